Context: an optimization exercise on an open-source flow, tuned for small area. The choices shown serve that exercise and are no tape-out recipe. Function was checked by simulation only, so behaviour that the tests miss may differ from the original. Runs are listed by start time; runs that overlapped did not see each other's results, and the first one shown may already differ from the original design. The series may have gaps, and a smaller design here may also do less where the tests do not look. The clock port is modelled as an ideal driver; clocking choices that lean on that would not hold on a real chip. Power figures rest on the tool's default switching activity, not on a simulated workload.

==> flow/run.sh <==
#!/bin/bash
# synth_recipe.tcl (not shown) runs the flow's synth.tcl, then flattens the netlist and writes it again
# the make line also repeats each setting of config.mk as NAME=value (left out here)
make -C /OpenROAD-flow-scripts/flow DESIGN_CONFIG=/design/flow/config.mk WORK_HOME=/design/flow/orfs CLKGATE_MAP_FILE= SYNTH_SCRIPT=/design/flow/synth_recipe.tcl finish
==> flow/config.mk <==
export PLATFORM = sky130hd
export DESIGN_NAME = tc1000_scb
export DESIGN_NICKNAME = tc1000_scb
export VERILOG_FILES = /design/flow/design.v
export SDC_FILE = /design/flow/constraint.sdc
export NUM_CORES = 4
export LEC_CHECK = 0
export CAP_MARGIN = 20
export CORE_MARGIN = 2
export CORE_UTILIZATION = 40
export SLEW_MARGIN = 20
==> flow/constraint.sdc <==
create_clock -name core_clock -period 15.0 [get_ports {clk}]
set_input_delay 3.0000 -clock core_clock [delete_from_list [all_inputs] [get_ports {clk}]]
set_output_delay 3.0000 -clock core_clock [all_outputs]
set_load 0.01 [all_outputs]
==> flow/design.v <==
module tc1000_scb (
    input  wire        clk,
    input  wire        rst,
    input  wire [2:0]  cmd,
    input  wire        cmd_stb,
    output reg         done,
    input  wire        btn_p,
    input  wire        btn_i,
    input  wire        btn_d,
    input  wire [31:0] now_ms,
    input  wire [19:0] target,
    output reg         ow_req,
    output reg  [2:0]  ow_op,
    input  wire        ow_ack,
    input  wire [7:0]  ow_rdata,
    output reg         ev_p,
    output reg         ev_i,
    output reg         ev_d,
    output reg         nodev,
    output reg         temp_neg,
    output reg  [11:0] temp_whole,
    output reg  [6:0]  temp_fract,
    output reg  [19:0] temp_h,
    output reg  [31:0] ctrl4,
    output reg         heater,
    output reg         ill
);
    localparam [2:0] C_NOP  = 3'd0,
                     C_BTN  = 3'd1,
                     C_SENS = 3'd2,
                     C_PID  = 3'd3,
                     C_HYS  = 3'd4,
                     C_RDT  = 3'd5;
    localparam [2:0] OW_SEARCH   = 3'd0,
                     OW_CONVERT  = 3'd1,
                     OW_PRESENCE = 3'd2,
                     OW_READCMD  = 3'd3,
                     OW_READBYTE = 3'd4;
    localparam [2:0] S_IDLE = 3'd0,
                     S_BUS  = 3'd1,
                     S_DEC  = 3'd2,
                     S_PID  = 3'd3,
                     S_HYS  = 3'd4;
    reg [2:0]  state;
    reg        is_rdt;
    reg [3:0]  byte_idx;
    reg [31:0] last_ms;
    reg [7:0]  sp [0:8];
    reg [31:0] err0, err1, err2;
    reg [1:0]  run;
    reg [31:0] prev;
    wire [31:0] elapsed  = now_ms - last_ms;
    wire        win_open = (elapsed >= 32'd250);
    wire [15:0] raw      = {sp[1], sp[0]};
    wire        dec_neg  = raw[15];
    wire [16:0] mag      = dec_neg ? (17'h10000 - {1'b0, raw}) : {1'b0, raw};
    wire [17:0] hund     = 18'd6 * mag + (mag >> 2);
    wire [17:0] hund_div = hund / 18'd100;
    wire [17:0] hund_mod = hund % 18'd100;
    wire [19:0] hund_s   = dec_neg ? (20'd0 - {2'b00, hund}) : {2'b00, hund};
    wire signed [31:0] tgt   = {{12{target[19]}}, target};
    wire signed [31:0] cur   = {{12{temp_h[19]}}, temp_h};
    wire signed [31:0] p_term = tgt - cur;
    wire signed [31:0] d_term = prev - cur;
    wire signed [31:0] e0 = (run == 2'd0) ? p_term : err0;
    wire signed [31:0] e1 = (run == 2'd1) ? p_term : err1;
    wire signed [31:0] e2 = (run == 2'd2) ? p_term : err2;
    wire signed [31:0] i_term = e0 + e1 + e2;
    wire signed [31:0] ctrl_next = 32'sd4 * p_term + 32'sd5 * d_term + 32'sd3 * i_term;
    integer k;
    always @(posedge clk) begin
        if (rst) begin
            state      <= S_IDLE;
            is_rdt     <= 1'b0;
            byte_idx   <= 4'd0;
            done       <= 1'b0;
            ow_req     <= 1'b0;
            ow_op      <= OW_SEARCH;
            last_ms    <= 32'd0;
            for (k = 0; k < 9; k = k + 1)
                sp[k]  <= 8'd0;
            err0       <= 32'd0;
            err1       <= 32'd0;
            err2       <= 32'd0;
            run        <= 2'd0;
            prev       <= 32'd0;
            ev_p       <= 1'b0;
            ev_i       <= 1'b0;
            ev_d       <= 1'b0;
            nodev      <= 1'b0;
            temp_neg   <= 1'b0;
            temp_whole <= 12'd0;
            temp_fract <= 7'd0;
            temp_h     <= 20'd0;
            ctrl4      <= 32'd0;
            heater     <= 1'b0;
            ill        <= 1'b0;
        end else begin
            done <= 1'b0;
            case (state)
                S_IDLE: begin
                    if (cmd_stb) begin
                        is_rdt <= (cmd == C_RDT);
                        case (cmd)
                            C_NOP: begin
                                done <= 1'b1;
                            end
                            C_BTN: begin
                                ev_p <= 1'b0;
                                ev_i <= 1'b0;
                                ev_d <= 1'b0;
                                if (win_open && btn_p) begin
                                    ev_p    <= 1'b1;
                                    last_ms <= now_ms;
                                end else if (win_open && btn_i) begin
                                    ev_i    <= 1'b1;
                                    last_ms <= now_ms;
                                end else if (win_open && btn_d) begin
                                    ev_d    <= 1'b1;
                                    last_ms <= now_ms;
                                end
                                done <= 1'b1;
                            end
                            C_SENS, C_RDT: begin
                                ow_req <= 1'b1;
                                ow_op  <= OW_SEARCH;
                                state  <= S_BUS;
                            end
                            C_PID: begin
                                state <= S_PID;
                            end
                            C_HYS: begin
                                state <= S_HYS;
                            end
                            default: begin
                                ill  <= 1'b1;
                                done <= 1'b1;
                            end
                        endcase
                    end
                end
                S_BUS: begin
                    if (ow_ack) begin
                        case (ow_op)
                            OW_SEARCH: begin
                                if (ow_rdata[0]) begin
                                    ow_op <= OW_CONVERT;
                                end else begin
                                    ow_req <= 1'b0;
                                    nodev  <= 1'b1;
                                    done   <= 1'b1;
                                    state  <= S_IDLE;
                                end
                            end
                            OW_CONVERT: begin
                                ow_op <= OW_PRESENCE;
                            end
                            OW_PRESENCE: begin
                                ow_op <= OW_READCMD;
                            end
                            OW_READCMD: begin
                                ow_op    <= OW_READBYTE;
                                byte_idx <= 4'd0;
                            end
                            default: begin
                                sp[byte_idx] <= ow_rdata;
                                if (byte_idx == 4'd8) begin
                                    ow_req <= 1'b0;
                                    state  <= S_DEC;
                                end else begin
                                    byte_idx <= byte_idx + 4'd1;
                                end
                            end
                        endcase
                    end
                end
                S_DEC: begin
                    nodev      <= 1'b0;
                    temp_neg   <= dec_neg;
                    temp_whole <= hund_div[11:0];
                    temp_fract <= hund_mod[6:0];
                    temp_h     <= hund_s;
                    if (is_rdt) begin
                        state <= S_PID;
                    end else begin
                        done  <= 1'b1;
                        state <= S_IDLE;
                    end
                end
                S_PID: begin
                    case (run)
                        2'd0:    err0 <= p_term;
                        2'd1:    err1 <= p_term;
                        default: err2 <= p_term;
                    endcase
                    ctrl4 <= ctrl_next;
                    prev  <= cur;
                    run   <= (run == 2'd2) ? 2'd0 : run + 2'd1;
                    if (is_rdt) begin
                        state <= S_HYS;
                    end else begin
                        done  <= 1'b1;
                        state <= S_IDLE;
                    end
                end
                S_HYS: begin
                    if ($signed(ctrl4) > 32'sd4)
                        heater <= 1'b1;
                    else if ($signed(ctrl4) < -32'sd4)
                        heater <= 1'b0;
                    done  <= 1'b1;
                    state <= S_IDLE;
                end
                default: begin
                    state <= S_IDLE;
                end
            endcase
        end
    end
endmodule
==> impl_metrics.yaml, run 1 <==
sta:
  skew_ns: 0.0209
  tns_ns: 0
  period_share: 0.901
  setup_viol: 0
  drv_slew: 0
  hold_viol: 0
  rsz0062_at_grt: "false"
  layout_min_cycle_time_ns: 13.51
  clock.fmax_ghz: 0.0740
  tightestPinTransition_ns: 0.901
  layout_setup_ws_ns: 1.49
  relSlewSlack: 0.395
min_path:
  hold_class: "reg -> reg"
global_routing:
  grt_max_degree: 107
  overflow: 0
  grt_pass1_vias: 20700
  antenna_found_initial: 4
  track_usage: 0.203
  grt_pass1_wl_um: 103000
place:
  dp_hpwl_um: 49100
  gp_congestion: 0.884
  dpl_cell_area_um2: 25900
  pre_cts_slack_ns: 1.28
  port_buffers: 152
floorplan:
  die-area_um2: 61500
  io_pins: 153
  coreArea_um2: 58900
  die_h_um: 248
  start_util: 0.404
  std_cell_rows: 89
  die_w_um: 248
yosys:
  synth_cell_type_count: 121
  ys_warn_count: 1
  synth_area_leaders: "dfxtp_1 19%, ha_1 12%, fa_1 10%"
  synth_area_um2: 23800
  syn_area_per_cell_um2: 7.98
  synthCells: 2984
  synthMostInstantiatedCell: "nand2_1"
  synth_nets: 3400
  yosysSeqAreaShare: 0.211
  async_flop_share: 0
  synth_area_leader_cell: "dfxtp_1"
  synthTopCellsByCount: "394 x nand2_1, 297 x a21oi_1, 271 x inv_1"
  ys_seq_elements: 243
  synthFlopType: "dfxtp_1"
  synth-edff-count: 16
  synth_top_area_frac: 0.191
worst_setup_path:
  end_kind: "register"
  arrival_ns: 14.01
  critPathTopFamily: "compound AO/OA/AOI/OAI gates"
  cp_num_buf_inv: 1
  crit_slowest_cell: "o41ai_2"
  critPathMaxStageDelay_ns: 0.76
  path_class: "reg -> reg"
  critPathMaxFanout: 10
  start_kind: "register"
  crit_required_ns: 15.49
final_layout:
  fillers: 5784
  layout-drive-gt1-share: 0.0542
  syn_to_final_growth_pct: 13.5
  postLayoutCellArea_um2: 27000
  fin_nets: 3474
detailed_routing:
  antenna_left: 0
  route.detailed.drc: 0
  firstDrtPassIters: 6
  viasPerCell: 5.43
  wire_per_inst_um: 16.4
  first_iter_violations: 1175
  routed_wl_um: 63100
  vias: 21000
cts:
  post_cts_buffers: 0
  clock_sink_count: 243
  clock_insertion_delay_worst_skew_ns: 0.60
  postCtsResizedCells: 0
  path_clk_slew_ns: 0.06
  holdBufCountCts: 0
  cts-root-buf: "clkbuf_16"
  clk_path_buf_depth: 3
  cts_tree: "done"
  cts_buffers: 31
  htreeDepth: 1
run_status:
  status: "finished clean"
run:
  maxCapViolations: 0
## worst min-delay path: stages (launching register included)
cell and delay, ns:
dfxtp_1 0.31, nand2_1 0.05, a21oi_1 0.05
## metal layers
metal	GRT usage	vias to the layer above	routed length, um	share of wire
met5	0	-	13	0.00021
met4	0.0708	2	2070	0.033
met3	0.0231	111	2620	0.042
met2	0.362	451	30500	0.48
met1	0.251	9877	27900	0.44
li1	-	10500	-	-
## metrics by stage
step | utilization | hold slack [ns] | cells
floorplan | - | 0.436 | 2984
global placement | 0.440 | 0.441 | 3798
detailed placement | 0.440 | 0.447 | 3798
CTS | 0.459 | 0.456 | 3855
global route | 0.459 | 0.470 | 3858
finish | 0.459 | 0.455 | 3858
## registers in the layout, summed over array words and instances, names as in the netlist, 2 cells and up
signal      count
ctrl4          32
err0           32
err1           32
last_ms        32
err2           21
prev           19
temp_h         18
sp             16
temp_whole     12
temp_fract      7
byte_idx        4
ow_op           3
state           3
run             2
## logic make-up after synthesis
logic type	after synthesis	synth area share
and+or+nand+nor	902	0.176
AOI/OAI and AO/OA	847	0.232
buffers and inverters	400	0.0652
adders and majority gates	349	0.222
DFF	243	0.211
xor gates and xnor gates	189	0.0709
muxes	53	0.0236
other	1	0.000157
## cell usage in the layout (no fill, tap or decap), types with 9 or more instances in the layout
| cell | count |
|---|---|
| nand2_1 | 394 |
| a21oi_1 | 297 |
| inv_1 | 271 |
| dfxtp_1 | 227 |
| ha_1 | 223 |
| nor2_1 | 222 |
| xnor2_1 | 152 |
| clkdlybuf4s50_1 | 151 |
| o21ai_0 | 142 |
| fa_1 | 123 |
| o21bai_1 | 82 |
| a21o_1 | 43 |
| mux2i_1 | 43 |
| nand3_1 | 40 |
| o21a_1 | 37 |
| nor3_1 | 35 |
| a211oi_1 | 35 |
| xor2_1 | 34 |
| clkbuf_16 | 31 |
| and3_1 | 28 |
| nand4_1 | 19 |
| nand2b_1 | 18 |
| or3_1 | 17 |
| nor4_1 | 17 |
| o211ai_1 | 17 |
| a21boi_0 | 17 |
| nor2b_1 | 16 |
| buf_4 | 16 |
| edfxtp_1 | 16 |
| or2_2 | 15 |
| and2_1 | 15 |
| o21ai_1 | 13 |
| a31oi_1 | 13 |
| o31ai_1 | 12 |
| a211o_1 | 10 |
| or4_1 | 9 |
| nand3b_1 | 9 |
## cell type report
type	count	area (um2)	area share
clock buffer	38	852	0.0315
antenna	3	7.51	0.000278
clock inverter	19	221	0.00819
tap	773	967	0.0358
multi-input combinational	2341	17300	0.639
inverter	272	1020	0.0378
sequential	243	5020	0.186
timing repair buffer	169	1650	0.0612
## path summary, 6_finish.rpt
kind,startpoint,endpoint,slack [ns],depth (start not counted)
worst min register to register,err1[19]$_SDFFE_PP0P_,err1[19]$_SDFFE_PP0P_,0.46,2
worst min-delay path,err1[19]$_SDFFE_PP0P_,err1[19]$_SDFFE_PP0P_,0.46,2
worst max register to register,sp[0][0]$_SDFFCE_PN0P_,temp_fract[5]$_SDFFE_PP0P_,1.49,46
worst max-delay path,sp[0][0]$_SDFFCE_PN0P_,temp_fract[5]$_SDFFE_PP0P_,1.49,46
Power of run 1 is left out: the tool's default activity adds up to more than one toggle a clock period on the data nets, which glitch-free logic cannot reach.
==> run 2, diff against run 1 <==
==> flow/design.v (replaced) <==
module tc1000_scb (
    input  wire        clk,
    input  wire        rst,
    input  wire [2:0]  cmd,
    input  wire        cmd_stb,
    output reg         done,
    input  wire        btn_p,
    input  wire        btn_i,
    input  wire        btn_d,
    input  wire [31:0] now_ms,
    input  wire [19:0] target,
    output reg         ow_req,
    output wire [2:0]  ow_op,
    input  wire        ow_ack,
    input  wire [7:0]  ow_rdata,
    output reg         ev_p,
    output reg         ev_i,
    output reg         ev_d,
    output reg         nodev,
    output wire        temp_neg,
    output wire [11:0] temp_whole,
    output reg  [6:0]  temp_fract,
    output wire [19:0] temp_h,
    output wire [31:0] ctrl4,
    output reg         heater,
    output reg         ill
);
    reg [4:0] c;           
    reg       busy;        
    reg       go;          
    reg       ph;          
    reg [3:0] idx;         
    wire is_btn  = (cmd == 3'd1);
    wire is_sens = (cmd == 3'd2);
    wire is_pid  = (cmd == 3'd3);
    wire is_hys  = (cmd == 3'd4);
    wire is_rdt  = (cmd == 3'd5);
    wire is_bus  = is_sens | is_rdt;
    wire do_pid  = is_pid | is_rdt;
    wire c22 = (c == 5'd22);
    wire c23 = (c == 5'd23);
    assign ow_op = (idx[3] | idx[2]) ? 3'd4 : {1'b0, idx[1:0]};
    reg [19:0] th;         
    reg [15:0] wr;         
    reg [24:0] cq;         
    reg [7:0]  lm0, lm1, lm2, lm3;    
    reg [23:0] kq;         
    reg [23:0] pq;         
    reg        lz, pz;     
    assign temp_h     = th;
    assign temp_neg   = th[19];
    assign temp_whole = wr[15:4];
    assign ctrl4      = {{7{cq[24]}}, cq};
    always @(*)
        temp_fract = {wr[3:0], 2'b00} + {1'b0, wr[3:0], 1'b0} + {5'd0, wr[3:2]};
    reg        bc;         
    reg        opn;        
    wire       btn_run = busy & go & ph & is_btn;
    wire       btn_cmp = btn_run & (c[4:3] == 2'd0);
    wire       btn_wr  = btn_run & (c[4:3] == 2'd1);
    wire [2:0] bi = c[2:0];
    wire [3:0] nb = {now_ms[{bi, 2'd3}], now_ms[{bi, 2'd2}], now_ms[{bi, 2'd1}], now_ms[{bi, 2'd0}]};
    wire [3:0] lb = {lm3[0], lm2[0], lm1[0], lm0[0]} & {4{~lz}};
    wire [4:0] esum = {1'b0, nb} + {1'b0, ~lb} + {4'd0, (c[2:0] == 3'd0) ? 1'b1 : bc};
    wire [3:0] e = esum[3:0];
    wire       opn_nx = (c[2:0] == 3'd0) ? (e[3] & (e[2] | e[1])) :
                        (c[2:0] == 3'd1) ? (opn & (&e)) : (opn | (|e));
    wire       anyb = btn_p | btn_i | btn_d;
    reg        dneg;       
    reg        seen;       
    reg [3:0]  dl;         
    reg [1:0]  dcy;        
    wire       dec_run = busy & go & is_bus & (~ph | (c <= 5'd19));
    wire       wr_sh   = busy & go & is_bus & (~ph | (c <= 5'd13));
    wire       r_s     = (ph & (c >= 5'd14)) ? dneg : wr[0];
    wire       m_s     = r_s ^ (dneg & seen);
    wire [2:0] xs      = {2'd0, r_s} + {2'd0, dl[2]} + {2'd0, dl[3]} + {2'd0, dneg & ~ph} + {1'b0, dcy};
    wire       xbit    = xs[0];
    reg [2:0]  td;         
    reg [2:0]  cd;         
    reg        pd;         
    reg        ks;         
    reg [2:0]  ccy;        
    reg [2:0]  kcy;        
    reg        pcy;        
    wire       pid_run = busy & go & ph & do_pid;
    wire       th_sh   = busy & go & ph & (c <= 5'd19) & ~is_btn;
    wire       th_in   = is_bus ? xbit : th[0];
    wire       lo20    = (c <= 5'd19);
    wire       t_k     = lo20 ? target[c] : td[0];
    wire       cu_k    = lo20 ? th_in : cd[0];
    wire       k_k     = c23 ? ks : (kq[0] & ~pz);
    wire       p_k     = (c >= 5'd21) ? pd : (pq[0] & ~pz);
    wire [3:0] cs      = {3'd0, td[2]} + {3'd0, ~t_k} + {3'd0, ~cd[2]} + {3'd0, ~cd[1]} +
                         {3'd0, k_k} + {1'b0, ccy};
    wire       cbit    = cs[0];
    wire       c24     = td[2] ^ ~t_k ^ ~cd[2] ^ ~cd[1] ^ k_k ^ cs[1];
    wire [3:0] kss     = {3'd0, cd[0]} + {3'd0, t_k} + {3'd0, td[0]} + {3'd0, p_k} +
                         {3'd0, pd} + {1'b0, kcy};
    wire [1:0] pss     = {1'b0, t_k} + {1'b0, ~cu_k} + {1'b0, pcy};
    wire ready = is_btn | is_pid | (is_bus & ~ow_req);
    wire gt4   = ~cq[24] & ((|cq[23:3]) | (cq[2] & (cq[1] | cq[0])));
    wire ltm4  = cq[24] & ~(&cq[23:2]);
    always @(posedge clk) begin
        lm0 <= {btn_wr ? nb[0] : lm0[0], lm0[7:1]};
        lm1 <= {btn_wr ? nb[1] : lm1[0], lm1[7:1]};
        lm2 <= {btn_wr ? nb[2] : lm2[0], lm2[7:1]};
        lm3 <= {btn_wr ? nb[3] : lm3[0], lm3[7:1]};
        kq  <= {pid_run ? kss[0] : kq[0], kq[23:1]};
        pq  <= {pid_run ? pss[0] : pq[0], pq[23:1]};
        dl  <= {dl[2:0], dec_run & r_s};
        td  <= {td[1:0], pid_run & t_k};
        cd  <= {cd[1:0], pid_run & cu_k};
        pd  <= pid_run & p_k;
        ks  <= k_k;
        bc  <= esum[4];
        opn <= opn_nx;
        seen <= dec_run & (seen | r_s);
        dcy <= dec_run ? xs[2:1] : 2'd0;
        ccy <= pid_run ? cs[3:1] : 3'd3;
        kcy <= pid_run ? kss[3:1] : 3'd0;
        pcy <= pid_run ? pss[1] : 1'b1;
    end
    always @(posedge clk) begin
        if (rst) begin
            c      <= 5'd0;
            busy   <= 1'b0;
            go     <= 1'b0;
            ph     <= 1'b0;
            idx    <= 4'd0;
            done   <= 1'b0;
            ow_req <= 1'b0;
            th     <= 20'd0;
            wr     <= 16'd0;
            cq     <= 25'd0;
            lz     <= 1'b1;
            pz     <= 1'b1;
            dneg   <= 1'b0;
            ev_p   <= 1'b0;
            ev_i   <= 1'b0;
            ev_d   <= 1'b0;
            nodev  <= 1'b0;
            heater <= 1'b0;
            ill    <= 1'b0;
        end else begin
            c    <= c23 ? 5'd0 : c + 5'd1;
            done <= 1'b0;
            if (!busy) begin
                if (cmd_stb) begin
                    ph <= 1'b0;
                    go <= 1'b0;
                    if (cmd == 3'd0) begin
                        done <= 1'b1;
                    end else if (cmd[2] & cmd[1]) begin
                        ill  <= 1'b1;
                        done <= 1'b1;
                    end else if (is_hys) begin
                        if (gt4)
                            heater <= 1'b1;
                        else if (ltm4)
                            heater <= 1'b0;
                        done <= 1'b1;
                    end else begin
                        busy <= 1'b1;
                        if (is_bus) begin
                            ow_req <= 1'b1;
                            idx    <= 4'd0;
                        end
                    end
                end
            end else begin
                if (ow_req & ow_ack) begin
                    if (idx == 4'd0 && !ow_rdata[0]) begin
                        ow_req <= 1'b0;
                        nodev  <= 1'b1;
                        done   <= 1'b1;
                        busy   <= 1'b0;
                    end else begin
                        idx <= idx + 4'd1;
                        if (idx == 4'd12)
                            ow_req <= 1'b0;
                        if (idx == 4'd4 || idx == 4'd5)
                            wr <= {ow_rdata, wr[15:8]};
                        if (idx == 4'd5)
                            dneg <= ow_rdata[7];
                    end
                end
                if (!go) begin
                    if (ph) begin
                        if (gt4)
                            heater <= 1'b1;
                        else if (ltm4)
                            heater <= 1'b0;
                        done <= 1'b1;
                        busy <= 1'b0;
                    end else if (ready & (c == 5'd21)) begin
                        go <= 1'b1;
                    end
                end else begin
                    if (c23)
                        ph <= 1'b1;
                    if (wr_sh)
                        wr <= {m_s, wr[15:1]};
                    if (th_sh)
                        th <= {th_in, th[19:1]};
                    if (pid_run) begin
                        cq[23:0] <= {cbit, cq[23:1]};
                        if (c23)
                            cq[24] <= c24;
                    end
                    if (btn_cmp & (c[2:0] == 3'd7)) begin
                        ev_p <= (opn_nx & btn_p);
                        ev_i <= (opn_nx & ~btn_p & btn_i);
                        ev_d <= (opn_nx & ~btn_p & ~btn_i & btn_d);
                        if (!(opn_nx & anyb)) begin
                            done <= 1'b1;
                            busy <= 1'b0;
                            go   <= 1'b0;
                        end
                    end
                    if (btn_wr & (c[2:0] == 3'd7)) begin
                        lz   <= 1'b0;
                        done <= 1'b1;
                        busy <= 1'b0;
                        go   <= 1'b0;
                    end
                    if (is_bus & ph & (c == 5'd19)) begin
                        nodev <= 1'b0;
                        if (is_sens) begin
                            done <= 1'b1;
                            busy <= 1'b0;
                            go   <= 1'b0;
                        end
                    end
                    if (pid_run & c23) begin
                        pz <= 1'b0;
                        go <= 1'b0;
                        if (is_pid) begin
                            done <= 1'b1;
                            busy <= 1'b0;
                        end
                    end
                end
            end
        end
    end
endmodule
==> flow/flow/run.sh (new file) <==
#!/bin/bash
# Standard ORFS layout with two changes: port buffers use the smallest
# buffer cell, and clock tree synthesis uses small clock buffers without
# dummy loads.  Everything else is the standard flow (standard.sh).
set -euo pipefail
CTS="-sink_clustering_enable -repair_clock_nets -dont_use_dummy_load"
CTS="$CTS -buf_list {sky130_fd_sc_hd__clkbuf_2 sky130_fd_sc_hd__clkbuf_4 sky130_fd_sc_hd__clkbuf_8}"
bash standard.sh \
  "BUFFER_PORTS_ARGS=-buffer_cell sky130_fd_sc_hd__buf_1" \
  "CTS_ARGS=$CTS" \
  finish > standard_flow.log 2>&1
==> flow/standard.sh (new file) <==
#!/bin/bash
# synth_recipe.tcl (not shown) runs the flow's synth.tcl, then flattens the netlist and writes it again
# the make line also repeats each setting of config.mk as NAME=value (left out here)
make -C /OpenROAD-flow-scripts/flow DESIGN_CONFIG=/design/flow/config.mk WORK_HOME=/design/flow/orfs CLKGATE_MAP_FILE= SYNTH_SCRIPT=/design/flow/synth_recipe.tcl "${@:-finish}"
removed: flow/run.sh
==> impl_metrics.yaml, run 2 <==
run_status:
  status: "finished clean"
floorplan:
  die-area_um2: 19900
  start_util: 0.405
  die_w_um: 141
  io_pins: 153
  std_cell_rows: 50
  coreArea_um2: 18600
  die_h_um: 141
yosys:
  yosysSeqAreaShare: 0.500
  synth_area_um2: 7520
  synth_nets: 882
  syn_area_per_cell_um2: 9.72
  synthFlopType: "dfxtp_1"
  synth_cell_type_count: 65
  synth_area_leaders: "dfxtp_1 50%, nand2_1 6.4%, ha_1 4.2%"
  async_flop_share: 0
  ys_warn_count: 1
  synth_area_leader_cell: "dfxtp_1"
  synth_top_area_frac: 0.500
  synth-edff-count: 0
  ys_seq_elements: 188
  synthCells: 774
  synthMostInstantiatedCell: "dfxtp_1"
  synthTopCellsByCount: "188 x dfxtp_1, 128 x nand2_1, 61 x a21oi_1"
sta:
  relSlewSlack: 0.337
  tns_ns: 0
  layout_min_cycle_time_ns: 6.57
  tightestPinTransition_ns: 0.993
  rsz0062_at_grt: "false"
  drv_slew: 0
  skew_ns: 0.0403
  clock.fmax_ghz: 0.152
  setup_viol: 0
  hold_viol: 0
  period_share: 0.438
worst_setup_path:
  end_kind: "register"
  critPathMaxFanout: 4
  ff2ff_setup_slack_ns: 9.70
  critPathMaxStageDelay_ns: 0.51
  crit_top_cell: "fa_1"
  crit_required_ns: 15.33
  cp_num_buf_inv: 3
  cp_cell_sequence: "buf_1 > nor2b_1 > a2111oi_0 > a31oi_1 > nand3_1 > a41o_1 > inv_1 > fa_1 > inv_1 > fa_1 > ha_1 > fa_1 > xor2_1 > xnor2_1 > xnor2_1 > or4_1 > o211ai_1"
  path_class: "in -> reg"
  start_kind: "input port"
  critPathTopFamily: "adder cells"
  arrival_ns: 6.90
  crit_slowest_cell: "fa_1"
final_layout:
  largest_reg_flops: 25
  fin_nets: 995
  mostFrequentLayoutCells: "188 x dfxtp_1, 151 x buf_1, 128 x nand2_1"
  final_common_cell: "dfxtp_1"
  reg_top3: "cq (25), kq (24), pq (24)"
  top_register: "cq"
  layout-drive-gt1-share: 0.0565
  syn_to_final_growth_pct: 9.98
  antenna_cells: 0
place:
  port_buffers: 152
  gp_congestion: 0.800
  dp_hpwl_um: 11200
cts:
  cts-root-buf: "clkbuf_8"
  path_clk_slew_ns: 0.09
  clock_insertion_delay_worst_skew_ns: 0.46
  htreeDepth: 4
  cts_tree: "done"
  post_cts_buffers: 0
  postCtsResizedCells: 0
  clock_sink_count: 188
  holdBufCountCts: 0
  cts_buffers: 17
  clk_path_buf_depth: 2
run:
  maxCapViolations: 0
power:
  p_clk_frac: 0.303
  power_frac_comb: 0.077
  pwr-share-seq: 0.620
  p_sw_frac: 0.230
  power_switching_uw: 189
  powerDensity_nw_per_um2: 99.2
  intPower_uw: 632
  peakVddDrop_v: 0.0000573
  power_uw: 821
  p_leak_nw: 3.05
detailed_routing:
  vias: 5569
  routed_wl_um: 16000
  route.detailed.drc: 0
  wire_per_inst_um: 14.3
  first_iter_violations: 300
  antenna_left: 0
  viasPerCell: 4.98
  firstDrtPassIters: 4
global_routing:
  grt_pass1_vias: 5158
  antenna_found_initial: 0
  overflow: 0
  grt_max_degree: 86
  grt_pass1_wl_um: 26500
  track_usage: 0.165
min_path:
  hold_class: "reg -> reg"
==> run 2: cell count changes after synthesis, sizes merged, moves of 31 or more <==
| cell | before | now |
|---|---|---|
| inv | 272 | 31 |
| clkbuf | 98 | 25 |
| fa | 123 | 13 |
| nand2 | 394 | 128 |
| xnor2 | 154 | 7 |
| nor2 | 225 | 47 |
| o21ai | 157 | 20 |
| o21a | 37 | 2 |
| dfxtp | 227 | 188 |
| o21bai | 82 | 3 |
| ha | 223 | 25 |
| a21oi | 301 | 62 |
| a21o | 43 | 12 |
| mux2i | 44 | 6 |
==> run 2: cells by family (layout without fill, tap and decap cells) <==
family	after synthesis	after routing	synth area share
xor+xnor	14	14	0.0163
mux	23	23	0.0499
buf+inv	96	207	0.0688
compound gates	153	153	0.127
flops	188	188	0.500
simple gates	262	262	0.161
fa+ha+maj	38	38	0.0762
==> run 2: final timing paths <==
kind / to / cells past startpoint / start
setup / recovery: cq[24]$_SDFFE_PP0P_ / 17 / target[0]
hold / removal: lm1[2]$_DFF_P_ / 0 / lm1[3]$_DFF_P_
hold reg to reg: lm1[2]$_DFF_P_ / 0 / lm1[3]$_DFF_P_
setup reg to reg: cq[24]$_SDFFE_PP0P_ / 16 / c[1]$_SDFF_PP0_
==> run 2: through the flow <==
stage / utilization / cell area [um2] / setup WS, ns / hold slack (ns) / cells
after floorplan: - / 7520 / 8.45 / 0.310 / 774
after global placement: 0.433 / 8040 / 8.00 / 0.311 / 1102
after detailed placement: 0.433 / 8040 / 7.98 / 0.312 / 1102
after CTS: 0.445 / 8270 / 8.42 / 0.309 / 1119
after global routing: 0.445 / 8270 / 8.14 / 0.306 / 1119
final: 0.445 / 8270 / 8.43 / 0.310 / 1119
==> run 2: layer usage <==
| layer | vias up | part of all wire | GRT usage |
|---|---|---|---|
| met2 | 93 | 0.46 | 0.252 |
| met3 | 15 | 0.040 | 0.0465 |
| met1 | 2628 | 0.49 | 0.230 |
| met4 | 0 | 0.013 | 0.0458 |
| met5 | - | 0 | 0 |
| li1 | 2833 | - | - |
==> run 2: layout make-up <==
cell class              instances  area (um2)
repair buffers                158         617
well taps                     234         293
flip-flops and latches        188        3760
clock buffers                  17         234
multi-input cells             490        3250
inverters                      32         120
fillers                      1860       10300
==> run 2: power by group through the flow <==
stage,logic [mW],clock network [mW],registers [mW]
3_5_place_dp,0.0640,0,0.520
2_1_floorplan,0.0508,0,0.516
3_3_place_gp,0.0633,0,0.520
5_1_grt,0.0727,0.282,0.510
4_1_cts,0.0643,0.261,0.509
6_report,0.0633,0.249,0.509
==> run 3, diff against run 2 <==
==> flow/flow/run.sh (replaced) <==
#!/bin/bash
# The standard ORFS layout (standard.sh) with three changes:
#  - synthesis: the standard script, but ABC maps for area (flow/synth.tcl)
#    and full adders are left to ABC instead of the adder cells;
#  - port buffers use the smallest buffer cell;
#  - clock tree synthesis uses small clock buffers and no dummy loads.
set -euo pipefail
here=$(pwd)
CTS="-sink_clustering_enable -repair_clock_nets -dont_use_dummy_load"
CTS="$CTS -buf_list {sky130_fd_sc_hd__clkbuf_2 sky130_fd_sc_hd__clkbuf_4 sky130_fd_sc_hd__clkbuf_8}"
MY_ABC=area5 MY_NOFA=1 bash standard.sh \
  "SYNTH_SCRIPT=$here/flow/synth.tcl" \
  "BUFFER_PORTS_ARGS=-buffer_cell sky130_fd_sc_hd__buf_1" \
  "CTS_ARGS=$CTS" \
  finish > standard_flow.log 2>&1
==> flow/flow/synth.tcl (new file) <==
proc synth {args} { yosys synth -nofsm -noshare {*}$args }
proc abc {args} {
  set lib [lindex $::env(LIB_FILES) 0]
  set du {}
  foreach cell $::env(DONT_USE_CELLS) { lappend du -dont_use $cell }
  set mode [expr {[info exists ::env(MY_ABC)] ? $::env(MY_ABC) : "def"}]
  if { $mode eq "def" } {
    yosys abc -D 15000 -liberty $lib {*}$du
  } elseif { $mode eq "area" } {
    yosys abc -liberty $lib {*}$du -script "+strash;dch;map -a;topo;dnsize;stime -p"
  } elseif { $mode eq "area2" } {
    yosys abc -liberty $lib {*}$du -script "+strash;&get -n;&dch;&nf -R 1000;&put;topo;dnsize"
  } elseif { $mode eq "area4" } {
    yosys abc -liberty $lib {*}$du -script "+strash;dc2;&get -n;&dch;&nf -R 1000;&put;mfs2;topo;dnsize"
  } elseif { $mode eq "area5" } {
    yosys abc -liberty $lib {*}$du -script "+strash;&get -n;&fraig -x;&dc2;&dch;&nf -R 1000;&put;&get -n;&dch;&nf -R 1000;&put;topo;dnsize"
  } elseif { $mode eq "area6" } {
    yosys abc -liberty $lib {*}$du -script "+strash;&get -n;&syn2;&dch;&nf -R 1000;&put;topo;dnsize"
  } elseif { $mode eq "area3" } {
    yosys abc -liberty $lib {*}$du -script "+strash;ifraig;scorr;dc2;dretime;strash;&get -n;&dch -f;&nf {D};&put;dch;map -a;mfs2;topo;dnsize"
  }
}
if { [info exists ::env(MY_NOFA)] } { proc extract_fa {args} {} }
source $::env(SCRIPTS_DIR)/synth.tcl
# left out here: clear keep_hierarchy, flatten, clean up, hide names made inside functions, write 1_2_yosys.v
==> impl_metrics.yaml, run 3 <==
run_status:
  status: "finished clean"
final_layout:
  syn_to_final_growth_pct: 14.6
  mostFrequentLayoutCells: "188 x dfxtp_1, 151 x buf_1, 142 x nor2_1"
  largest_reg_flops: 25
  antenna_cells: 0
  final_common_cell: "dfxtp_1"
  fin_nets: 966
  reg_top3: "cq (25), kq (24), pq (24)"
  post-route-util: 0.470
  top_register: "cq"
  layout-drive-gt1-share: 0.0313
cts:
  clock_sink_count: 188
  htreeDepth: 4
  clock_insertion_delay_worst_skew_ns: 0.45
  path_clk_slew_ns: 0.08
  cts-root-buf: "clkbuf_8"
  postCtsResizedCells: 0
  cts_buffers: 17
  post_cts_buffers: 0
  cts_tree: "done"
  holdBufCountCts: 0
  clk_path_buf_depth: 2
yosys:
  syn_area_per_cell_um2: 9.19
  muxShareOfSynthArea: 0.00791
  synth_nets: 810
  synth_area_um2: 6800
  yosysSeqAreaShare: 0.554
  synth_comb_area_leader: "simple AND/OR/NAND/NOR gates"
  synth_cell_type_count: 47
  async_flop_share: 0
  synthFlopType: "dfxtp_1"
  synth_area_leader_cell: "dfxtp_1"
  synthCells: 740
  synth-edff-count: 0
  synthMostInstantiatedCell: "dfxtp_1"
  synth_area_leaders: "dfxtp_1 55%, nor2_1 7.8%, nand2_1 4.5%"
  synth_xor_area_frac: 0.0486
  synthTopCellsByCount: "188 x dfxtp_1, 142 x nor2_1, 82 x nand2_1"
  ys_warn_count: 1
  synth-adder-area-share: 0.0103
  ys_seq_elements: 188
  synth_top_area_frac: 0.554
  synth-simple-area-share: 0.224
  synth_compound_area_frac: 0.129
worst_setup_path:
  arrival_ns: 5.99
  end_kind: "register"
  crit_start: "now_ms[20]"
  critPathMaxFanout: 5
  worstRegToRegCells: 15
  crit_required_ns: 15.27
  start_kind: "input port"
  path_class: "in -> reg"
  rr_startpoint: "c[1]$_SDFF_PP0_"
floorplan:
  die-area_um2: 18100
  coreArea_um2: 16600
  std_cell_rows: 47
  die_h_um: 134
  io_pins: 153
  die_w_um: 134
  start_util: 0.410
sta:
  tns_ns: 0
  hold_viol: 0
  tightestPinTransition_ns: 0.971
  period_share: 0.381
  drv_slew: 0
  relSlewSlack: 0.349
  setup_viol: 0
  skew_ns: 0.0208
  layout_min_cycle_time_ns: 5.72
  clock.fmax_ghz: 0.175
  hold_ws_ns: 0.312
  rsz0062_at_grt: "false"
global_routing:
  grt_pass1_vias: 5040
  antenna_found_initial: 0
  grt_max_degree: 85
  track_usage: 0.170
  overflow: 0
  grt_pass1_wl_um: 24800
min_path:
  hold_class: "reg -> reg"
  hold_depth: 0
  hp-start: "td[1]$_DFF_P_"
power:
  intPower_uw: 623
  power_switching_uw: 182
  pwr-share-seq: 0.628
  powerDensity_nw_per_um2: 103
  p_leak_nw: 2.78
  p_sw_frac: 0.226
  power_frac_comb: 0.064
  p_clk_frac: 0.309
  peakVddDrop_v: 0.0000527
place:
  dp_hpwl_um: 10500
  gp_congestion: 0.816
  port_buffers: 152
detailed_routing:
  wire_per_inst_um: 13.7
  firstDrtPassIters: 5
  first_iter_violations: 337
  antenna_left: 0
  routed_wl_um: 15300
  route.detailed.drc: 0
  vias: 5649
  viasPerCell: 5.07
run:
  maxCapViolations: 0
-- run 3: changes by cell type after synthesis, sizes merged, moves of 25 or more --
cell and delta:
nand2 -46, inv -31, nor2 +95, clkbuf -25, nor3 +46, ha -25
-- run 3: area by class of cell --
type | count | area [um2]
tap | 220 | 275
timing repair buffer | 158 | 617
sequential | 188 | 3760
fill | 1691 | 8790
inverter | 6 | 22.5
clock buffer | 17 | 234
multi-input combinational | 525 | 2880
-- run 3: stage by stage --
stage / power, mW / worst slack [ns] / std cells / area [um2]
3_3_place_gp: 0.568 / 8.69 / 1097 / 7550
6_report: 0.805 / 9.28 / 1114 / 7790
4_1_cts: 0.816 / 9.00 / 1114 / 7790
2_1_floorplan: 0.546 / 9.17 / 740 / 6800
3_5_place_dp: 0.568 / 8.50 / 1097 / 7550
5_1_grt: 0.839 / 8.95 / 1114 / 7790
-- run 3: logic make-up (layout without fill, tap and decap cells) --
family / Yosys count / after routing
mux: 5 / 5
fa+ha+maj: 7 / 7
flops: 188 / 188
compound gates: 132 / 132
buf+inv: 27 / 181
simple gates: 345 / 345
xor+xnor: 36 / 36
-- run 3: per-layer routing --
| metal | routed length, um | share of wire | GRT usage | up-vias |
|---|---|---|---|---|
| met5 | 0 | 0 | 0 | - |
| met4 | 148 | 0.0097 | 0.0462 | 0 |
| met3 | 983 | 0.064 | 0.0506 | 14 |
| met2 | 6710 | 0.44 | 0.255 | 174 |
| met1 | 7460 | 0.49 | 0.239 | 2564 |
| li1 | - | - | - | 2897 |
-- run 3: path summary, 6_finish.rpt --
kind	slack, ns	endpoint
min reg2reg	0.31	td[2]$_DFF_P_
max	9.28	go$_SDFFE_PP0N_
max reg2reg	10.64	go$_SDFFE_PP0N_
min	0.31	td[2]$_DFF_P_
-- run 3: worst max-delay path: stages --
cell and delay [ns]:
buf_1 0.09, a222oi_1 0.09, and3_1 0.23, a21oi_1 0.22
clkinv_1 0.12, maj3_1 0.38, a21oi_1 0.25, xnor2_1 0.20
nor3_1 0.09, o41ai_1 0.33, nand2_1 0.21, o21ai_0 0.40
o21ai_0 0.16, o211ai_1 0.12, a21oi_1 0.09
-- run 3: power groups by stage --
stage,clock (mW),combinational [mW],sequential (mW)
after floorplan,0,0.0311,0.515
after global placement,0,0.0511,0.517
after detailed placement,0,0.0514,0.517
after CTS,0.260,0.0516,0.505
after global routing,0.276,0.0575,0.505
final,0.248,0.0512,0.505
==> run 4, diff against run 3 <==
--- a/flow/design.v
+++ b/flow/design.v
@@ -78,9 +78,8 @@
     wire       xbit    = xs[0];
-    reg [2:0]  td;         
-    reg [2:0]  cd;         
-    reg        pd;         
-    reg        ks;         
-    reg [2:0]  ccy;        
-    reg [2:0]  kcy;        
-    reg        pcy;        
+    reg [2:0]  pdl;        
+    reg [1:0]  cd;         
+    reg        qd;         
+    reg        pcy, qcy, fcy;
+    reg [1:0]  ccy;        
+    reg [1:0]  kcy;        
     wire       pid_run = busy & go & ph & do_pid;
@@ -89,13 +88,16 @@
     wire       lo20    = (c <= 5'd19);
-    wire       t_k     = lo20 ? target[c] : td[0];
+    wire       t_k     = lo20 ? target[c] : target[19];
     wire       cu_k    = lo20 ? th_in : cd[0];
-    wire       k_k     = c23 ? ks : (kq[0] & ~pz);
-    wire       p_k     = (c >= 5'd21) ? pd : (pq[0] & ~pz);
-    wire [3:0] cs      = {3'd0, td[2]} + {3'd0, ~t_k} + {3'd0, ~cd[2]} + {3'd0, ~cd[1]} +
-                         {3'd0, k_k} + {1'b0, ccy};
+    wire       k_k     = kq[0] & ~pz;
+    wire       l_k     = pq[0] & ~pz;
+    wire [1:0] pss     = {1'b0, t_k} + {1'b0, ~cu_k} + {1'b0, pcy};
+    wire       p_k     = pss[0];
+    wire [1:0] qss     = {1'b0, p_k} + {1'b0, l_k} + {1'b0, qcy};
+    wire       q_k     = qss[0];
+    wire [1:0] fss     = {1'b0, cu_k} + {1'b0, cd[1]} + {1'b0, fcy};
+    wire       f_k     = fss[0];
+    wire [2:0] cs      = {2'd0, pdl[2]} + {2'd0, ~p_k} + {2'd0, ~f_k} + {2'd0, k_k} + {1'b0, ccy};
     wire       cbit    = cs[0];
-    wire       c24     = td[2] ^ ~t_k ^ ~cd[2] ^ ~cd[1] ^ k_k ^ cs[1];
-    wire [3:0] kss     = {3'd0, cd[0]} + {3'd0, t_k} + {3'd0, td[0]} + {3'd0, p_k} +
-                         {3'd0, pd} + {1'b0, kcy};
-    wire [1:0] pss     = {1'b0, t_k} + {1'b0, ~cu_k} + {1'b0, pcy};
+    wire       c24     = pdl[2] ^ ~p_k ^ ~f_k ^ k_k ^ cs[1];
+    wire [2:0] kss     = {2'd0, f_k} + {2'd0, q_k} + {2'd0, qd} + {1'b0, kcy};
     wire ready = is_btn | is_pid | (is_bus & ~ow_req);
@@ -103,2 +105,19 @@
     wire ltm4  = cq[24] & ~(&cq[23:2]);
+    wire wr_cap = busy & ow_req & ow_ack & (idx[3:1] == 3'd2);    
+    wire th_s = ~rst & th_sh;
+    wire th_h = ~rst & ~th_sh;
+    wire wr_c = ~rst & wr_cap;
+    wire wr_s = ~rst & wr_sh;
+    wire wr_h = ~rst & ~wr_cap & ~wr_sh;
+    wire cq_s = ~rst & pid_run;
+    wire cq_h = ~rst & ~pid_run;
+    wire cq_t = ~rst & pid_run & c23;
+    wire cq_k = ~rst & ~(pid_run & c23);
+    always @(posedge clk) begin
+        th <= ({20{th_s}} & {th_in, th[19:1]}) | ({20{th_h}} & th);
+        wr <= ({16{wr_c}} & {ow_rdata, wr[15:8]}) | ({16{wr_s}} & {m_s, wr[15:1]}) |
+              ({16{wr_h}} & wr);
+        cq[23:0] <= ({24{cq_s}} & {cbit, cq[23:1]}) | ({24{cq_h}} & cq[23:0]);
+        cq[24]   <= (cq_t & c24) | (cq_k & cq[24]);
+    end
     always @(posedge clk) begin
@@ -109,8 +128,7 @@
         kq  <= {pid_run ? kss[0] : kq[0], kq[23:1]};
-        pq  <= {pid_run ? pss[0] : pq[0], pq[23:1]};
+        pq  <= {pid_run ? p_k : pq[0], pq[23:1]};
         dl  <= {dl[2:0], dec_run & r_s};
-        td  <= {td[1:0], pid_run & t_k};
-        cd  <= {cd[1:0], pid_run & cu_k};
-        pd  <= pid_run & p_k;
-        ks  <= k_k;
+        pdl <= {pdl[1:0], pid_run & p_k};
+        cd  <= {cd[0], pid_run & cu_k};
+        qd  <= pid_run & q_k;
         bc  <= esum[4];
@@ -119,5 +137,7 @@
         dcy <= dec_run ? xs[2:1] : 2'd0;
-        ccy <= pid_run ? cs[3:1] : 3'd3;
-        kcy <= pid_run ? kss[3:1] : 3'd0;
+        ccy <= pid_run ? cs[2:1] : 2'd2;
+        kcy <= pid_run ? kss[2:1] : 2'd0;
         pcy <= pid_run ? pss[1] : 1'b1;
+        qcy <= pid_run & qss[1];
+        fcy <= pid_run & fss[1];
     end
@@ -132,5 +152,2 @@
             ow_req <= 1'b0;
-            th     <= 20'd0;
-            wr     <= 16'd0;
-            cq     <= 25'd0;
             lz     <= 1'b1;
@@ -181,4 +198,2 @@
                             ow_req <= 1'b0;
-                        if (idx == 4'd4 || idx == 4'd5)
-                            wr <= {ow_rdata, wr[15:8]};
                         if (idx == 4'd5)
@@ -201,11 +216,2 @@
                         ph <= 1'b1;
-                    if (wr_sh)
-                        wr <= {m_s, wr[15:1]};
-                    if (th_sh)
-                        th <= {th_in, th[19:1]};
-                    if (pid_run) begin
-                        cq[23:0] <= {cbit, cq[23:1]};
-                        if (c23)
-                            cq[24] <= c24;
-                    end
                     if (btn_cmp & (c[2:0] == 3'd7)) begin
--- a/flow/flow/run.sh
+++ b/flow/flow/run.sh
@@ -9,3 +9,3 @@
 CTS="-sink_clustering_enable -repair_clock_nets -dont_use_dummy_load"
-CTS="$CTS -buf_list {sky130_fd_sc_hd__clkbuf_2 sky130_fd_sc_hd__clkbuf_4 sky130_fd_sc_hd__clkbuf_8}"
+CTS="$CTS -buf_list {sky130_fd_sc_hd__clkbuf_16}"
 MY_ABC=area5 MY_NOFA=1 bash standard.sh \
==> impl_metrics.yaml, run 4 <==
yosys:
  synth-simple-area-share: 0.133
  yosysSeqAreaShare: 0.578
  synth_area_leader_cell: "dfxtp_1"
  synth-edff-count: 0
  synth_area_leaders: "dfxtp_1 58%, a22o_1 6.1%, a222oi_1 3.4%"
  synthMostInstantiatedCell: "dfxtp_1"
  synth_top_area_frac: 0.578
  muxShareOfSynthArea: 0.00680
  synthFlopType: "dfxtp_1"
  synth_xor_area_frac: 0.0476
  syn_area_per_cell_um2: 10.5
  ys_warn_count: 1
  synth_comb_area_leader: "compound AO/OA/AOI/OAI gates"
  synth_cell_type_count: 44
  synth_compound_area_frac: 0.182
  synth-adder-area-share: 0.0124
  synth_area_um2: 6440
  synth_nets: 682
  synthCells: 612
  ys_seq_elements: 186
  async_flop_share: 0
  synthTopCellsByCount: "186 x dfxtp_1, 54 x nand2_1, 45 x a22o_1"
worst_setup_path:
  ff2ff_setup_slack_ns: 10.03
  crit_slowest_cell: "maj3_1"
  critPathTopFamily: "compound AO/OA/AOI/OAI gates"
  cp_num_buf_inv: 3
  critPathMaxFanout: 5
  start_kind: "input port"
  crit_top_cell: "maj3_1"
  path_class: "in -> reg"
  end_kind: "register"
  critPathMaxStageDelay_ns: 0.40
  crit_required_ns: 15.35
  arrival_ns: 6.35
  cp_cell_sequence: "buf_1 > a222oi_1 > and3_1 > a21oi_1 > clkinv_1 > maj3_1 > clkinv_1 > maj3_1 > maj3_1 > xor2_1 > nor4_1 > o21bai_1 > o2bb2ai_1 > o31ai_1 > nand2_1 > nand4_1 > o311ai_0 > and3b_1"
floorplan:
  coreArea_um2: 15800
  std_cell_rows: 46
  io_pins: 153
  die_w_um: 131
  start_util: 0.407
  die_h_um: 131
  die-area_um2: 17100
final_layout:
  antenna_cells: 0
  fin_nets: 839
  mostFrequentLayoutCells: "186 x dfxtp_1, 152 x buf_1, 54 x nand2_1"
  syn_to_final_growth_pct: 18.2
  post-route-util: 0.481
  reg_top3: "cq (25), kq (24), pq (24)"
  final_common_cell: "dfxtp_1"
  largest_reg_flops: 25
  postLayoutCellArea_um2: 7610
  layout-drive-gt1-share: 0.0352
  top_register: "cq"
detailed_routing:
  viasPerCell: 5.22
  wire_per_inst_um: 14.4
  route.detailed.drc: 0
  vias: 5134
  routed_wl_um: 14200
  firstDrtPassIters: 7
  first_iter_violations: 339
  antenna_left: 0
sta:
  tns_ns: 0
  rsz0062_at_grt: "false"
  layout_setup_ws_ns: 9.00
  hold_ws_ns: 0.321
  skew_ns: 0.0120
  layout_min_cycle_time_ns: 6.00
  setup_viol: 0
  tightestPinTransition_ns: 1.03
  drv_slew: 0
  period_share: 0.400
  clock.fmax_ghz: 0.167
  relSlewSlack: 0.309
  hold_viol: 0
power:
  p_leak_nw: 2.74
  peakVddDrop_v: 0.0000781
  powerDensity_nw_per_um2: 119
cts:
  clk_path_buf_depth: 2
  htreeDepth: 4
  post_cts_buffers: 0
  holdBufCountCts: 0
  clock_insertion_delay_worst_skew_ns: 0.41
  cts_buffers: 17
  postCtsResizedCells: 0
  path_clk_slew_ns: 0.06
  cts_tree: "done"
  cts-root-buf: "clkbuf_16"
  clock_sink_count: 186
global_routing:
  grt_util_met3: 0.0423
  busiest_layer: "met2"
  grt_max_degree: 32
  grt_pass1_wl_um: 22200
  antenna_found_initial: 0
  grt_use_met2: 0.268
  track_usage: 0.165
  grt_pass1_vias: 4589
  overflow: 0
  met1_usage: 0.220
place:
  dpl_cell_area_um2: 7190
  port_buffers: 152
  dp_hpwl_um: 10100
  gp_congestion: 0.809
  pre_cts_slack_ns: 8.64
run_status:
  status: "finished clean"
run:
  maxCapViolations: 0
min_path:
  hold_class: "reg -> reg"
run 4: worst register-to-register path, stage by stage (launching register included):
cell	delay [ns]
dfxtp_1	0.50
and3_1	0.27
o21ai_0	0.47
mux2i_1	0.53
xnor2_1	0.23
xor2_1	0.22
xnor2_1	0.16
nand2_1	0.07
o21ai_0	0.16
nor2_1	0.07
a21oi_1	0.42
xor2_1	0.15
xnor2_1	0.59
xnor2_1	0.22
nor2_1	0.09
or3_1	0.35
nand2_1	0.11
xnor2_1	0.08
a211oi_1	0.21
run 4: cells by family (layout without fill, tap and decap cells):
kind of cell               count (synthesis)  in the layout
AOI/OAI and AO/OA                        157            157
xor gates and xnor gates                  35             35
adders and majority gates                  8              8
buffers and inverters                     47            202
DFF                                      186            186
muxes                                      4              4
and+or+nand+nor                          175            175
run 4: cell type report:
cell class / count / area [um2]
Sequential cell: 186 / 3720
Inverter: 26 / 97.6
Multi-Input combinational cell: 379 / 2470
Clock buffer: 17 / 425
Fill cell: 1559 / 8210
Tap cell: 216 / 270
Timing Repair Buffer: 159 / 623
run 4: metrics by stage:
stage / std cells / total power, mW
2_1_floorplan: 612 / 0.545
3_3_place_gp: 966 / 0.563
3_5_place_dp: 966 / 0.565
4_1_cts: 983 / 0.919
5_1_grt: 983 / 0.945
6_report: 983 / 0.909
run 4: final timing paths:
kind / end / depth (start not counted) / start
max: busy$_SDFF_PP0_ / 18 / now_ms[24]
min: kq[11]$_DFF_P_ / 0 / kq[12]$_DFF_P_
max reg2reg: cq[24]$_DFF_P_ / 18 / c[2]$_SDFF_PP0_
min reg2reg: kq[11]$_DFF_P_ / 0 / kq[12]$_DFF_P_
run 4: routing by layer:
metal,vias up,routed length [um]
li1,2521,-
met4,0,134
met1,2454,6720
met3,14,629
met2,145,6690
met5,-,0
run 4: power breakdown:
group          leakage [nW]  switching [mW]  internal [mW]
registers              1.50         0.00296          0.496
clock network         0.209           0.157          0.197
logic                  1.03          0.0329         0.0224
==> run 5, diff against run 4 <==
--- a/flow/flow/run.sh
+++ b/flow/flow/run.sh
@@ -9,3 +9,3 @@
 CTS="-sink_clustering_enable -repair_clock_nets -dont_use_dummy_load"
-CTS="$CTS -buf_list {sky130_fd_sc_hd__clkbuf_16}"
+CTS="$CTS -buf_list {sky130_fd_sc_hd__clkbuf_8} -sink_clustering_size 30 -sink_clustering_max_diameter 200"
 MY_ABC=area5 MY_NOFA=1 bash standard.sh \
==> impl_metrics.yaml, run 5 <==
final_layout:
  layoutNonFillerInstCount: 983
  post-route-util: 0.469
  layout-drive-gt1-share: 0.0352
  postLayoutCellArea_um2: 7420
  fillers: 1588
  fin_nets: 839
  mostFrequentLayoutCells: "186 x dfxtp_1, 152 x buf_1, 54 x nand2_1"
  reg_top3: "cq (25), kq (24), pq (24)"
  syn_to_final_growth_pct: 15.3
  multiInputGateArea_um2: 2470
  top_register: "cq"
  largest_reg_flops: 25
  antenna_cells: 0
  regArea_um2: 3720
  final_common_cell: "dfxtp_1"
worst_setup_path:
  worstRegToRegCells: 18
  cp-endpoint: "busy$_SDFF_PP0_"
  start_kind: "input port"
  end_kind: "register"
  arrival_ns: 6.34
  crit_start: "now_ms[24]"
  ff2ff_setup_slack_ns: 10.07
  rr_startpoint: "c[2]$_SDFF_PP0_"
  path_class: "in -> reg"
  r2r-end: "cq[24]$_DFF_P_"
  crit_required_ns: 15.37
  critPathMaxFanout: 5
cts:
  cts_buffers: 17
  htreeDepth: 4
  postCtsResizedCells: 0
  cts_tree: "done"
  clk_path_buf_depth: 2
  post_cts_buffers: 0
  path_clk_slew_ns: 0.08
  cts-root-buf: "clkbuf_8"
  clock_sink_count: 186
  holdBufCountCts: 0
  clock_insertion_delay_worst_skew_ns: 0.44
sta:
  tns_ns: 0
  hold_ws_ns: 0.321
  tightestPinTransition_ns: 1.05
  relSlewSlack: 0.297
  skew_ns: 0.0180
  drv_slew: 0
  setup_viol: 0
  period_share: 0.398
  layout_min_cycle_time_ns: 5.97
  clock.fmax_ghz: 0.168
  rsz0062_at_grt: "false"
  hold_viol: 0
  layout_setup_ws_ns: 9.03
floorplan:
  std_cell_rows: 46
  io_pins: 153
  die_w_um: 131
  die_h_um: 131
  coreArea_um2: 15800
  die-area_um2: 17100
  start_util: 0.407
min_path:
  hold_class: "reg -> reg"
global_routing:
  overflow: 0
  track_usage: 0.166
  grt_pass1_wl_um: 22100
  grt_max_degree: 32
  antenna_found_initial: 0
  grt_pass1_vias: 4573
run:
  maxCapViolations: 0
place:
  dp_hpwl_um: 10100
  pre_cts_slack_ns: 8.64
  port_buffers: 152
  dpl_cell_area_um2: 7190
  gp_congestion: 0.809
  placedCellCount: 966
yosys:
  synthTopCellsByCount: "186 x dfxtp_1, 54 x nand2_1, 45 x a22o_1"
  synth_comb_area_leader: "compound AO/OA/AOI/OAI gates"
  synth_nets: 682
  synthFlopType: "dfxtp_1"
  synth_xor_area_frac: 0.0476
  synth_compound_area_frac: 0.182
  synthMostInstantiatedCell: "dfxtp_1"
  synth_cell_type_count: 44
  async_flop_share: 0
  synth-edff-count: 0
  synth_top_area_frac: 0.578
  ys_warn_count: 1
  synth-adder-area-share: 0.0124
  syn_area_per_cell_um2: 10.5
  yosysSeqAreaShare: 0.578
  synth_area_leader_cell: "dfxtp_1"
  synth_area_um2: 6440
  muxShareOfSynthArea: 0.00680
  ys_seq_elements: 186
  synth-simple-area-share: 0.133
  synthCells: 612
  synth_area_leaders: "dfxtp_1 58%, a22o_1 6.1%, a222oi_1 3.4%"
detailed_routing:
  vias: 5139
  firstDrtPassIters: 5
  route.detailed.drc: 0
  routed_wl_um: 14200
  first_iter_violations: 362
  wire_per_inst_um: 14.4
  antenna_left: 0
  viasPerCell: 5.23
power:
  pwr-share-seq: 0.625
  p_sw_frac: 0.225
  power_uw: 798
  powerDensity_nw_per_um2: 108
  peakVddDrop_v: 0.0000536
  intPower_uw: 618
  power_frac_comb: 0.069
  power_switching_uw: 180
  p_clk_frac: 0.306
  p_leak_nw: 2.65
run_status:
  status: "finished clean"
run 5: how the worst min path moves through the flow:
stage	slack, ns	start	cells after the start	endpoint
floorplan	0.31	dl[0]$_DFF_P_	0	dl[1]$_DFF_P_
global placement	0.31	lm1[2]$_DFF_P_	0	lm1[1]$_DFF_P_
detailed placement	0.31	kq[16]$_DFF_P_	0	kq[15]$_DFF_P_
CTS	0.32	lm0[4]$_DFF_P_	0	lm0[3]$_DFF_P_
global route	0.32	lm0[4]$_DFF_P_	0	lm0[3]$_DFF_P_
finish	0.32	lm0[4]$_DFF_P_	0	lm0[3]$_DFF_P_
run 5: cell families (layout without fill, tap and decap cells):
| kind of cell | after synthesis | count (layout) |
|---|---|---|
| buf+inv | 47 | 202 |
| simple gates | 175 | 175 |
| mux | 4 | 4 |
| flops | 186 | 186 |
| xor+xnor | 35 | 35 |
| fa+ha+maj | 8 | 8 |
| compound gates | 157 | 157 |
run 5: critical path, cell delays in order:
cell,delay (ns)
buf_1,0.07
a222oi_1,0.31
and3_1,0.20
a21oi_1,0.06
clkinv_1,0.07
maj3_1,0.20
clkinv_1,0.08
maj3_1,0.37
maj3_1,0.41
xor2_1,0.19
nor4_1,0.29
o21bai_1,0.09
o2bb2ai_1,0.32
o31ai_1,0.13
nand2_1,0.11
nand4_1,0.08
o311ai_0,0.14
and3b_1,0.22
run 5: per-layer routing:
metal | track usage | part of all wire
met1 | 0.220 | 0.48
met3 | 0.0452 | 0.044
met5 | 0 | 0
met2 | 0.263 | 0.46
met4 | 0.0582 | 0.016
run 5: final cells by class:
type                    count  share of cell area
well taps                 216              0.0364
multi-input cells         379               0.333
repair buffers            159              0.0840
clock buffers              17              0.0315
flip-flops and latches    186               0.502
inverters                  26              0.0131
run 5: power by group through the flow:
| stage | sequential [mW] | combinational, mW | clock, mW |
|---|---|---|---|
| final | 0.499 | 0.0554 | 0.244 |
| after global routing | 0.499 | 0.0616 | 0.275 |
| after CTS | 0.499 | 0.0554 | 0.254 |
| after detailed placement | 0.510 | 0.0552 | 0 |
| after global placement | 0.510 | 0.0531 | 0 |
| after floorplan | 0.509 | 0.0353 | 0 |
==> run 6, diff against run 5 <==
--- a/flow/design.v
+++ b/flow/design.v
@@ -42,3 +42,4 @@
     assign ow_op = (idx[3] | idx[2]) ? 3'd4 : {1'b0, idx[1:0]};
-    reg [19:0] th;         
+    reg [18:0] th;         
+    reg [1:0]  ev;         
     reg [15:0] wr;         
@@ -49,4 +50,4 @@
     reg        lz, pz;     
-    assign temp_h     = th;
-    assign temp_neg   = th[19];
+    assign temp_h     = {th[18], th};
+    assign temp_neg   = th[18];
     assign temp_whole = wr[15:4];
@@ -85,3 +86,3 @@
     wire       pid_run = busy & go & ph & do_pid;
-    wire       th_sh   = busy & go & ph & (c <= 5'd19) & ~is_btn;
+    wire       th_sh   = busy & go & ph & (c <= 5'd18) & ~is_btn;
     wire       th_in   = is_bus ? xbit : th[0];
@@ -89,3 +90,3 @@
     wire       t_k     = lo20 ? target[c] : target[19];
-    wire       cu_k    = lo20 ? th_in : cd[0];
+    wire       cu_k    = (c <= 5'd18) ? th_in : cd[0];
     wire       k_k     = kq[0] & ~pz;
@@ -116,3 +117,3 @@
     always @(posedge clk) begin
-        th <= ({20{th_s}} & {th_in, th[19:1]}) | ({20{th_h}} & th);
+        th <= ({19{th_s}} & {th_in, th[18:1]}) | ({19{th_h}} & th);
         wr <= ({16{wr_c}} & {ow_rdata, wr[15:8]}) | ({16{wr_s}} & {m_s, wr[15:1]}) |
--- a/flow/flow/run.sh
+++ b/flow/flow/run.sh
@@ -9,4 +9,4 @@
 CTS="-sink_clustering_enable -repair_clock_nets -dont_use_dummy_load"
-CTS="$CTS -buf_list {sky130_fd_sc_hd__clkbuf_8} -sink_clustering_size 30 -sink_clustering_max_diameter 200"
-MY_ABC=area5 MY_NOFA=1 bash standard.sh \
+CTS="$CTS -buf_list {sky130_fd_sc_hd__clkbuf_2 sky130_fd_sc_hd__clkbuf_4 sky130_fd_sc_hd__clkbuf_8}"
+PRE_CTS_TCL=$here/flow/pre_cts.tcl MY_ABC=area5 MY_NOFA=1 bash standard.sh \
   "SYNTH_SCRIPT=$here/flow/synth.tcl" \
==> flow/flow/pre_cts.tcl (new file) <==
set_max_fanout 48 [current_design]
==> impl_metrics.yaml, run 6 <==
run_status:
  status: "finished clean"
global_routing:
  grt_pass1_wl_um: 22500
  grt_pass1_vias: 4741
  overflow: 0
  grt_max_degree: 32
  track_usage: 0.166
  antenna_found_initial: 0
floorplan:
  start_util: 0.406
  std_cell_rows: 46
  die_w_um: 131
  die_h_um: 131
  coreArea_um2: 15800
  die-area_um2: 17100
  io_pins: 153
place:
  port_buffers: 152
  pre_cts_slack_ns: 8.37
  dp_hpwl_um: 9990
  gp_congestion: 0.838
  placedCellCount: 966
power:
  power_switching_uw: 178
  intPower_uw: 615
  power_frac_comb: 0.069
  p_clk_frac: 0.306
  p_leak_nw: 2.66
  power_uw: 793
  powerDensity_nw_per_um2: 108
  p_sw_frac: 0.224
  peakVddDrop_v: 0.0000767
  pwr-share-seq: 0.625
yosys:
  syn_area_per_cell_um2: 10.5
  synth-edff-count: 0
  async_flop_share: 0
  synth_top_area_frac: 0.578
  yosysSeqAreaShare: 0.578
  synth_nets: 683
  synth_area_leaders: "dfxtp_1 58%, a22o_1 5.9%, a222oi_1 3.7%"
  synthCells: 613
  ys_seq_elements: 185
  synth_area_um2: 6410
  synthTopCellsByCount: "185 x dfxtp_1, 45 x nand2_1, 45 x nor2_1"
  synthMostInstantiatedCell: "dfxtp_1"
  ys_warn_count: 1
  synth_cell_type_count: 46
  synth_area_leader_cell: "dfxtp_1"
  synthFlopType: "dfxtp_1"
worst_setup_path:
  path_class: "in -> reg"
  start_kind: "input port"
  cp_num_buf_inv: 2
  arrival_ns: 6.57
  critPathMaxFanout: 4
  critPathMaxStageDelay_ns: 0.52
  end_kind: "register"
  cp_cell_sequence: "buf_1 > a222oi_1 > and3_1 > a21oi_1 > clkinv_1 > maj3_1 > a21oi_1 > nor2_1 > nor2_1 > a21oi_1 > xnor2_1 > nor4_1 > a21oi_1 > a21oi_1 > o21ai_0 > a21oi_1 > or4_1 > o311ai_0 > and2_0"
  critPathTopFamily: "compound AO/OA/AOI/OAI gates"
  crit_top_cell: "a21oi_1"
  crit_slowest_cell: "or4_1"
  crit_required_ns: 15.37
sta:
  hold_viol: 0
  period_share: 0.414
  rsz0062_at_grt: "false"
  setup_viol: 0
  tns_ns: 0
  tightestPinTransition_ns: 1.08
  skew_ns: 0.0249
  drv_slew: 0
  layout_setup_ws_ns: 8.80
  layout_min_cycle_time_ns: 6.20
  relSlewSlack: 0.276
  clock.fmax_ghz: 0.161
final_layout:
  mostFrequentLayoutCells: "185 x dfxtp_1, 152 x buf_1, 45 x nand2_1"
  top_register: "cq"
  layoutNonFillerInstCount: 983
  syn_to_final_growth_pct: 15.0
  fin_nets: 839
  reg_top3: "cq (25), kq (24), pq (24)"
  post-route-util: 0.468
  antenna_cells: 0
  fillers: 1585
  layout-drive-gt1-share: 0.0326
  final_common_cell: "dfxtp_1"
  largest_reg_flops: 25
cts:
  cts_buffers: 17
  path_clk_slew_ns: 0.09
  holdBufCountCts: 0
  post_cts_buffers: 0
  postCtsResizedCells: 0
  clock_insertion_delay_worst_skew_ns: 0.45
  cts_tree: "done"
  clock_sink_count: 185
min_path:
  hold_class: "reg -> reg"
detailed_routing:
  routed_wl_um: 14000
  antenna_left: 0
  viasPerCell: 5.22
  route.detailed.drc: 0
  wire_per_inst_um: 14.2
  vias: 5131
  firstDrtPassIters: 7
  first_iter_violations: 345
run:
  maxCapViolations: 0
[run 6: cell types whose count changed after synthesis, moves of 5 or more]
cell      delta
clkinv_1     -5
xor2_1       -5
nand2_1      -9
maj3_1       -5
nor2_1       +7
a21oi_1      +9
nor3_1       +6
[run 6: kinds of logic (layout without fill, tap and decap cells)]
family,after synthesis,in the layout,share of synthesized area
AND/OR/NAND/NOR,181,181,0.139
XOR/XNOR,33,33,0.0451
AO/OA/AOI/OAI,164,164,0.189
buffers and inverters,43,197,0.0381
multiplexers,4,4,0.00664
flip-flops,185,185,0.578
adder cells (fa/ha/maj),3,3,0.00468
[run 6: routing by layer]
metal | vias up | wire length [um] | GRT usage
met5 | - | 0 | 0
met4 | 0 | 220 | 0.0738
met3 | 17 | 865 | 0.0460
met2 | 154 | 6350 | 0.256
met1 | 2424 | 6550 | 0.219
li1 | 2536 | - | -
[run 6: stage by stage]
stage	area [um2]	hold slack, ns
2_1_floorplan	6410	0.310
3_3_place_gp	7140	0.311
3_5_place_dp	7140	0.312
4_1_cts	7370	0.321
5_1_grt	7370	0.325
6_report	7370	0.315
[run 6: power groups by stage]
stage / combinational (mW) / sequential (mW) / clock, mW
finish: 0.0545 / 0.496 / 0.243
global route: 0.0614 / 0.496 / 0.273
CTS: 0.0548 / 0.496 / 0.256
detailed placement: 0.0546 / 0.507 / 0
global placement: 0.0523 / 0.507 / 0
floorplan: 0.0355 / 0.506 / 0
[run 6: final timing paths]
path / start / end / slack, ns / cells after the start
hold reg to reg: kq[8]$_DFF_P_ / kq[7]$_DFF_P_ / 0.31 / 0
hold / removal: kq[8]$_DFF_P_ / kq[7]$_DFF_P_ / 0.31 / 0
setup reg to reg: c[1]$_SDFF_PP0_ / busy$_SDFF_PP0_ / 10.02 / 19
setup / recovery: now_ms[28] / busy$_SDFF_PP0_ / 8.80 / 19
[run 6: area by class of cell]
cell class              count  area (um2)  area share
flip-flops and latches    185        3700       0.502
multi-input cells         385        2460       0.334
repair buffers            159         623      0.0845
well taps                 216         270      0.0366
clock buffers              17         234      0.0317
inverters                  21        78.8      0.0107
==> run 7, diff against run 6 <==
--- a/flow/design.v
+++ b/flow/design.v
@@ -31,3 +31,2 @@
     reg       ph;          
-    reg [3:0] idx;         
     wire is_btn  = (cmd == 3'd1);
@@ -41,3 +40,5 @@
     wire c23 = (c == 5'd23);
-    assign ow_op = (idx[3] | idx[2]) ? 3'd4 : {1'b0, idx[1:0]};
+    wire [3:0] idx = dl;
+    wire       opb = idx[3] | idx[2];
+    assign ow_op = {ow_req & opb, ow_req & ~opb & idx[1], ow_req & ~opb & idx[0]};
     reg [18:0] th;         
@@ -56,4 +57,2 @@
         temp_fract = {wr[3:0], 2'b00} + {1'b0, wr[3:0], 1'b0} + {5'd0, wr[3:2]};
-    reg        bc;         
-    reg        opn;        
     wire       btn_run = busy & go & ph & is_btn;
@@ -64,6 +63,6 @@
     wire [3:0] lb = {lm3[0], lm2[0], lm1[0], lm0[0]} & {4{~lz}};
-    wire [4:0] esum = {1'b0, nb} + {1'b0, ~lb} + {4'd0, (c[2:0] == 3'd0) ? 1'b1 : bc};
+    wire [4:0] esum = {1'b0, nb} + {1'b0, ~lb} + {4'd0, pcy};
     wire [3:0] e = esum[3:0];
     wire       opn_nx = (c[2:0] == 3'd0) ? (e[3] & (e[2] | e[1])) :
-                        (c[2:0] == 3'd1) ? (opn & (&e)) : (opn | (|e));
+                        (c[2:0] == 3'd1) ? (dneg & (&e)) : (dneg | (|e));
     wire       anyb = btn_p | btn_i | btn_d;
@@ -79,4 +78,2 @@
     wire       xbit    = xs[0];
-    reg [2:0]  pdl;        
-    reg [1:0]  cd;         
     reg        qd;         
@@ -90,3 +87,5 @@
     wire       t_k     = lo20 ? target[c] : target[19];
-    wire       cu_k    = (c <= 5'd18) ? th_in : cd[0];
+    wire       cu_k    = (c <= 5'd18) ? th_in : th[18];
+    wire       p3      = pq[21] & (c >= 5'd3);
+    wire       c2      = ((c >= 5'd20) ? th[18] : th[17]) & (c >= 5'd2);
     wire       k_k     = kq[0] & ~pz;
@@ -97,7 +96,7 @@
     wire       q_k     = qss[0];
-    wire [1:0] fss     = {1'b0, cu_k} + {1'b0, cd[1]} + {1'b0, fcy};
+    wire [1:0] fss     = {1'b0, cu_k} + {1'b0, c2} + {1'b0, fcy};
     wire       f_k     = fss[0];
-    wire [2:0] cs      = {2'd0, pdl[2]} + {2'd0, ~p_k} + {2'd0, ~f_k} + {2'd0, k_k} + {1'b0, ccy};
+    wire [2:0] cs      = {2'd0, p3} + {2'd0, ~p_k} + {2'd0, ~f_k} + {2'd0, k_k} + {1'b0, ccy};
     wire       cbit    = cs[0];
-    wire       c24     = pdl[2] ^ ~p_k ^ ~f_k ^ k_k ^ cs[1];
+    wire       c24     = p3 ^ ~p_k ^ ~f_k ^ k_k ^ cs[1];
     wire [2:0] kss     = {2'd0, f_k} + {2'd0, q_k} + {2'd0, qd} + {1'b0, kcy};
@@ -124,2 +123,8 @@
     always @(posedge clk) begin
+        if (wr_cap & idx[0])
+            dneg <= ow_rdata[7];
+        else if (btn_run)
+            dneg <= opn_nx;
+    end
+    always @(posedge clk) begin
         lm0 <= {btn_wr ? nb[0] : lm0[0], lm0[7:1]};
@@ -130,8 +135,9 @@
         pq  <= {pid_run ? p_k : pq[0], pq[23:1]};
-        dl  <= {dl[2:0], dec_run & r_s};
-        pdl <= {pdl[1:0], pid_run & p_k};
-        cd  <= {cd[0], pid_run & cu_k};
+        if (busy & ow_req)
+            dl <= ~ow_ack ? dl : (dl == 4'd12) ? 4'd0 : dl + 4'd1;
+        else if (~busy)
+            dl <= 4'd0;
+        else
+            dl <= {dl[2:0], dec_run & r_s};
         qd  <= pid_run & q_k;
-        bc  <= esum[4];
-        opn <= opn_nx;
         seen <= dec_run & (seen | r_s);
@@ -140,3 +146,3 @@
         kcy <= pid_run ? kss[2:1] : 2'd0;
-        pcy <= pid_run ? pss[1] : 1'b1;
+        pcy <= pid_run ? pss[1] : btn_cmp ? esum[4] : 1'b1;
         qcy <= pid_run & qss[1];
@@ -150,3 +156,2 @@
             ph     <= 1'b0;
-            idx    <= 4'd0;
             done   <= 1'b0;
@@ -155,3 +160,2 @@
             pz     <= 1'b1;
-            dneg   <= 1'b0;
             ev_p   <= 1'b0;
@@ -184,3 +188,2 @@
                             ow_req <= 1'b1;
-                            idx    <= 4'd0;
                         end
@@ -196,7 +199,4 @@
                     end else begin
-                        idx <= idx + 4'd1;
                         if (idx == 4'd12)
                             ow_req <= 1'b0;
-                        if (idx == 4'd5)
-                            dneg <= ow_rdata[7];
                     end
==> flow/flow/run.sh (replaced) <==
#!/bin/bash
# The standard ORFS layout (standard.sh) with three changes:
#  - synthesis: the standard script, but ABC maps for area (flow/synth.tcl);
#  - port buffers use the smallest buffer cell (one buffer per port, as before);
#  - clock tree synthesis uses small clock buffers and no dummy loads.
# The make output goes to standard_flow.log; ORFS keeps each tool's log
# under orfs/logs/.
set -euo pipefail
here=$(pwd)
CTS="-sink_clustering_enable -repair_clock_nets -dont_use_dummy_load"
CTS="$CTS -buf_list {sky130_fd_sc_hd__clkbuf_2 sky130_fd_sc_hd__clkbuf_4 sky130_fd_sc_hd__clkbuf_8} -sink_clustering_size 30 -sink_clustering_max_diameter 100 -sink_clustering_buffer sky130_fd_sc_hd__clkbuf_8 -balance_levels"
bash standard.sh \
  "SYNTH_SCRIPT=$here/flow/synth.tcl" \
  "BUFFER_PORTS_ARGS=-buffer_cell sky130_fd_sc_hd__buf_1" \
  "CTS_ARGS=$CTS" \
  finish > standard_flow.log 2>&1
==> flow/flow/synth.tcl (replaced) <==
# The standard synthesis (synth_recipe.tcl) with one change: the ABC
# technology mapping is area-oriented (four rounds of dc2/dch/nf), and the
# full/half adders are left to ABC instead of being mapped to adder cells.
# Flip-flop mapping, register names, flattening and renaming are unchanged.
proc synth {args} { yosys synth -nofsm -noshare {*}$args }
proc abc {args} {
  set lib [lindex $::env(LIB_FILES) 0]
  set du {}
  foreach cell $::env(DONT_USE_CELLS) { lappend du -dont_use $cell }
  set r "&get -n;&dc2;&dch;&nf -R 1000;&put;"
  yosys abc -liberty $lib {*}$du \
    -script "+strash;&get -n;&fraig -x;&dc2;&dch;&nf -R 1000;&put;$r$r&get -n;&dch;&nf -R 1000;&put;topo;dnsize"
}
proc extract_fa {args} {}
source $::env(SCRIPTS_DIR)/synth.tcl
# left out here: clear keep_hierarchy, flatten, clean up, hide names made inside functions, write 1_2_yosys.v
removed: flow/flow/pre_cts.tcl
==> impl_metrics.yaml, run 7 <==
run_status:
  status: "finished clean"
yosys:
  syn_area_per_cell_um2: 10.2
  synth_area_leaders: "dfxtp_1 54%, a22o_1 6.0%, nand2_1 3.8%"
  synthMostInstantiatedCell: "dfxtp_1"
  synthFlopType: "dfxtp_1"
  ys_seq_elements: 174
  synthTopCellsByCount: "169 x dfxtp_1, 63 x nand2_1, 46 x nor2_1"
  ys_warn_count: 1
  synthCells: 615
  async_flop_share: 0
  synth_cell_type_count: 49
  synth_area_um2: 6260
  synth_nets: 685
  synth_area_leader_cell: "dfxtp_1"
  synth-edff-count: 5
  yosysSeqAreaShare: 0.565
  synth_top_area_frac: 0.541
detailed_routing:
  wl_met2_um: 6520
  vias: 5165
  first_iter_violations: 406
  firstDrtPassIters: 5
  top_layer: "met4"
  viasPerCell: 5.27
  wire_per_inst_um: 14.7
  met3_length_um: 849
  antenna_left: 0
  routed_wl_um: 14400
  wirelength_met1_um: 6890
  route.detailed.drc: 0
global_routing:
  grt_max_degree: 27
  overflow: 0
  track_usage: 0.179
  antenna_found_initial: 0
  grt_pass1_vias: 4886
  grt_pass1_wl_um: 23700
final_layout:
  reg_top3: "cq (25), kq (24), pq (24)"
  fin_nets: 841
  antenna_cells: 0
  syn_to_final_growth_pct: 15.5
  fillers: 1479
  layout-drive-gt1-share: 0.0351
  mostFrequentLayoutCells: "169 x dfxtp_1, 152 x buf_1, 63 x nand2_1"
  largest_reg_flops: 25
  top_register: "cq"
  final_common_cell: "dfxtp_1"
  postLayoutCellArea_um2: 7230
sta:
  hold_viol: 0
  drv_slew: 0
  clock.fmax_ghz: 0.170
  tns_ns: 0
  setup_viol: 0
  layout_min_cycle_time_ns: 5.90
  rsz0062_at_grt: "false"
  period_share: 0.393
  tightestPinTransition_ns: 0.976
  skew_ns: 0.0437
  hold_ws_ns: 0.306
  relSlewSlack: 0.349
cts:
  htreeDepth: 4
  clock_sink_count: 174
  cts_tree: "done"
  path_clk_slew_ns: 0.10
  postCtsResizedCells: 0
  cts-root-buf: "clkbuf_8"
  holdBufCountCts: 0
  clock_insertion_delay_worst_skew_ns: 0.45
  clk_path_buf_depth: 2
  post_cts_buffers: 0
  cts_buffers: 17
worst_setup_path:
  crit_required_ns: 15.31
  cp_cell_sequence: "buf_1 > nand3b_1 > nand2_1 > a21oi_1 > mux2i_1 > xnor2_1 > xor2_1 > xnor2_1 > xor2_1 > nor2_1 > or3_1 > nand2_1 > o21ai_0 > a21oi_1 > nor3_1"
  arrival_ns: 6.21
  critPathTopFamily: "XOR/XNOR gates"
  critPathMaxStageDelay_ns: 0.52
  cp_num_buf_inv: 1
  critPathMaxFanout: 11
  crit_slowest_cell: "xnor2_1"
  path_class: "in -> reg"
  end_kind: "register"
  start_kind: "input port"
power:
  p_leak_nw: 2.60
  pwr-share-seq: 0.619
  power_switching_uw: 171
  intPower_uw: 587
  power_frac_comb: 0.071
  peakVddDrop_v: 0.0000526
  powerDensity_nw_per_um2: 105
  power_uw: 758
  p_sw_frac: 0.226
  p_clk_frac: 0.310
place:
  dpl_cell_area_um2: 6990
  gp_congestion: 0.848
  dp_hpwl_um: 10500
  port_buffers: 152
floorplan:
  io_pins: 153
  die-area_um2: 16700
  std_cell_rows: 45
  die_h_um: 129
  start_util: 0.410
  coreArea_um2: 15300
  die_w_um: 129
run:
  maxCapViolations: 0
min_path:
  hold_class: "reg -> reg"
## run 7: cell count changes in the layout (fill, tap and decap cells not counted), moves of 6 or more
| cell | change |
|---|---|
| xnor2_1 | -8 |
| a21oi_1 | -8 |
| o21ai_0 | +13 |
| nand2b_1 | -6 |
| nand2_1 | +18 |
| dfxtp_1 | -16 |
## run 7: stage by stage
step	util	instances	setup WS, ns
after global placement	0.458	963	8.79
after CTS	0.473	980	9.15
after detailed placement	0.458	963	8.68
final	0.474	980	9.10
after floorplan	-	615	9.11
after global routing	0.474	980	8.76
## run 7: worst paths after layout
check                           slack (ns)  cells past startpoint              to            start
worst max-delay path                  9.10                     15  cq[24]$_DFF_P_           cmd[1]
worst max register to register        9.63                     18  cq[24]$_DFF_P_  c[2]$_SDFF_PP0_
worst min register to register        0.31                      0  pq[19]$_DFF_P_   pq[20]$_DFF_P_
worst min-delay path                  0.31                      0  pq[19]$_DFF_P_   pq[20]$_DFF_P_
## run 7: area by class of cell
class / instances / area, um2 / area share
repair buffers: 159 / 623 / 0.0862
multi-input cells: 394 / 2480 / 0.343
well taps: 211 / 264 / 0.0365
inverters: 25 / 93.8 / 0.0130
clock buffers: 17 / 234 / 0.0324
flip-flops and latches: 174 / 3530 / 0.489
## run 7: logic make-up (layout without fill, tap and decap cells)
family | after synthesis | in the layout | synth area share
compound gates | 162 | 162 | 0.189
xor+xnor | 29 | 29 | 0.0406
fa+ha+maj | 4 | 4 | 0.00640
buf+inv | 47 | 201 | 0.0414
flops | 174 | 174 | 0.565
mux | 5 | 5 | 0.00840
simple gates | 194 | 194 | 0.150
## run 7: worst reg2reg max path: cells and delay by family (launching register included)
family           cells  cell delay, ns
AO/OA/AOI/OAI        4            0.64
XOR/XNOR             7            1.81
flip-flops           1            0.80
multiplexers         2            0.74
AND/OR/NAND/NOR      5            1.25
## run 7: layer usage
layer	vias to the layer above	GRT usage
li1	2540	-
met1	2427	0.235
met2	182	0.286
met3	16	0.0479
met4	0	0.0684
met5	-	0
## run 7: power groups by stage
| stage | Clock (mW) | Combinational, mW | Sequential, mW |
|---|---|---|---|
| floorplan | 0 | 0.0341 | 0.479 |
| global placement | 0 | 0.0514 | 0.480 |
| detailed placement | 0 | 0.0534 | 0.480 |
| CTS | 0.247 | 0.0535 | 0.469 |
| global route | 0.267 | 0.0598 | 0.469 |
| finish | 0.235 | 0.0536 | 0.469 |
==> run 8, diff against run 7 <==
--- a/flow/flow/run.sh
+++ b/flow/flow/run.sh
@@ -10,3 +10,3 @@
 CTS="-sink_clustering_enable -repair_clock_nets -dont_use_dummy_load"
-CTS="$CTS -buf_list {sky130_fd_sc_hd__clkbuf_2 sky130_fd_sc_hd__clkbuf_4 sky130_fd_sc_hd__clkbuf_8} -sink_clustering_size 30 -sink_clustering_max_diameter 100 -sink_clustering_buffer sky130_fd_sc_hd__clkbuf_8 -balance_levels"
+CTS="$CTS -buf_list {sky130_fd_sc_hd__clkbuf_2 sky130_fd_sc_hd__clkbuf_4 sky130_fd_sc_hd__clkbuf_8} -sink_clustering_size 30 -sink_clustering_max_diameter 100 -sink_clustering_levels 1"
 bash standard.sh \
==> impl_metrics.yaml, run 8 <==
run_status:
  status: "finished clean"
detailed_routing:
  viasPerCell: 5.27
  routed_wl_um: 14400
  route.detailed.drc: 0
  vias: 5165
  antenna_left: 0
  first_iter_violations: 406
  wire_per_inst_um: 14.7
  firstDrtPassIters: 5
yosys:
  synth_top_area_frac: 0.541
  synth-adder-area-share: 0.00640
  synth_area_um2: 6260
  synth_area_leaders: "dfxtp_1 54%, a22o_1 6.0%, nand2_1 3.8%"
  synth-simple-area-share: 0.150
  syn_area_per_cell_um2: 10.2
  synthMostInstantiatedCell: "dfxtp_1"
  synth_nets: 685
  synth_area_leader_cell: "dfxtp_1"
  synth_xor_area_frac: 0.0406
  synth-edff-count: 5
  synth_compound_area_frac: 0.189
  muxShareOfSynthArea: 0.00840
  synthFlopType: "dfxtp_1"
  synthCells: 615
  yosysSeqAreaShare: 0.565
  synth_comb_area_leader: "compound AO/OA/AOI/OAI gates"
  ys_warn_count: 1
  ys_seq_elements: 174
  synth_cell_type_count: 49
  synthTopCellsByCount: "169 x dfxtp_1, 63 x nand2_1, 46 x nor2_1"
  async_flop_share: 0
power:
  power_switching_uw: 171
  intPower_uw: 587
  peakVddDrop_v: 0.0000526
  pwr-share-seq: 0.619
  p_sw_frac: 0.226
  power_frac_comb: 0.071
  p_leak_nw: 2.60
  power_uw: 758
  p_clk_frac: 0.310
  powerDensity_nw_per_um2: 105
sta:
  clock.fmax_ghz: 0.170
  tns_ns: 0
  skew_ns: 0.0437
  setup_viol: 0
  hold_viol: 0
  layout_min_cycle_time_ns: 5.90
  drv_slew: 0
  period_share: 0.393
  tightestPinTransition_ns: 0.976
  rsz0062_at_grt: "false"
  hold_ws_ns: 0.306
  relSlewSlack: 0.349
cts:
  post_cts_buffers: 0
  clock_insertion_delay_worst_skew_ns: 0.45
  path_clk_slew_ns: 0.10
  cts_tree: "done"
  cts_buffers: 17
  htreeDepth: 4
  cts-root-buf: "clkbuf_8"
  postCtsResizedCells: 0
  clock_sink_count: 174
  holdBufCountCts: 0
  clk_path_buf_depth: 2
worst_setup_path:
  worstRegToRegCells: 18
  start_kind: "input port"
  crit_required_ns: 15.31
  end_kind: "register"
  critPathMaxFanout: 11
  path_class: "in -> reg"
  arrival_ns: 6.21
floorplan:
  std_cell_rows: 45
  io_pins: 153
  coreArea_um2: 15300
  die-area_um2: 16700
  die_w_um: 129
  die_h_um: 129
  start_util: 0.410
final_layout:
  largest_reg_flops: 25
  regArea_um2: 3530
  fillers: 1479
  mostFrequentLayoutCells: "169 x dfxtp_1, 152 x buf_1, 63 x nand2_1"
  syn_to_final_growth_pct: 15.5
  layout-drive-gt1-share: 0.0351
  final_common_cell: "dfxtp_1"
  multiInputGateArea_um2: 2480
  top_register: "cq"
  fin_nets: 841
  reg_top3: "cq (25), kq (24), pq (24)"
  post-route-util: 0.474
  antenna_cells: 0
place:
  gp_congestion: 0.848
  dp_hpwl_um: 10500
  port_buffers: 152
run:
  maxCapViolations: 0
global_routing:
  grt_pass1_vias: 4886
  overflow: 0
  antenna_found_initial: 0
  grt_pass1_wl_um: 23700
  grt_max_degree: 27
  track_usage: 0.179
min_path:
  hold_class: "reg -> reg"
  hold_depth: 0
run 8: cell counts after synthesis:
No cell type changed its count.
run 8: worst paths after layout:
| check | end | from | slack, ns |
|---|---|---|---|
| worst max-delay path | cq[24]$_DFF_P_ | cmd[1] | 9.10 |
| worst min-delay path | pq[19]$_DFF_P_ | pq[20]$_DFF_P_ | 0.31 |
| worst max register to register | cq[24]$_DFF_P_ | c[2]$_SDFF_PP0_ | 9.63 |
| worst min register to register | pq[19]$_DFF_P_ | pq[20]$_DFF_P_ | 0.31 |
run 8: worst max-delay path, stage by stage:
cell	delay, ns
buf_1	0.35
nand3b_1	0.21
nand2_1	0.14
a21oi_1	0.25
mux2i_1	0.22
xnor2_1	0.52
xor2_1	0.29
xnor2_1	0.20
xor2_1	0.25
nor2_1	0.07
or3_1	0.34
nand2_1	0.10
o21ai_0	0.09
a21oi_1	0.13
nor3_1	0.05
run 8: through the flow:
step	std cells	setup WS (ns)	area, um2
finish	980	9.10	7230
global placement	963	8.79	6990
floorplan	615	9.11	6260
global route	980	8.76	7230
CTS	980	9.15	7220
detailed placement	963	8.68	6990
run 8: cells by family after synthesis:
| family | Yosys count |
|---|---|
| flops | 174 |
| fa+ha+maj | 4 |
| compound gates | 162 |
| buf+inv | 47 |
| xor+xnor | 29 |
| simple gates | 194 |
| mux | 5 |
run 8: power groups by stage:
| stage | clock network (mW) | registers (mW) | logic, mW |
|---|---|---|---|
| 6_report | 0.235 | 0.469 | 0.0536 |
| 3_3_place_gp | 0 | 0.480 | 0.0514 |
| 2_1_floorplan | 0 | 0.479 | 0.0341 |
| 4_1_cts | 0.247 | 0.469 | 0.0535 |
| 3_5_place_dp | 0 | 0.480 | 0.0534 |
| 5_1_grt | 0.267 | 0.469 | 0.0598 |
run 8: final cells by class:
type	count	share of cell area
clock buffer	17	0.0324
inverter	25	0.0130
multi-input combinational	394	0.343
sequential	174	0.489
tap	211	0.0365
timing repair buffer	159	0.0862
run 8: routing by layer:
metal  routed length (um)  GRT usage  part of all wire
met1                 6890      0.235              0.48
met4                  172     0.0684             0.012
met5                    0          0                 0
met2                 6520      0.286              0.45
met3                  849     0.0479             0.059
==> run 9, diff against run 8 <==
--- a/flow/design.v
+++ b/flow/design.v
@@ -28,5 +28,5 @@
     reg [4:0] c;           
-    reg       busy;        
-    reg       go;          
-    reg       ph;          
+    reg       go;
+    reg       ph;
+    wire      busy = ow_req | go | ph;
     wire is_btn  = (cmd == 3'd1);
@@ -44,3 +44,2 @@
     reg [18:0] th;         
-    reg [1:0]  ev;         
     reg [15:0] wr;         
@@ -50,3 +49,3 @@
     reg [23:0] pq;         
-    reg        lz, pz;     
+    reg        fr;         
     assign temp_h     = {th[18], th};
@@ -57,3 +56,3 @@
         temp_fract = {wr[3:0], 2'b00} + {1'b0, wr[3:0], 1'b0} + {5'd0, wr[3:2]};
-    wire       btn_run = busy & go & ph & is_btn;
+    wire       btn_run = go & ph & is_btn;
     wire       btn_cmp = btn_run & (c[4:3] == 2'd0);
@@ -62,3 +61,3 @@
     wire [3:0] nb = {now_ms[{bi, 2'd3}], now_ms[{bi, 2'd2}], now_ms[{bi, 2'd1}], now_ms[{bi, 2'd0}]};
-    wire [3:0] lb = {lm3[0], lm2[0], lm1[0], lm0[0]} & {4{~lz}};
+    wire [3:0] lb = {lm3[0], lm2[0], lm1[0], lm0[0]};
     wire [4:0] esum = {1'b0, nb} + {1'b0, ~lb} + {4'd0, pcy};
@@ -72,4 +71,4 @@
     reg [1:0]  dcy;        
-    wire       dec_run = busy & go & is_bus & (~ph | (c <= 5'd19));
-    wire       wr_sh   = busy & go & is_bus & (~ph | (c <= 5'd13));
+    wire       dec_run = go & is_bus & (~ph | (c <= 5'd19));
+    wire       wr_sh   = go & is_bus & (~ph | (c <= 5'd13));
     wire       r_s     = (ph & (c >= 5'd14)) ? dneg : wr[0];
@@ -82,4 +81,4 @@
     reg [1:0]  kcy;        
-    wire       pid_run = busy & go & ph & do_pid;
-    wire       th_sh   = busy & go & ph & (c <= 5'd18) & ~is_btn;
+    wire       pid_run = go & ph & do_pid;
+    wire       th_sh   = go & ph & (c <= 5'd18) & ~is_btn;
     wire       th_in   = is_bus ? xbit : th[0];
@@ -90,4 +89,4 @@
     wire       c2      = ((c >= 5'd20) ? th[18] : th[17]) & (c >= 5'd2);
-    wire       k_k     = kq[0] & ~pz;
-    wire       l_k     = pq[0] & ~pz;
+    wire       k_k     = kq[0];
+    wire       l_k     = pq[0];
     wire [1:0] pss     = {1'b0, t_k} + {1'b0, ~cu_k} + {1'b0, pcy};
@@ -102,6 +101,3 @@
     wire [2:0] kss     = {2'd0, f_k} + {2'd0, q_k} + {2'd0, qd} + {1'b0, kcy};
-    wire ready = is_btn | is_pid | (is_bus & ~ow_req);
-    wire gt4   = ~cq[24] & ((|cq[23:3]) | (cq[2] & (cq[1] | cq[0])));
-    wire ltm4  = cq[24] & ~(&cq[23:2]);
-    wire wr_cap = busy & ow_req & ow_ack & (idx[3:1] == 3'd2);    
+    wire wr_cap = ow_req & ow_ack & (idx[3:1] == 3'd2);    
     wire th_s = ~rst & th_sh;
@@ -115,2 +111,4 @@
     wire cq_k = ~rst & ~(pid_run & c23);
+    wire [24:0] cqn = {(cq_t & c24) | (cq_k & cq[24]),
+                       ({24{cq_s}} & {cbit, cq[23:1]}) | ({24{cq_h}} & cq[23:0])};
     always @(posedge clk) begin
@@ -119,5 +117,6 @@
               ({16{wr_h}} & wr);
-        cq[23:0] <= ({24{cq_s}} & {cbit, cq[23:1]}) | ({24{cq_h}} & cq[23:0]);
-        cq[24]   <= (cq_t & c24) | (cq_k & cq[24]);
-    end
+        cq <= cqn;
+    end
+    wire gt4  = ~cqn[24] & ((|cqn[23:3]) | (cqn[2] & (cqn[1] | cqn[0])));
+    wire ltm4 = cqn[24] & ~(&cqn[23:2]);
     always @(posedge clk) begin
@@ -129,9 +128,9 @@
     always @(posedge clk) begin
-        lm0 <= {btn_wr ? nb[0] : lm0[0], lm0[7:1]};
-        lm1 <= {btn_wr ? nb[1] : lm1[0], lm1[7:1]};
-        lm2 <= {btn_wr ? nb[2] : lm2[0], lm2[7:1]};
-        lm3 <= {btn_wr ? nb[3] : lm3[0], lm3[7:1]};
-        kq  <= {pid_run ? kss[0] : kq[0], kq[23:1]};
-        pq  <= {pid_run ? p_k : pq[0], pq[23:1]};
-        if (busy & ow_req)
+        lm0 <= {~fr & (btn_wr ? nb[0] : lm0[0]), lm0[7:1]};
+        lm1 <= {~fr & (btn_wr ? nb[1] : lm1[0]), lm1[7:1]};
+        lm2 <= {~fr & (btn_wr ? nb[2] : lm2[0]), lm2[7:1]};
+        lm3 <= {~fr & (btn_wr ? nb[3] : lm3[0]), lm3[7:1]};
+        kq  <= {~fr & (pid_run ? kss[0] : kq[0]), kq[23:1]};
+        pq  <= {~fr & (pid_run ? p_k : pq[0]), pq[23:1]};
+        if (ow_req)
             dl <= ~ow_ack ? dl : (dl == 4'd12) ? 4'd0 : dl + 4'd1;
@@ -153,3 +152,2 @@
             c      <= 5'd0;
-            busy   <= 1'b0;
             go     <= 1'b0;
@@ -158,4 +156,3 @@
             ow_req <= 1'b0;
-            lz     <= 1'b1;
-            pz     <= 1'b1;
+            fr     <= 1'b1;
             ev_p   <= 1'b0;
@@ -168,2 +165,4 @@
             c    <= c23 ? 5'd0 : c + 5'd1;
+            if (c23)
+                fr <= 1'b0;
             done <= 1'b0;
@@ -171,4 +170,2 @@
                 if (cmd_stb) begin
-                    ph <= 1'b0;
-                    go <= 1'b0;
                     if (cmd == 3'd0) begin
@@ -184,7 +181,6 @@
                         done <= 1'b1;
+                    end else if (is_bus) begin
+                        ow_req <= 1'b1;
                     end else begin
-                        busy <= 1'b1;
-                        if (is_bus) begin
-                            ow_req <= 1'b1;
-                        end
+                        ph <= 1'b1;          
                     end
@@ -197,6 +193,5 @@
                         done   <= 1'b1;
-                        busy   <= 1'b0;
-                    end else begin
-                        if (idx == 4'd12)
-                            ow_req <= 1'b0;
+                    end else if (idx == 4'd12) begin
+                        ow_req <= 1'b0;
+                        ph     <= 1'b1;      
                     end
@@ -204,11 +199,5 @@
                 if (!go) begin
-                    if (ph) begin
-                        if (gt4)
-                            heater <= 1'b1;
-                        else if (ltm4)
-                            heater <= 1'b0;
-                        done <= 1'b1;
-                        busy <= 1'b0;
-                    end else if (ready & (c == 5'd21)) begin
+                    if (ph & (c == 5'd21)) begin
                         go <= 1'b1;
+                        ph <= 1'b0;
                     end
@@ -223,4 +212,4 @@
                             done <= 1'b1;
-                            busy <= 1'b0;
                             go   <= 1'b0;
+                            ph   <= 1'b0;
                         end
@@ -228,6 +217,5 @@
                     if (btn_wr & (c[2:0] == 3'd7)) begin
-                        lz   <= 1'b0;
-                        done <= 1'b1;
-                        busy <= 1'b0;
+                        done <= 1'b1;
                         go   <= 1'b0;
+                        ph   <= 1'b0;
                     end
@@ -237,4 +225,4 @@
                             done <= 1'b1;
-                            busy <= 1'b0;
                             go   <= 1'b0;
+                            ph   <= 1'b0;
                         end
@@ -242,8 +230,11 @@
                     if (pid_run & c23) begin
-                        pz <= 1'b0;
-                        go <= 1'b0;
-                        if (is_pid) begin
-                            done <= 1'b1;
-                            busy <= 1'b0;
+                        if (is_rdt) begin
+                            if (gt4)
+                                heater <= 1'b1;
+                            else if (ltm4)
+                                heater <= 1'b0;
                         end
+                        done <= 1'b1;
+                        go   <= 1'b0;
+                        ph   <= 1'b0;
                     end
==> flow/flow/run.sh (replaced) <==
#!/bin/bash
# The standard ORFS layout (standard.sh) with three changes:
#  - synthesis: the standard script, but ABC maps for area (flow/synth.tcl);
#  - port buffers use the smallest buffer cell (one buffer per port, as before);
#  - the clock tree is a two-level tree of clkbuf_8 built before ORFS's CTS
#    step (flow/clock_tree.tcl, run as the step's PRE_CTS_TCL hook): one
#    root buffer on the clock port, one leaf buffer per group of at most
#    CLK_GROUP_SIZE flip-flops.  TritonCTS is then given only the clock
#    port's net, which now has a single sink, so it adds nothing; the rest
#    of the CTS step (placement legalisation, timing repair) runs as usual.
# make's output goes to standard_flow.log; ORFS keeps each tool's log
# under orfs/logs/.
set -euo pipefail
here=$(pwd)
export PRE_CTS_TCL=$here/flow/clock_tree.tcl
export CLK_GROUP_SIZE=18
bash standard.sh \
  "SYNTH_SCRIPT=$here/flow/synth.tcl" \
  "BUFFER_PORTS_ARGS=-buffer_cell sky130_fd_sc_hd__buf_1" SLEW_MARGIN=0 CAP_MARGIN=0 \
  "CTS_ARGS=-clk_nets clk -repair_clock_nets -dont_use_dummy_load -buf_list sky130_fd_sc_hd__clkbuf_8" \
  finish > standard_flow.log 2>&1
==> flow/flow/clock_tree.tcl (new file) <==
# Two-level clock tree built before ORFS's CTS step (PRE_CTS_TCL):
# the flip-flops are split by recursive bisection of their placed
# positions into groups of at most CLK_GROUP_SIZE; each group gets a leaf
# clock buffer at its centre, and one root buffer, next to the clock
# port's sinks' centre, drives the leaf buffers.  The clock port then feeds
# only the root buffer.  ORFS's detailed placement legalises the buffers.

set clk_group_size [expr {[info exists ::env(CLK_GROUP_SIZE)] ? $::env(CLK_GROUP_SIZE) : 22}]
set clk_leaf_cell [expr {[info exists ::env(CLK_LEAF_CELL)] ? $::env(CLK_LEAF_CELL) : "sky130_fd_sc_hd__clkbuf_8"}]
set clk_root_cell [expr {[info exists ::env(CLK_ROOT_CELL)] ? $::env(CLK_ROOT_CELL) : "sky130_fd_sc_hd__clkbuf_8"}]

set block [ord::get_db_block]
set db [ord::get_db]
set clk_net [$block findNet clk]

# sinks: (x y iterm), x/y at the instance centre
set sinks {}
foreach it [$clk_net getITerms] {
  set inst [$it getInst]
  set bb [$inst getBBox]
  set x [expr {([$bb xMin] + [$bb xMax]) / 2}]
  set y [expr {([$bb yMin] + [$bb yMax]) / 2}]
  lappend sinks [list $x $y $it]
}
puts "manual clock tree: [llength $sinks] sinks, groups of at most $clk_group_size"

proc clk_bisect { items n } {
  if { [llength $items] <= $n } {
    return [list $items]
  }
  set xs [lmap i $items { lindex $i 0 }]
  set ys [lmap i $items { lindex $i 1 }]
  set dx [expr {[tcl::mathfunc::max {*}$xs] - [tcl::mathfunc::min {*}$xs]}]
  set dy [expr {[tcl::mathfunc::max {*}$ys] - [tcl::mathfunc::min {*}$ys]}]
  set k [expr {$dx >= $dy ? 0 : 1}]
  set sorted [lsort -integer -index $k $items]
  # split so that both halves need the same number of groups
  set groups [expr {int(ceil([llength $items] / double($n)))}]
  set left [expr {int(ceil($groups / 2.0)) * [llength $items] / $groups}]
  set a [lrange $sorted 0 [expr {$left - 1}]]
  set b [lrange $sorted $left end]
  return [concat [clk_bisect $a $n] [clk_bisect $b $n]]
}

set groups [clk_bisect $sinks $clk_group_size]

set leaf_master [$db findMaster $clk_leaf_cell]
set root_master [$db findMaster $clk_root_cell]

set root_net [odb::dbNet_create $block clk_root_net]
$root_net setSigType CLOCK
set root_inst [odb::dbInst_create $block $root_master clk_root_buf]

set gi 0
set sx 0
set sy 0
foreach g $groups {
  set net [odb::dbNet_create $block "clk_leaf_net_$gi"]
  $net setSigType CLOCK
  set inst [odb::dbInst_create $block $leaf_master "clk_leaf_buf_$gi"]
  set cx 0
  set cy 0
  foreach s $g {
    lassign $s x y it
    $it disconnect
    $it connect $net
    incr cx $x
    incr cy $y
  }
  set cx [expr {$cx / [llength $g]}]
  set cy [expr {$cy / [llength $g]}]
  $inst setLocation $cx $cy
  $inst setPlacementStatus PLACED
  [$inst findITerm X] connect $net
  [$inst findITerm A] connect $root_net
  incr sx $cx
  incr sy $cy
  puts "  leaf $gi: [llength $g] sinks at ($cx, $cy)"
  incr gi
}
$root_inst setLocation [expr {$sx / $gi}] [expr {$sy / $gi}]
$root_inst setPlacementStatus PLACED
[$root_inst findITerm X] connect $root_net
[$root_inst findITerm A] connect $clk_net
==> flow/flow/synth.tcl (replaced) <==
# The standard synthesis (synth_recipe.tcl) with one change: the ABC
# technology mapping is area-oriented (ABC's deterministic &deepsyn, then
# choice-based mapping with &nf), and the full/half adders are left to ABC
# instead of being mapped to adder cells.  Flip-flop mapping, register
# names, flattening and renaming are unchanged.
proc synth {args} { yosys synth -nofsm -noshare {*}$args }
proc abc {args} {
  set lib [lindex $::env(LIB_FILES) 0]
  set du {}
  foreach cell $::env(DONT_USE_CELLS) { lappend du -dont_use $cell }
  yosys abc -liberty $lib {*}$du \
    -script "+strash;&get -n;&fraig -x;&deepsyn -J 500;&dch;&nf -R 1000;&put;&get -n;&dc2;&dch;&nf -R 1000;&put;topo;dnsize"
}
proc extract_fa {args} {}
source $::env(SCRIPTS_DIR)/synth.tcl
# left out here: clear keep_hierarchy, flatten, clean up, hide names made inside functions, write 1_2_yosys.v
==> impl_metrics.yaml, run 9 <==
run_status:
  status: "finished clean"
yosys:
  synthTopCellsByCount: "167 x dfxtp_1, 64 x nor2_1, 47 x nand2_1"
  synth_area_um2: 6120
  synth_area_leaders: "dfxtp_1 55%, a22o_1 5.2%, nor2_1 3.9%"
  ys_warn_count: 1
  synth_top_area_frac: 0.546
  synth_cell_type_count: 45
  synthCells: 605
  async_flop_share: 0
  synthFlopType: "dfxtp_1"
  synthMostInstantiatedCell: "dfxtp_1"
  yosysSeqAreaShare: 0.571
  synth-edff-count: 5
  ys_seq_elements: 172
  synth_area_leader_cell: "dfxtp_1"
  syn_area_per_cell_um2: 10.1
  synth_nets: 675
worst_setup_path:
  worstRegToRegCells: 19
  rr_startpoint: "c[2]$_SDFF_PP0_"
  worstSetupPathDepth: 18
  arrival_ns: 6.41
  crit_required_ns: 15.30
  end_kind: "register"
  critPathMaxFanout: 5
  crit_slowest_cell: "mux2i_1"
  critPathMaxStageDelay_ns: 0.37
  cp_num_buf_inv: 1
  start_kind: "input port"
  r2r-end: "heater$_SDFFE_PP0P_"
  crit_top_cell: "xnor2_1"
  critPathTopFamily: "simple AND/OR/NAND/NOR gates"
  ff2ff_setup_slack_ns: 10.25
  cp-endpoint: "heater$_SDFFE_PP0P_"
  path_class: "in -> reg"
  cp_cell_sequence: "buf_1 > nand2_1 > o21ai_0 > nor2_1 > a21oi_1 > mux2i_1 > xnor2_1 > and2_0 > or2_0 > xnor2_1 > xnor2_1 > nor2_1 > nor2_1 > xor2_1 > xnor2_1 > mux2i_1 > a211oi_1 > nor3_1"
  crit_start: "cmd[1]"
detailed_routing:
  vias: 4959
  firstDrtPassIters: 6
  routed_wl_um: 13600
  antenna_left: 0
  first_iter_violations: 326
  wire_per_inst_um: 14.5
  route.detailed.drc: 0
  viasPerCell: 5.29
sta:
  rsz0062_at_grt: "false"
  clock.fmax_ghz: 0.164
  period_share: 0.408
  skew_ns: 0.0235
  relSlewSlack: 0.244
  tns_ns: 0
  layout_min_cycle_time_ns: 6.12
  drv_slew: 0
  hold_viol: 0
  layout_setup_ws_ns: 8.88
  setup_viol: 0
  tightestPinTransition_ns: 1.13
global_routing:
  track_usage: 0.159
  grt_pass1_wl_um: 22000
  grt_pass1_vias: 4550
  grt_max_degree: 25
  antenna_found_initial: 0
  overflow: 0
floorplan:
  std_cell_rows: 45
  start_util: 0.406
  io_pins: 153
  die_h_um: 128
  die-area_um2: 16300
  coreArea_um2: 15100
  die_w_um: 128
final_layout:
  final_common_cell: "dfxtp_1"
  syn_to_final_growth_pct: 13.7
  fin_nets: 822
  antenna_cells: 0
  reg_top3: "cq (25), kq (24), pq (24)"
  postLayoutCellArea_um2: 6960
  mostFrequentLayoutCells: "167 x dfxtp_1, 152 x buf_1, 64 x nor2_1"
  layout-drive-gt1-share: 0.0240
  top_register: "cq"
  largest_reg_flops: 25
  post-route-util: 0.461
  fillers: 1488
place:
  pre_cts_slack_ns: 8.48
  port_buffers: 152
  dp_hpwl_um: 10000
  gp_congestion: 0.848
  dpl_cell_area_um2: 6810
cts:
  clock_insertion_delay_worst_skew_ns: 0.41
  post_cts_buffers: 0
  path_clk_slew_ns: 0.10
  holdBufCountCts: 0
  postCtsResizedCells: 0
min_path:
  hp-start: "kq[12]$_DFF_P_"
  hold_class: "reg -> reg"
power:
  powerDensity_nw_per_um2: 104
  peakVddDrop_v: 0.0000618
  p_leak_nw: 2.50
run:
  maxCapViolations: 0
run 9: layer usage:
| metal | up-vias | global-route usage | wire length [um] |
|---|---|---|---|
| met5 | - | 0 | 0 |
| met4 | 0 | 0.0226 | 200 |
| met3 | 14 | 0.0192 | 872 |
| met2 | 172 | 0.263 | 5990 |
| met1 | 2315 | 0.229 | 6570 |
| li1 | 2458 | - | - |
run 9: how the worst min path moves through the flow:
stage                          end  slack (ns)  depth (start not counted)
detailed placement  pq[11]$_DFF_P_        0.31                          0
global route        lm3[6]$_DFF_P_        0.34                          0
floorplan            kq[0]$_DFF_P_        0.31                          0
CTS                  kq[4]$_DFF_P_        0.31                          0
finish              kq[11]$_DFF_P_        0.33                          0
global placement    lm0[0]$_DFF_P_        0.31                          0
run 9: cells by family after synthesis:
kind of cell               count (synthesis)  share of synthesized area
and+or+nand+nor                          185                      0.143
buffers and inverters                     52                     0.0454
adders and majority gates                  4                    0.00654
xor gates and xnor gates                  31                     0.0444
muxes                                      4                    0.00675
AOI/OAI and AO/OA                        157                      0.184
DFF                                      172                      0.571
run 9: cell type report:
type / count / area (um2) / area share
inverters: 30 / 113 / 0.0162
repair buffers: 156 / 601 / 0.0863
plain buffers: 11 / 151 / 0.0218
multi-input cells: 381 / 2360 / 0.340
well taps: 188 / 235 / 0.0338
flip-flops and latches: 172 / 3490 / 0.502
run 9: where the power goes:
group | total, mW | internal, mW | leakage, nW | switching, mW
clock | 0.192 | 0.0664 | 0.0791 | 0.126
combinational | 0.0609 | 0.0247 | 1.02 | 0.0362
sequential | 0.467 | 0.461 | 1.40 | 0.00543
run 9: stage by stage:
| step | std cells | hold slack [ns] | total power [mW] |
|---|---|---|---|
| 3_5_place_dp | 927 | 0.312 | 0.538 |
| 6_report | 938 | 0.327 | 0.720 |
| 2_1_floorplan | 605 | 0.310 | 0.517 |
| 5_1_grt | 938 | 0.339 | 0.753 |
| 4_1_cts | 938 | 0.312 | 0.684 |
| 3_3_place_gp | 927 | 0.311 | 0.536 |
==> run 10, diff against run 9 <==
--- a/flow/flow/run.sh
+++ b/flow/flow/run.sh
@@ -16,5 +16,6 @@
 export CLK_GROUP_SIZE=18
+export CLK_ROOT_CELL=sky130_fd_sc_hd__clkbuf_4
 bash standard.sh \
   "SYNTH_SCRIPT=$here/flow/synth.tcl" \
-  "BUFFER_PORTS_ARGS=-buffer_cell sky130_fd_sc_hd__buf_1" SLEW_MARGIN=0 CAP_MARGIN=0 \
+  "BUFFER_PORTS_ARGS=-buffer_cell sky130_fd_sc_hd__buf_1" \
   "CTS_ARGS=-clk_nets clk -repair_clock_nets -dont_use_dummy_load -buf_list sky130_fd_sc_hd__clkbuf_8" \
==> impl_metrics.yaml, run 10 <==
global_routing:
  grt_max_degree: 25
  grt_pass1_vias: 4554
  overflow: 0
  antenna_found_initial: 1
  track_usage: 0.159
  grt_pass1_wl_um: 22000
yosys:
  async_flop_share: 0
  synthCells: 605
  yosysSeqAreaShare: 0.571
  synth_area_leaders: "dfxtp_1 55%, a22o_1 5.2%, nor2_1 3.9%"
  syn_area_per_cell_um2: 10.1
  synth_nets: 675
  synth_area_leader_cell: "dfxtp_1"
  synth-edff-count: 5
  synth_cell_type_count: 45
  synthTopCellsByCount: "167 x dfxtp_1, 64 x nor2_1, 47 x nand2_1"
  synthFlopType: "dfxtp_1"
  synth_top_area_frac: 0.546
  synthMostInstantiatedCell: "dfxtp_1"
  ys_seq_elements: 172
  ys_warn_count: 1
  synth_area_um2: 6120
floorplan:
  die-area_um2: 16300
  std_cell_rows: 45
  io_pins: 153
  die_h_um: 128
  coreArea_um2: 15100
  start_util: 0.406
  die_w_um: 128
sta:
  period_share: 0.402
  skew_ns: 0.0223
  drv_slew: 0
  hold_viol: 0
  tightestPinTransition_ns: 1.11
  clock.fmax_ghz: 0.166
  layout_min_cycle_time_ns: 6.03
  tns_ns: 0
  setup_viol: 0
  relSlewSlack: 0.262
  rsz0062_at_grt: "false"
final_layout:
  syn_to_final_growth_pct: 13.6
  postLayoutCellArea_um2: 6950
  antenna_cells: 0
  layout-drive-gt1-share: 0.0253
  largest_reg_flops: 25
  layoutNonFillerInstCount: 938
  mostFrequentLayoutCells: "167 x dfxtp_1, 152 x buf_1, 64 x nor2_1"
  fillers: 1489
  fin_nets: 822
  reg_top3: "cq (25), kq (24), pq (24)"
  final_common_cell: "dfxtp_1"
  top_register: "cq"
detailed_routing:
  routed_wl_um: 13700
  top_layer: "met5"
  wl_met2_um: 6000
  firstDrtPassIters: 5
  antenna_left: 0
  met3_length_um: 859
  wirelength_met1_um: 6610
  viasPerCell: 5.29
  route.detailed.drc: 0
  wire_per_inst_um: 14.6
  vias: 4961
  first_iter_violations: 309
cts:
  holdBufCountCts: 0
  post_cts_buffers: 0
  path_clk_slew_ns: 0.10
  postCtsResizedCells: 0
  clock_insertion_delay_worst_skew_ns: 0.52
place:
  dp_hpwl_um: 10000
  placedCellCount: 927
  dpl_cell_area_um2: 6810
  port_buffers: 152
  gp_congestion: 0.848
run_status:
  status: "finished clean"
power:
  p_sw_frac: 0.234
  powerDensity_nw_per_um2: 103
  pwr-share-seq: 0.653
  p_leak_nw: 2.50
  p_clk_frac: 0.262
  power_uw: 715
  power_frac_comb: 0.085
  intPower_uw: 548
  peakVddDrop_v: 0.0000584
  power_switching_uw: 167
worst_setup_path:
  arrival_ns: 6.43
  path_class: "in -> reg"
  start_kind: "input port"
  end_kind: "register"
  crit_required_ns: 15.40
  critPathMaxFanout: 5
run:
  maxCapViolations: 0
min_path:
  hold_class: "reg -> reg"
==> run 10: cell types whose count changed in the layout (fill, tap and decap cells not counted) <==
cell	delta
clkbuf_4	+1
clkbuf_8	-1
nor2b_1	-1
nor2b_2	+1
==> run 10: power by group through the flow <==
stage | combinational (mW) | clock (mW) | sequential (mW)
floorplan | 0.0413 | 0 | 0.476
CTS | 0.0609 | 0.143 | 0.477
finish | 0.0611 | 0.188 | 0.467
detailed placement | 0.0602 | 0 | 0.477
global placement | 0.0583 | 0 | 0.477
global route | 0.0683 | 0.212 | 0.468
==> run 10: path summary, 6_finish.rpt <==
check | start | endpoint | slack, ns | cells past startpoint
max | cmd[1] | heater$_SDFFE_PP0P_ | 8.97 | 18
min | kq[12]$_DFF_P_ | kq[11]$_DFF_P_ | 0.33 | 0
max reg2reg | c[2]$_SDFF_PP0_ | heater$_SDFFE_PP0P_ | 10.24 | 19
min reg2reg | kq[12]$_DFF_P_ | kq[11]$_DFF_P_ | 0.33 | 0
==> run 10: cells by family after synthesis <==
logic type | count (synthesis) | share of synthesized area
xor gates and xnor gates | 31 | 0.0444
buffers and inverters | 52 | 0.0454
AOI/OAI and AO/OA | 157 | 0.184
DFF | 172 | 0.571
muxes | 4 | 0.00675
adders and majority gates | 4 | 0.00654
and+or+nand+nor | 185 | 0.143
==> run 10: metal layers <==
layer	vias up	track usage
met3	14	0.0192
met5	-	0
met4	2	0.0239
li1	2459	-
met2	170	0.264
met1	2316	0.228
==> run 10: final cells by class <==
cell class	count	area, um2	area share
tap	188	235	0.0338
inverter	30	113	0.0162
buffer	11	145	0.0209
timing repair buffer	156	601	0.0864
sequential	172	3490	0.502
multi-input combinational	381	2370	0.340
==> run 10: through the flow <==
step | hold WS (ns) | util | worst slack [ns]
global placement | 0.311 | 0.451 | 8.69
global route | 0.339 | 0.461 | 8.62
floorplan | 0.310 | - | 9.19
detailed placement | 0.312 | 0.451 | 8.48
CTS | 0.312 | 0.461 | 8.46
finish | 0.329 | 0.461 | 8.97
==> run 10: critical path, stage by stage <==
cell and delay, ns:
buf_1 0.12, nand2_1 0.11, o21ai_0 0.14, nor2_1 0.34
a21oi_1 0.15, mux2i_1 0.38, xnor2_1 0.22, and2_0 0.22
or2_0 0.25, xnor2_1 0.31, xnor2_1 0.20, nor2_1 0.09
nor2_1 0.12, xor2_1 0.24, xnor2_1 0.15, mux2i_1 0.12
a211oi_1 0.20, nor3_1 0.06
==> run 11, diff against run 10 <==
--- a/flow/flow/run.sh
+++ b/flow/flow/run.sh
@@ -15,4 +15,3 @@
 export PRE_CTS_TCL=$here/flow/clock_tree.tcl
-export CLK_GROUP_SIZE=18
-export CLK_ROOT_CELL=sky130_fd_sc_hd__clkbuf_4
+export CLK_GROUP_SIZE=20
 bash standard.sh \
==> impl_metrics.yaml, run 11 <==
detailed_routing:
  antenna_left: 0
  route.detailed.drc: 0
  vias: 4934
  firstDrtPassIters: 5
  first_iter_violations: 240
  viasPerCell: 5.27
  wire_per_inst_um: 14.6
  routed_wl_um: 13700
min_path:
  hold_class: "reg -> reg"
  hp-start: "lm3[4]$_DFF_P_"
worst_setup_path:
  crit_slowest_cell: "mux2i_1"
  path_class: "in -> reg"
  cp_num_buf_inv: 1
  ff2ff_setup_slack_ns: 10.22
  start_kind: "input port"
  worstSetupPathDepth: 18
  crit_required_ns: 15.29
  crit_start: "cmd[1]"
  cp-endpoint: "heater$_SDFFE_PP0P_"
  arrival_ns: 6.44
  end_kind: "register"
  cp_cell_sequence: "buf_1 > nand2_1 > o21ai_0 > nor2_1 > a21oi_1 > mux2i_1 > xnor2_1 > and2_0 > or2_0 > xnor2_1 > xnor2_1 > nor2_1 > nor2_1 > xor2_1 > xnor2_1 > mux2i_1 > a211oi_1 > nor3_1"
  worstRegToRegCells: 19
  critPathMaxStageDelay_ns: 0.37
  r2r-end: "heater$_SDFFE_PP0P_"
  crit_top_cell: "xnor2_1"
  rr_startpoint: "c[2]$_SDFF_PP0_"
  critPathTopFamily: "simple AND/OR/NAND/NOR gates"
  critPathMaxFanout: 5
sta:
  tightestPinTransition_ns: 1.09
  skew_ns: 0.0209
  relSlewSlack: 0.272
  drv_slew: 0
  hold_viol: 0
  clock.fmax_ghz: 0.163
  layout_min_cycle_time_ns: 6.15
  layout_setup_ws_ns: 8.85
  rsz0062_at_grt: "false"
  tns_ns: 0
  period_share: 0.410
  setup_viol: 0
yosys:
  syn_area_per_cell_um2: 10.1
  synthMostInstantiatedCell: "dfxtp_1"
  yosysSeqAreaShare: 0.571
  async_flop_share: 0
  synthCells: 605
  synth_nets: 675
  synth_area_um2: 6120
  synthFlopType: "dfxtp_1"
  synthTopCellsByCount: "167 x dfxtp_1, 64 x nor2_1, 47 x nand2_1"
  synth_area_leaders: "dfxtp_1 55%, a22o_1 5.2%, nor2_1 3.9%"
  synth_top_area_frac: 0.546
  synth_area_leader_cell: "dfxtp_1"
  ys_warn_count: 1
  synth-edff-count: 5
  synth_cell_type_count: 45
  ys_seq_elements: 172
final_layout:
  multiInputGateArea_um2: 2370
  layout-drive-gt1-share: 0.0240
  fillers: 1490
  antenna_cells: 0
  final_common_cell: "dfxtp_1"
  syn_to_final_growth_pct: 13.5
  fin_nets: 821
  top_register: "cq"
  largest_reg_flops: 25
  reg_top3: "cq (25), kq (24), pq (24)"
  regArea_um2: 3490
  mostFrequentLayoutCells: "167 x dfxtp_1, 152 x buf_1, 64 x nor2_1"
power:
  powerDensity_nw_per_um2: 103
  p_leak_nw: 2.49
  peakVddDrop_v: 0.0000451
  power_uw: 715
global_routing:
  overflow: 0
  grt_pass1_vias: 4545
  track_usage: 0.159
  grt_max_degree: 25
  grt_pass1_wl_um: 22100
  antenna_found_initial: 0
floorplan:
  die-area_um2: 16300
  start_util: 0.406
  coreArea_um2: 15100
  io_pins: 153
  die_h_um: 128
  die_w_um: 128
  std_cell_rows: 45
cts:
  holdBufCountCts: 0
  postCtsResizedCells: 0
  post_cts_buffers: 0
  path_clk_slew_ns: 0.10
  clock_insertion_delay_worst_skew_ns: 0.42
place:
  port_buffers: 152
  pre_cts_slack_ns: 8.48
  gp_congestion: 0.848
  dp_hpwl_um: 10000
run:
  maxCapViolations: 0
run_status:
  status: "finished clean"
[run 11: per-layer routing]
| layer | track usage | part of all wire | up-vias | wire [um] |
|---|---|---|---|---|
| li1 | - | - | 2452 | - |
| met1 | 0.229 | 0.48 | 2310 | 6580 |
| met3 | 0.0200 | 0.062 | 13 | 842 |
| met5 | 0 | 0 | - | 0 |
| met4 | 0.0200 | 0.011 | 0 | 155 |
| met2 | 0.265 | 0.45 | 159 | 6100 |
[run 11: worst min-delay path by stage]
stage	cells after the start	slack [ns]	to
6_report	0	0.34	lm3[3]$_DFF_P_
3_5_place_dp	0	0.31	pq[11]$_DFF_P_
3_3_place_gp	0	0.31	lm0[0]$_DFF_P_
5_1_grt	0	0.34	lm3[3]$_DFF_P_
4_1_cts	0	0.31	kq[4]$_DFF_P_
2_1_floorplan	0	0.31	kq[0]$_DFF_P_
[run 11: area by class of cell]
| class | count | area share |
|---|---|---|
| Tap cell | 188 | 0.0339 |
| Multi-Input combinational cell | 381 | 0.341 |
| Buffer | 10 | 0.0198 |
| Timing Repair Buffer | 156 | 0.0865 |
| Inverter | 30 | 0.0162 |
| Sequential cell | 172 | 0.503 |
[run 11: stage by stage]
step / utilization / hold WS, ns / cells / area, um2
2_1_floorplan: - / 0.310 / 605 / 6120
5_1_grt: 0.460 / 0.343 / 937 / 6950
3_5_place_dp: 0.451 / 0.312 / 927 / 6810
6_report: 0.460 / 0.335 / 937 / 6950
3_3_place_gp: 0.451 / 0.311 / 927 / 6810
4_1_cts: 0.460 / 0.312 / 937 / 6940
[run 11: cell families (layout without fill, tap and decap cells)]
group                      after synthesis  count (layout)  share of synthesized area
AOI/OAI and AO/OA                      157             157                      0.184
xor gates and xnor gates                31              31                     0.0444
adders and majority gates                4               4                    0.00654
buffers and inverters                   52             196                     0.0454
DFF                                    172             172                      0.571
muxes                                    4               4                    0.00675
and+or+nand+nor                        185             185                      0.143
[run 11: power breakdown]
| group | leakage (nW) | switching [mW] | internal [mW] |
|---|---|---|---|
| registers | 1.40 | 0.00547 | 0.461 |
| clock network | 0.0719 | 0.127 | 0.0607 |
| logic | 1.02 | 0.0362 | 0.0247 |
| total | 2.49 | 0.168 | 0.547 |
==> run 12, diff against run 11 <==
--- a/flow/flow/run.sh
+++ b/flow/flow/run.sh
@@ -4,5 +4,5 @@
 #  - port buffers use the smallest buffer cell (one buffer per port, as before);
-#  - the clock tree is a two-level tree of clkbuf_8 built before ORFS's CTS
-#    step (flow/clock_tree.tcl, run as the step's PRE_CTS_TCL hook): one
-#    root buffer on the clock port, one leaf buffer per group of at most
+#  - the clock tree is a two-level tree built before ORFS's CTS step
+#    (flow/clock_tree.tcl, run as the step's PRE_CTS_TCL hook): one root
+#    clkbuf_4 on the clock port, one leaf clkbuf_8 per group of at most
 #    CLK_GROUP_SIZE flip-flops.  TritonCTS is then given only the clock
@@ -15,6 +15,7 @@
 export PRE_CTS_TCL=$here/flow/clock_tree.tcl
-export CLK_GROUP_SIZE=20
+export CLK_GROUP_SIZE=18
+export CLK_ROOT_CELL=sky130_fd_sc_hd__clkbuf_4
 bash standard.sh \
   "SYNTH_SCRIPT=$here/flow/synth.tcl" \
-  "BUFFER_PORTS_ARGS=-buffer_cell sky130_fd_sc_hd__buf_1" \
+  "BUFFER_PORTS_ARGS=-buffer_cell sky130_fd_sc_hd__buf_1" CORE_UTILIZATION=60 \
   "CTS_ARGS=-clk_nets clk -repair_clock_nets -dont_use_dummy_load -buf_list sky130_fd_sc_hd__clkbuf_8" \
--- a/flow/flow/clock_tree.tcl
+++ b/flow/flow/clock_tree.tcl
@@ -3,4 +3,4 @@
 # positions into groups of at most CLK_GROUP_SIZE; each group gets a leaf
-# clock buffer at its centre, and one root buffer, next to the clock
-# port's sinks' centre, drives the leaf buffers.  The clock port then feeds
+# clock buffer at its centre, and one root buffer, at the centre of the
+# leaf buffers, drives them.  The clock port then feeds
 # only the root buffer.  ORFS's detailed placement legalises the buffers.
==> impl_metrics.yaml, run 12 <==
yosys:
  synth_area_um2: 6120
  ys_seq_elements: 172
  synth_area_leader_cell: "dfxtp_1"
  synth_nets: 675
  ys_warn_count: 1
  synthMostInstantiatedCell: "dfxtp_1"
  synth-edff-count: 5
  synthFlopType: "dfxtp_1"
  syn_area_per_cell_um2: 10.1
  synth_cell_type_count: 45
  synth_area_leaders: "dfxtp_1 55%, a22o_1 5.2%, nor2_1 3.9%"
  synth_top_area_frac: 0.546
  synthCells: 605
  synthTopCellsByCount: "167 x dfxtp_1, 64 x nor2_1, 47 x nand2_1"
  async_flop_share: 0
  yosysSeqAreaShare: 0.571
detailed_routing:
  antenna_left: 0
  viasPerCell: 5.64
  wire_per_inst_um: 15.0
  first_iter_violations: 403
  routed_wl_um: 13300
  vias: 4982
  firstDrtPassIters: 5
  route.detailed.drc: 0
final_layout:
  fillers: 836
  antenna_cells: 0
  final_common_cell: "dfxtp_1"
  mostFrequentLayoutCells: "167 x dfxtp_1, 152 x buf_1, 64 x nor2_1"
  reg_top3: "cq (25), kq (24), pq (24)"
  regArea_um2: 3490
  multiInputGateArea_um2: 2370
  fin_nets: 823
  top_register: "cq"
  syn_to_final_growth_pct: 12.7
  largest_reg_flops: 25
  layout-drive-gt1-share: 0.0240
run_status:
  status: "finished clean"
sta:
  relSlewSlack: 0.297
  setup_viol: 0
  skew_ns: 0.0176
  hold_viol: 0
  tightestPinTransition_ns: 1.05
  drv_slew: 0
  rsz0062_at_grt: "false"
  hold_ws_ns: 0.325
  tns_ns: 0
  layout_min_cycle_time_ns: 6.06
  period_share: 0.404
  clock.fmax_ghz: 0.165
worst_setup_path:
  end_kind: "register"
  path_class: "in -> reg"
  start_kind: "input port"
  arrival_ns: 6.46
  crit_required_ns: 15.40
  critPathMaxFanout: 5
power:
  power_switching_uw: 168
  p_clk_frac: 0.263
  pwr-share-seq: 0.651
  p_sw_frac: 0.235
  power_frac_comb: 0.086
  peakVddDrop_v: 0.0000989
  p_leak_nw: 2.50
  powerDensity_nw_per_um2: 104
  intPower_uw: 549
global_routing:
  track_usage: 0.227
  grt_max_degree: 25
  grt_pass1_vias: 4615
  overflow: 0
  antenna_found_initial: 0
  grt_pass1_wl_um: 21500
floorplan:
  die_h_um: 105
  start_util: 0.623
  std_cell_rows: 36
  io_pins: 153
  die-area_um2: 11000
  die_w_um: 105
  coreArea_um2: 9820
place:
  gp_congestion: 0.852
  dp_hpwl_um: 9300
  port_buffers: 152
cts:
  postCtsResizedCells: 0
  holdBufCountCts: 0
  clock_insertion_delay_worst_skew_ns: 0.52
  post_cts_buffers: 0
  path_clk_slew_ns: 0.10
run:
  maxCapViolations: 0
min_path:
  hold_class: "reg -> reg"
run 12: cell counts after synthesis:
Identical to the previous run, type by type.
run 12: final cells by class:
cell class              instances  area share
inverters                      30      0.0163
plain buffers                  11      0.0210
well taps                     133      0.0241
repair buffers                157      0.0882
flip-flops and latches        172       0.507
multi-input cells             381       0.344
run 12: cells by family after synthesis:
logic type | after synthesis | share of synthesized area
simple gates | 185 | 0.143
flops | 172 | 0.571
compound gates | 157 | 0.184
buf+inv | 52 | 0.0454
xor+xnor | 31 | 0.0444
mux | 4 | 0.00675
fa+ha+maj | 4 | 0.00654
run 12: layer usage:
metal  vias to the layer above  global-route usage  wire (um)
met5                         -                   0          0
met1                      2318               0.305       5850
met3                        17              0.0293        921
li1                       2458                   -          -
met2                       189               0.397       6280
met4                         0              0.0371        201
run 12: path summary, 6_finish.rpt:
check,start,to,slack (ns),cells after the start
setup reg to reg,c[2]$_SDFF_PP0_,heater$_SDFFE_PP0P_,10.07,19
hold / removal,lm3[5]$_DFF_P_,lm3[4]$_DFF_P_,0.33,0
setup / recovery,cmd[1],heater$_SDFFE_PP0P_,8.94,18
hold reg to reg,lm3[5]$_DFF_P_,lm3[4]$_DFF_P_,0.33,0
run 12: worst max-delay path, stage by stage:
cell and delay [ns]:
buf_1 0.13, nand2_1 0.12, o21ai_0 0.16, nor2_1 0.37, a21oi_1 0.18, mux2i_1 0.39
xnor2_1 0.21, and2_0 0.21, or2_0 0.25, xnor2_1 0.28, xnor2_1 0.18, nor2_1 0.08
nor2_1 0.12, xor2_1 0.26, xnor2_1 0.16, mux2i_1 0.11, a211oi_1 0.18, nor3_1 0.06
run 12: power by group through the flow:
stage          clock network [mW]  registers, mW  logic (mW)
2_1_floorplan                   0          0.476      0.0413
3_3_place_gp                    0          0.477      0.0582
3_5_place_dp                    0          0.478      0.0597
4_1_cts                     0.143          0.478      0.0605
5_1_grt                     0.209          0.468      0.0683
6_report                    0.188          0.467      0.0614
run 12: metrics by stage:
step / utilization / instances / setup WS [ns] / cell area (um2) / power (mW)
floorplan: - / 605 / 9.19 / 6120 / 0.517
global placement: 0.686 / 873 / 8.76 / 6740 / 0.536
detailed placement: 0.686 / 873 / 8.55 / 6740 / 0.537
CTS: 0.701 / 884 / 8.52 / 6890 / 0.681
global route: 0.702 / 884 / 8.70 / 6900 / 0.746
finish: 0.702 / 884 / 8.94 / 6900 / 0.717
==> run 13, diff against run 12 <==
--- a/flow/flow/run.sh
+++ b/flow/flow/run.sh
@@ -19,3 +19,3 @@
   "SYNTH_SCRIPT=$here/flow/synth.tcl" \
-  "BUFFER_PORTS_ARGS=-buffer_cell sky130_fd_sc_hd__buf_1" CORE_UTILIZATION=60 \
+  "BUFFER_PORTS_ARGS=-buffer_cell sky130_fd_sc_hd__buf_1" CORE_UTILIZATION=70 \
   "CTS_ARGS=-clk_nets clk -repair_clock_nets -dont_use_dummy_load -buf_list sky130_fd_sc_hd__clkbuf_8" \
==> impl_metrics.yaml, run 13 <==
run_status:
  status: "finished clean"
place:
  dp_hpwl_um: 9640
  gp_congestion: 0.884
  port_buffers: 152
worst_setup_path:
  crit_slowest_cell: "mux2i_1"
  rr_startpoint: "c[2]$_SDFF_PP0_"
  r2r-end: "heater$_SDFFE_PP0P_"
  critPathTopFamily: "simple AND/OR/NAND/NOR gates"
  end_kind: "register"
  crit_required_ns: 15.40
  path_class: "in -> reg"
  cp_num_buf_inv: 1
  arrival_ns: 6.47
  ff2ff_setup_slack_ns: 10.22
  start_kind: "input port"
  crit_top_cell: "xnor2_1"
  critPathMaxStageDelay_ns: 0.39
  worstRegToRegCells: 19
  cp_cell_sequence: "buf_1 > nand2_1 > o21ai_0 > nor2_1 > a21oi_1 > mux2i_1 > xnor2_1 > and2_0 > or2_0 > xnor2_1 > xnor2_1 > nor2_1 > nor2_1 > xor2_1 > xnor2_1 > mux2i_1 > a211oi_1 > nor3_1"
  critPathMaxFanout: 5
floorplan:
  start_util: 0.712
  die-area_um2: 9510
  std_cell_rows: 34
  die_w_um: 97.5
  coreArea_um2: 8590
  io_pins: 153
  die_h_um: 97.5
cts:
  clock_insertion_delay_worst_skew_ns: 0.52
  post_cts_buffers: 0
  postCtsResizedCells: 0
  path_clk_slew_ns: 0.11
  holdBufCountCts: 0
power:
  p_sw_frac: 0.234
  peakVddDrop_v: 0.0000834
  power_switching_uw: 168
  power_frac_comb: 0.087
  pwr-share-seq: 0.652
  p_leak_nw: 2.50
  powerDensity_nw_per_um2: 105
  intPower_uw: 548
  p_clk_frac: 0.261
final_layout:
  mostFrequentLayoutCells: "167 x dfxtp_1, 152 x buf_1, 63 x nor2_1"
  final_common_cell: "dfxtp_1"
  regArea_um2: 3490
  reg_top3: "cq (25), kq (24), pq (24)"
  multiInputGateArea_um2: 2360
  top_register: "cq"
  antenna_cells: 0
  layout-drive-gt1-share: 0.0253
  syn_to_final_growth_pct: 12.0
  largest_reg_flops: 25
  fillers: 592
  fin_nets: 822
global_routing:
  grt_max_degree: 25
  grt_pass1_vias: 4738
  track_usage: 0.267
  grt_pass1_wl_um: 21900
  overflow: 0
  antenna_found_initial: 0
detailed_routing:
  viasPerCell: 5.87
  routed_wl_um: 13300
  route.detailed.drc: 0
  first_iter_violations: 369
  wirelength_met1_um: 5670
  firstDrtPassIters: 6
  vias: 5038
  top_layer: "met4"
  met3_length_um: 1020
  antenna_left: 0
  wl_met2_um: 6290
  wire_per_inst_um: 15.5
min_path:
  hold_depth: 0
  hold_class: "reg -> reg"
  holdPathEnd: "lm0[3]$_DFF_P_"
  hp-start: "lm0[4]$_DFF_P_"
sta:
  period_share: 0.405
  layout_min_cycle_time_ns: 6.07
  clock.fmax_ghz: 0.165
  setup_viol: 0
  drv_slew: 0
  rsz0062_at_grt: "false"
  relSlewSlack: 0.275
  hold_viol: 0
  hold_ws_ns: 0.322
  tightestPinTransition_ns: 1.09
  tns_ns: 0
  skew_ns: 0.0153
yosys:
  ys_seq_elements: 172
  synth_nets: 675
  synth_area_leaders: "dfxtp_1 55%, a22o_1 5.2%, nor2_1 3.9%"
  synth_area_um2: 6120
  synth_cell_type_count: 45
  synth_top_area_frac: 0.546
  synthCells: 605
  ys_warn_count: 1
  synth_area_leader_cell: "dfxtp_1"
  async_flop_share: 0
  synthMostInstantiatedCell: "dfxtp_1"
  synthFlopType: "dfxtp_1"
  yosysSeqAreaShare: 0.571
  synth-edff-count: 5
  synthTopCellsByCount: "167 x dfxtp_1, 64 x nor2_1, 47 x nand2_1"
  syn_area_per_cell_um2: 10.1
run:
  maxCapViolations: 0
## run 13: changes by cell type in the layout (fill, tap and decap cells not counted), sizes merged
cell  previous run  this run
buf            157       156
## run 13: worst max path at each step
stage,from,end,slack [ns],cells past startpoint
2_1_floorplan,cmd[1],heater$_SDFFE_PP0P_,9.19,17
3_3_place_gp,cmd[1],heater$_SDFFE_PP0P_,8.77,18
3_5_place_dp,cmd[1],heater$_SDFFE_PP0P_,8.49,18
4_1_cts,cmd[0],heater$_SDFFE_PP0P_,8.45,17
5_1_grt,cmd[1],heater$_SDFFE_PP0P_,8.62,18
6_report,cmd[1],heater$_SDFFE_PP0P_,8.93,18
## run 13: power groups by stage
stage / clock network, mW / logic, mW / registers (mW)
CTS: 0.143 / 0.0615 / 0.477
global placement: 0 / 0.0583 / 0.477
finish: 0.187 / 0.0623 / 0.467
global route: 0.206 / 0.0688 / 0.468
detailed placement: 0 / 0.0607 / 0.477
floorplan: 0 / 0.0413 / 0.476
## run 13: kinds of logic (layout without fill, tap and decap cells)
group	after synthesis	after routing	synth area share
compound gates	157	157	0.184
fa+ha+maj	4	4	0.00654
simple gates	185	185	0.143
buf+inv	52	197	0.0454
flops	172	172	0.571
xor+xnor	31	31	0.0444
mux	4	4	0.00675
## run 13: layout make-up
type	instances	share of cell area
multi-input cells	381	0.345
well taps	108	0.0197
repair buffers	156	0.0877
inverters	30	0.0164
flip-flops and latches	172	0.510
plain buffers	11	0.0212
## run 13: metal layers
layer | vias up | global-route usage
met4 | 0 | 0.0588
met1 | 2346 | 0.353
li1 | 2447 | -
met2 | 210 | 0.460
met5 | - | 0
met3 | 35 | 0.0496
## run 13: through the flow
step	std cells	util	cell area, um2	setup WS [ns]	total power, mW
final	858	0.797	6850	8.93	0.716
after floorplan	605	-	6120	9.19	0.517
after global routing	858	0.797	6850	8.62	0.743
after CTS	858	0.797	6850	8.45	0.682
after detailed placement	847	0.780	6700	8.49	0.538
after global placement	847	0.780	6700	8.77	0.536
## run 13: worst reg2reg max path, delay by kind of cell, from the launching register on
kind | cells | cell delay [ns]
XOR/XNOR | 7 | 1.52
AND/OR/NAND/NOR | 6 | 1.01
multiplexers | 3 | 0.94
AO/OA/AOI/OAI | 3 | 0.68
flip-flops | 1 | 0.52

## port drivers added, routing unchanged
How much do the figures lean on ideal ports? The routed layouts below were timed once more, with nothing changed but the port constraints.
Step 1 sets driving cells, clkbuf_16 on the clock port and buf_2 on the other inputs (assumed; they add their load-dependent delay and slew).
Step 2 moves the port delays by t, midway between the first and last clock arrival at a register: inputs arrive t later, outputs are due t later. That takes back most of the time a late clock gives input paths.
Three values: no drivers, after step 1, after step 2; two values: the first two.
run | t, ns | setup slack, ns | cell pins on the clock port's net
run 1 | 0.649 | 1.487 / 1.487 / 1.270 | 1
run 2 | 0.475 | 8.435 / 8.452 / 7.977 | 1
run 3 | 0.471 | 9.281 / 9.291 / 8.820 | 1
run 4 | 0.452 | 9.003 / 9.019 / 8.567 | 1
run 5 | 0.476 | 9.033 / 9.045 / 8.569 | 1
run 6 | 0.471 | 8.797 / 8.805 / 8.335 | 1
run 7 | 0.471 | 9.100 / 9.099 / 8.628 | 1
run 8 | 0.471 | 9.100 / 9.099 / 8.628 | 1
run 9 | 0.433 | 8.884 / 8.894 / 8.461 | 1
run 10 | 0.542 | 8.971 / 8.983 / 8.441 | 1
run 11 | 0.438 | 8.848 / 8.857 / 8.420 | 1
run 12 | 0.542 | 8.941 / 8.940 / 8.398 | 1
run 13 | 0.546 | 8.929 / 8.913 / 8.367 | 1
After both steps setup and hold are still met in every run listed. For run 13, which loses most, drivers alone change the setup slack by -0.016 ns; drivers and shift together by -0.562 ns.
